Background: an optimization exercise with open tools, aiming at a short achievable clock period and few clock cycles per item. Do not read the settings as production practice.
In this exercise RTL edits were held to simulation tests only and were not proved equivalent to the original.
The runs stand in the order in which they began. Some may have run side by side, so a run need not build on the results above it, and the first need not be the original design.
Some runs may be left out. An edit can pass the tests and still lose a function that they never use.
Power figures rest on the tool's default switching activity, not on a simulated workload.

==> design/flow/run.sh <==
#!/bin/bash
# synth_recipe.tcl (not shown) runs the flow's synth.tcl, then flattens the netlist and writes it again
# the make line also repeats each setting of config.mk as NAME=value (left out here)
make -C /OpenROAD-flow-scripts/flow DESIGN_CONFIG=/design/flow/config.mk WORK_HOME=/design/flow/orfs CLKGATE_MAP_FILE= SYNTH_SCRIPT=/design/flow/synth_recipe.tcl finish
==> design/flow/config.mk <==
export PLATFORM = sky130hd
export DESIGN_NAME = bf16_alu
export DESIGN_NICKNAME = bf16_alu
export VERILOG_FILES = /design/flow/design.v
export SDC_FILE = /design/flow/constraint.sdc
export NUM_CORES = 4
export LEC_CHECK = 0
export CAP_MARGIN = 20
export CORE_MARGIN = 2
export CORE_UTILIZATION = 40
export SLEW_MARGIN = 20
==> design/flow/constraint.sdc <==
create_clock -name core_clock -period 46.0 [get_ports {clk}]
set_input_delay 9.2000 -clock core_clock [delete_from_list [all_inputs] [get_ports {clk}]]
set_output_delay 9.2000 -clock core_clock [all_outputs]
set_load 0.01 [all_outputs]
==> design/flow/design.v <==
module bf16_classify (
    input  wire [1:0]  sel,    
    input  wire [15:0] a,
    output reg  [15:0] r
);
    wire [7:0] e = a[14:7];
    wire [6:0] m = a[6:0];
    wire is_zero = (e == 8'd0)   && (m == 7'd0);
    wire is_den  = (e == 8'd0)   && (m != 7'd0);
    wire is_inf  = (e == 8'd255) && (m == 7'd0);
    wire is_nan  = (e == 8'd255) && (m != 7'd0);
    reg [2:0] code;
    always @* begin
        if (is_zero)     code = 3'd0;
        else if (is_inf) code = 3'd1;
        else if (is_nan) code = 3'd2;
        else if (is_den) code = 3'd4;
        else             code = 3'd3;
        case (sel)
            2'd0:    r = {15'd0, is_zero};
            2'd1:    r = {15'd0, is_nan};
            2'd2:    r = {15'd0, is_inf};
            default: r = {13'd0, code};
        endcase
    end
endmodule
module bf16_addsub (
    input  wire        clk,
    input  wire        sub,
    input  wire [15:0] a,
    input  wire [15:0] b_in,
    output reg  [15:0] r
);
    wire [15:0] b = {b_in[15] ^ sub, b_in[14:0]};
    wire       sa = a[15];
    wire [7:0] ea = a[14:7];
    wire [6:0] ma = a[6:0];
    wire       sb = b[15];
    wire [7:0] eb = b[14:7];
    wire [6:0] mb = b[6:0];
    wire a_zero = (ea == 8'd0) && (ma == 7'd0);
    wire b_zero = (eb == 8'd0) && (mb == 7'd0);
    wire [7:0] siga = {ea != 8'd0, ma};
    wire [7:0] sigb = {eb != 8'd0, mb};
    wire swap = a[14:0] < b[14:0];
    wire [8:0] dab = {1'b0, ea} - {1'b0, eb};
    wire [8:0] dba = {1'b0, eb} - {1'b0, ea};
    wire [7:0] d   = dab[8] ? dba[7:0] : dab[7:0];
    wire       far = d > 8'd8;
    wire [7:0] greater   = swap ? sigb : siga;
    wire [7:0] lesser = swap ? siga : sigb;
    reg        sp_n;       
    reg [15:0] spv_n;
    always @* begin
        sp_n  = 1'b1;
        spv_n = 16'h0000;
        if (ea == 8'd255) begin
            if (ma != 7'd0)        spv_n = a;
            else if (eb == 8'd255) begin
                if (mb != 7'd0)    spv_n = b;
                else if (sa == sb) spv_n = a;
                else               spv_n = 16'h7FC0;
            end else               spv_n = a;
        end else if (eb == 8'd255) spv_n = b;
        else if (a_zero)           spv_n = b;
        else if (b_zero)           spv_n = a;
        else if (far)              spv_n = swap ? b : a;
        else                       sp_n  = 1'b0;
    end
    reg        sp;
    reg [15:0] spv;
    reg [7:0]  x_big, x_small;    
    reg [7:0]  re;                
    reg        rs;                
    reg        eff_sub;
    always @(posedge clk) begin
        sp      <= sp_n;
        spv     <= spv_n;
        x_big   <= greater;
        x_small <= lesser >> d[3:0];
        re      <= swap ? eb : ea;
        rs      <= swap ? sb : sa;
        eff_sub <= sa ^ sb;
    end
    wire [8:0] sum  = {1'b0, x_big} + {1'b0, x_small};
    wire [7:0] diff = x_big - x_small;
    reg [3:0] k;
    reg [7:0] dn;
    reg [7:0] en;
    integer   i;
    always @* begin
        k = 4'd8;
        for (i = 0; i < 8; i = i + 1)
            if (diff[i]) k = 4'd7 - i[3:0];
        dn = diff << k[2:0];
        en = re - {4'd0, k};
        if (sp)
            r = spv;
        else if (!eff_sub) begin
            if (sum[8]) begin
                if (re == 8'd254) r = {rs, 15'h7F80};
                else              r = {rs, re + 8'd1, sum[7:1]};
            end else              r = {rs, re, sum[6:0]};
        end else begin
            if (diff == 8'd0)                       r = 16'h0000;
            else if (k != 4'd0 && re <= {4'd0, k})  r = {rs, 15'd0};
            else                                    r = {rs, en, dn[6:0]};
        end
    end
endmodule
module bf16_mul (
    input  wire        clk,
    input  wire [15:0] a,
    input  wire [15:0] b,
    output reg  [15:0] r
);
    wire       sa = a[15];
    wire [7:0] ea = a[14:7];
    wire [6:0] ma = a[6:0];
    wire       sb = b[15];
    wire [7:0] eb = b[14:7];
    wire [6:0] mb = b[6:0];
    wire       rs = sa ^ sb;
    wire a_nan  = (ea == 8'd255) && (ma != 7'd0);
    wire b_nan  = (eb == 8'd255) && (mb != 7'd0);
    wire a_inf  = (ea == 8'd255) && (ma == 7'd0);
    wire b_inf  = (eb == 8'd255) && (mb == 7'd0);
    wire a_zero = (ea == 8'd0)   && (ma == 7'd0);
    wire b_zero = (eb == 8'd0)   && (mb == 7'd0);
    reg  [7:0]  siga, sigb;
    reg  [2:0]  ka, kb;
    reg  signed [10:0] re0;
    integer     i;
    always @* begin
        ka = 3'd0;
        kb = 3'd0;
        for (i = 0; i < 7; i = i + 1) begin
            if (ma[i]) ka = 3'd7 - i[2:0];
            if (mb[i]) kb = 3'd7 - i[2:0];
        end
        if (ea == 8'd0) siga = {1'b0, ma} << ka;
        else            siga = {1'b1, ma};
        if (eb == 8'd0) sigb = {1'b0, mb} << kb;
        else            sigb = {1'b1, mb};
        re0 = $signed({3'b000, (ea == 8'd0) ? 8'd1 : ea})
            + $signed({3'b000, (eb == 8'd0) ? 8'd1 : eb})
            - 11'sd127
            - $signed({8'd0, (ea == 8'd0) ? ka : 3'd0})
            - $signed({8'd0, (eb == 8'd0) ? kb : 3'd0});
    end
    reg        sp_n;
    reg [15:0] spv_n;
    always @* begin
        sp_n = 1'b1;
        if (a_nan)                 spv_n = a;
        else if (b_nan)            spv_n = b;
        else if (a_inf)            spv_n = b_zero ? 16'h7FC0 : {rs, 15'h7F80};
        else if (b_inf)            spv_n = a_zero ? 16'h7FC0 : {rs, 15'h7F80};
        else if (a_zero || b_zero) spv_n = {rs, 15'd0};
        else begin
            sp_n  = 1'b0;
            spv_n = {rs, 15'd0};
        end
    end
    reg        sp;
    reg [15:0] spv;
    reg [7:0]  xa, xb;
    reg        s_r;
    reg        ovf0, ovf1, unf0, unf1, den0, den1;
    reg [7:0]  e0, e1;
    reg [2:0]  dsh;
    always @(posedge clk) begin
        sp   <= sp_n;
        spv  <= spv_n;
        xa   <= siga;
        xb   <= sigb;
        s_r  <= rs;
        ovf0 <= re0 >= 11'sd255;
        ovf1 <= re0 >= 11'sd254;
        unf0 <= re0 < -11'sd6;
        unf1 <= re0 < -11'sd7;
        den0 <= re0 <= 11'sd0;
        den1 <= re0 <= -11'sd1;
        e0   <= re0[7:0];
        e1   <= re0[7:0] + 8'd1;
        dsh  <= 3'd0 - re0[2:0];
    end
    wire [15:0] p   = xa * xb;
    wire        p15 = p[15];
    wire [7:0]  pd  = p[15:8] >> dsh;    
    always @* begin
        if (sp)                   r = spv;
        else if (p15 ? ovf1 : ovf0) r = {s_r, 15'h7F80};
        else if (p15 ? unf1 : unf0) r = {s_r, 15'd0};
        else if (p15 ? den1 : den0) r = {s_r, 8'd0, pd[6:0]};
        else if (p15)             r = {s_r, e1, p[14:8]};
        else                      r = {s_r, e0, p[13:7]};
    end
endmodule
module bf16_div (
    input  wire        clk,
    input  wire [15:0] a,
    input  wire [15:0] b,
    output reg  [15:0] r
);
    wire       sa = a[15];
    wire [7:0] ea = a[14:7];
    wire [6:0] ma = a[6:0];
    wire       sb = b[15];
    wire [7:0] eb = b[14:7];
    wire [6:0] mb = b[6:0];
    wire       rs = sa ^ sb;
    wire a_nan  = (ea == 8'd255) && (ma != 7'd0);
    wire b_nan  = (eb == 8'd255) && (mb != 7'd0);
    wire a_inf  = (ea == 8'd255) && (ma == 7'd0);
    wire b_inf  = (eb == 8'd255) && (mb == 7'd0);
    wire a_zero = (ea == 8'd0)   && (ma == 7'd0);
    wire b_zero = (eb == 8'd0)   && (mb == 7'd0);
    wire [7:0] siga = {ea != 8'd0, ma};
    wire [7:0] sigb = {eb != 8'd0, mb};
    localparam [4607:0] RCP_TABLE = 4608'h40409020540c29041141469062541ccd0843425510a6942dfd0c98436cd0ed043fc11112448d9135d4521915b245b851812465191a7c46ed51cf1478bd1f71482d521fc48d1924934978d27364a23129e54ad052ca04b80d2f694c349323f4cebd35224da6538144e6493b144f2693e234fec5414250b5d44705183547af525514afe532b14e5f5405951d154e45555655c7d58ee56b055c99579d9605958901642d5987d68175a8516c175b881702f5c90d745e5d9f978a55eb4d7d065fd05818260f298619621bd8acc634c58f9d64841948c65c3d999a670b99ec9685b9a41b69b45a98f6b161af296c811b4e96df5dbad06f74dc0e170fe5c71d72931cd8674331d41e75df1dae777979e1e2795d1e9147b305f07d7d11df8207f0220000408150411418950843429a50c9843b41111244d7515b2460491a7c473c51f71487f1249349cd929e54b2812f694c8fd35224e0513b144f88d4142511c147af52bf94e5f547455556563b95c9958165642d5a05d6c175c0bd745e5e2957d0660609861962b318f9d65231999a67b25a41b6a63daf296d3a5bad070385c71d73619d41e76b9de1e27a451f07d7e0820000410450843432611112456c91a7c47dc524934a7952f694d4893b145050947af5397d555657265642d5b05d745e5f419861963e75999a6906daf296eb41c71d75079e1e27c1f600004210d1112469f124934bda53b1451ebd5556590b5745e61865999a6bca5c71d7878a00004444924934ec5155565d179999a71c7600004924d55566666a00005555a0000800000000;
    wire [17:0] rcp = RCP_TABLE[sigb * 18 +: 18];
    reg  [7:0]  xa;
    reg  [2:0]  ka, kb;
    integer     i;
    always @* begin
        ka = 3'd0;
        kb = 3'd0;
        for (i = 0; i < 7; i = i + 1) begin
            if (ma[i]) ka = 3'd7 - i[2:0];
            if (mb[i]) kb = 3'd7 - i[2:0];
        end
        if (ea == 8'd0) xa = {1'b0, ma} << ka;
        else            xa = {1'b1, ma};
        if (ea != 8'd0) ka = 3'd0;
        if (eb != 8'd0) kb = 3'd0;
    end
    wire signed [10:0] re_b = $signed({3'b000, ea}) - $signed({3'b000, eb}) + 11'sd127
                            + ((ea == 8'd0) ? 11'sd1 : 11'sd0)
                            - ((eb == 8'd0) ? 11'sd1 : 11'sd0);
    wire signed [10:0] re_n = re_b - $signed({8'd0, ka}) + $signed({8'd0, kb});
    wire sat = (eb == 8'd0) && ({1'b0, siga} >= {sigb, 1'b0});
    reg        sp_n;
    reg [15:0] spv_n;
    always @* begin
        sp_n = 1'b1;
        if (a_nan)                 spv_n = a;
        else if (b_nan)            spv_n = b;
        else if (a_inf && b_inf)   spv_n = 16'h7FC0;
        else if (a_zero && b_zero) spv_n = 16'h7FC0;
        else if (a_inf)            spv_n = {rs, 15'h7F80};
        else if (b_inf)            spv_n = {rs, 15'd0};
        else if (b_zero)           spv_n = {rs, 15'h7F80};
        else if (a_zero)           spv_n = {rs, 15'd0};
        else if (sat) begin
            if (re_b >= 11'sd255)  spv_n = {rs, 15'h7F80};
            else if (re_b <= 11'sd0) spv_n = {rs, 15'd0};
            else                   spv_n = {rs, re_b[7:0], 7'h7F};
        end else begin
            sp_n  = 1'b0;
            spv_n = {rs, 15'd0};
        end
    end
    reg        sp;
    reg [15:0] spv;
    reg [7:0]  x;
    reg [17:0] y;
    reg        s_r;
    reg        ovf1, ovf0, unf1, unf0;
    reg [7:0]  e1, e0;
    always @(posedge clk) begin
        sp   <= sp_n;
        spv  <= spv_n;
        x    <= xa;
        y    <= rcp;
        s_r  <= rs;
        ovf1 <= re_n >= 11'sd255;
        ovf0 <= re_n >= 11'sd256;
        unf1 <= re_n <= 11'sd0;
        unf0 <= re_n <= 11'sd1;
        e1   <= re_n[7:0];
        e0   <= re_n[7:0] - 8'd1;
    end
    wire [25:0] p  = x * y;
    wire [8:0]  q9 = p[24:16];
    wire        hi = q9[8];
    always @* begin
        if (sp)                     r = spv;
        else if (hi ? ovf1 : ovf0)  r = {s_r, 15'h7F80};
        else if (hi ? unf1 : unf0)  r = {s_r, 15'd0};
        else if (hi)                r = {s_r, e1, q9[7:1]};
        else                        r = {s_r, e0, q9[6:0]};
    end
endmodule
module bf16_alu (
    input  wire        clk,
    input  wire        rst,         
    input  wire        in_valid,
    output wire        in_ready,
    input  wire [2:0]  op,
    input  wire [15:0] a,
    input  wire [15:0] b,
    output reg         out_valid,
    output reg  [15:0] r
);
    assign in_ready = 1'b1;
    wire [15:0] r_add, r_mul, r_div, r_cls;
    bf16_addsub u_addsub (.clk(clk), .sub(op[0]), .a(a), .b_in(b), .r(r_add));
    bf16_mul    u_mul    (.clk(clk), .a(a), .b(b), .r(r_mul));
    bf16_div    u_div    (.clk(clk), .a(a), .b(b), .r(r_div));
    bf16_classify u_cls  (.sel(op[1:0]), .a(a), .r(r_cls));
    reg [2:0]  req_op;
    reg [15:0] req_cls;
    always @(posedge clk) begin
        if (rst) out_valid <= 1'b0;
        else     out_valid <= in_valid;
        req_op  <= op;
        req_cls <= r_cls;
    end
    always @* begin
        case (req_op)
            3'b000, 3'b001: r = r_add;
            3'b010:         r = r_mul;
            3'b011:         r = r_div;
            default:        r = req_cls;
        endcase
    end
endmodule
==> summary.txt, run 1 <==
Status
  • Status: finished clean

Clock network
  • CTS tree: done
  • Max H-tree Level: 4
  • Cts bufs inserted: 17
  • Hold Buf Count CTS: 0
  • Sink Count: 162
  • Root Driver: clkbuf_16
  • CTS max path bufs: 2
  • Clock transition at path regs: 0.07 ns
  • Postcts setup bufs: 0
  • Post-CTS resize count: 0

Timing
  • Slew @ Worst Pin: just over 1 ns
  • Finish-stage setup viols: 0
  • Pins Over Slew Limit: 0
  • Hold Violations, Final: 0
  • Tcrit/Tclk final: between 30% and 40%
  • Fin crit period: 17.14 ns
  • Slew margin rel.: 30.8%
  • Max Clock Freq: 0.0584 GHz
  • Total negative slack: 0 ns
  • RSZ-0062 raised after global routing: false

Power and ir drop
  • Worst ir drop on vdd: around 0.032 mV
  • Total power: 1.27 mW
  • Clock share of power: 12.0%
  • Pleak: 10.5 nW
  • P_int: about 610 uW
  • Sequential Power Share: 15.3%
  • Comb power frac: around 73%
  • Switch share: roughly half
  • Switching power: roughly 660 uW
  • Pwr Density: ~50 nW/um^2

Worst setup path
  • WS Path Type: flip-flop to primary output
  • Critical path's slowest cell: dfxtp_1
  • Worst setup path start: u_mul.xa[1]
  • CP Launch Type: flip-flop
  • CP endpoint kind: primary output
  • Crit-path max cell delay: 0.90 ns
  • Most used cell, CP: fa_1
  • Worst path cell trace: nand2_1, fa_1, fa_1, inv_1, fa_1, inv_1, fa_1, inv_1, ha_1, a211oi_2, o21bai_2, a22oi_2, mux2i_1, nand2_1, mux4_2, a221o_1, and3_1, a311o_1, clkdlybuf4s50_1
  • Critical Path RT: 36.80 ns
  • Worst-path fanout max: 32
  • Critical Path AT: 7.94 ns

Logic synthesis
  • Post-synthesis register bit count: around 160
  • Synthesized area: 23000 um^2
  • Synth top area cells: dfxtp_1 (14%), fa_1 (12%), ha_1 (11%)
  • Async S/R FF share, synth: 0%
  • Post-synth EDFFs: 0
  • Area share of the leading cell type in the synthesized netlist: 14.1%
  • Syn Inst Count: roughly 3100
  • Mean Syn Cell Area: approximately 7.5 um^2
  • Syn. warnings: 5
  • Yosys cell types: between 90 and 100
  • Syn Nets: around 3400
  • Most instantiated cells after synthesis: nand2_1 (283), inv_1 (258), a21oi_1 (229)
  • Primary FF master, synth: dfxtp_1
  • Cell with the most instances after synthesis: nand2_1
  • Seq/Total Area, Yosys: about 14%
  • Post-synth top area cell: dfxtp_1

Die
  • Die Ht: 244 um
  • I/O pins: 56
  • Initial Util: 40.6%
  • Row Count: 87
  • Core ar.: 56700 um^2
  • Die Area: 59500 um^2
  • Width of the chip: 244 um

Cells and area
  • Ratio of cells with drive above 1 in the final layout: 4.64%
  • Syn-to-layout area delta: 7.18%
  • Nets: 3362
  • Fill cell total of the finished layout: 5823

Routing
  • 1st-pass router iterations: 6
  • Routed via count: 23770
  • Post-DRT Antenna Nets: 0
  • WL final: 89.5 mm
  • Drt drc: 0
  • Iteration-0 DRC count of the detailed router: 2605
  • Post-DR vias/cell: 6.33
  • Avg WL per Cell: 23.8 um

Place
  • Port-buffer cells: 54
  • HPWL after DPL: 66.5 mm
  • Final Wtd Congestion: 1.03

Worst hold path
  • Hold Path Origin: op[2]
  • Hold Path Stages: 1
  • Hold endpoint: req_op[2]
  • Hold Crit Class: input port to flip-flop

Global routing
  • Vias in the first global route: 23044
  • First-pass GRT wire length: between 100 and 150 mm
  • GRT Overall Usage: 29.5%
  • Largest net degree at the start of global routing: 92
  • Initial antenna violation count: 4
  • Gr ovfl total: 0

Run
  • # Max-Cap Violations: 0
==> layer usage <==
metal	global-route usage [%]	up-vias	wire length [um]
met5	0	-	37
met3	6.40	237	9280
met1	40.9	11469	38500
li1	-	10748	-
met4	11.9	4	3420
met2	44.2	1312	38200
==> worst max-delay path: cells and delay by family (launching register included) <==
| kind | cells | cell delay [ns] |
|---|---|---|
| adders and majority gates | 5 | 2.50 |
| AOI/OAI and AO/OA | 5 | 1.36 |
| and+or+nand+nor | 3 | 1.02 |
| muxes | 2 | 1.00 |
| DFF | 1 | 0.90 |
| buffers and inverters | 4 | 0.65 |
==> placed cells by master, fill, tap and decap left out, drive strengths merged, types with 18 or more instances in the layout <==
| cell | instances |
|---|---|
| clkdlybuf4s50 | 49 |
| or2 | 18 |
| buf | 50 |
| a211oi | 48 |
| nand3 | 80 |
| a31oi | 30 |
| xnor2 | 56 |
| o211ai | 60 |
| o31ai | 23 |
| o21ai | 204 |
| inv | 267 |
| a21oi | 230 |
| mux2i | 29 |
| nor2b | 22 |
| fa | 143 |
| xor2 | 36 |
| ha | 196 |
| o311ai | 30 |
| o22ai | 28 |
| a21o | 35 |
| and2 | 186 |
| and3 | 28 |
| nand2 | 283 |
| a221oi | 19 |
| o21bai | 26 |
| nor3 | 71 |
| nor2 | 222 |
| nand4 | 23 |
| o221ai | 20 |
| a311oi | 22 |
| nand2b | 42 |
| dfxtp | 162 |
==> cell families (layout without fill, tap and decap cells) <==
kind of cell,count (synthesis),in the layout,share of synthesized area [%]
other cells,1,2,0.0163
flops,162,162,14.1
xor+xnor,92,92,3.53
simple gates,1038,1038,22.3
buf+inv,465,395,7.73
compound gates,928,928,26.8
mux,43,43,2.49
fa+ha+maj,339,339,23.1
==> state kept, by name, summed over array words and instances, names as in the netlist, 16 cells and up <==
signal        count
u_div.spv        16
u_div.y          18
u_mul.spv        16
u_addsub.spv     16
==> worst max path at each step <==
stage / end / slack [ns] / cells after the start
floorplan: r[2] / 31.22 / 19
global placement: r[2] / 29.44 / 19
detailed placement: r[2] / 29.35 / 19
CTS: r[2] / 28.82 / 19
global route: r[2] / 28.41 / 19
finish: r[2] / 28.86 / 19
==> metrics by stage <==
stage          area (um^2)  setup WS [ns]  util, %  hold WS [ns]  cells
2_1_floorplan        23000          31.22        -          9.23   3068
3_3_place_gp         24100          29.44     42.4          9.65   3722
3_5_place_dp         24100          29.35     42.4          9.65   3722
4_1_cts              24700          28.82     43.5          9.13   3754
5_1_grt              24700          28.41     43.5          9.15   3754
6_report             24700          28.86     43.6          9.15   3755
==> power groups by stage <==
stage,Clock [mW],Sequential (mW),Combinational [mW]
final,0.153,0.195,0.925
after global routing,0.161,0.198,1.03
after CTS,0.155,0.194,0.915
after detailed placement,0,0.197,0.909
after global placement,0,0.197,0.894
after floorplan,0,0.184,0.688
==> layout make-up <==
| type | count | area, um^2 | area share [%] |
|---|---|---|---|
| diodes | 1 | 2.50 | 0.0101 |
| repair buffers | 99 | 861 | 3.49 |
| well taps | 756 | 946 | 3.83 |
| inverters | 264 | 991 | 4.01 |
| multi-input cells | 2441 | 18000 | 73.0 |
| clock buffers | 17 | 425 | 1.72 |
| clock inverters | 15 | 206 | 0.836 |
| flip-flops and latches | 162 | 3240 | 13.1 |
Testbench counts, summed over its fixed seeds: cycles 16,008, items 16,000.
==> run 2, diff against run 1 <==
==> design/flow/design.v (replaced) <==
module bf16_classify (
    input  wire [1:0]  sel,    
    input  wire [15:0] a,
    output reg  [15:0] r
);
    wire [7:0] e = a[14:7];
    wire [6:0] m = a[6:0];
    wire is_zero = (e == 8'd0)   && (m == 7'd0);
    wire is_den  = (e == 8'd0)   && (m != 7'd0);
    wire is_inf  = (e == 8'd255) && (m == 7'd0);
    wire is_nan  = (e == 8'd255) && (m != 7'd0);
    reg [2:0] code;
    always @* begin
        if (is_zero)     code = 3'd0;
        else if (is_inf) code = 3'd1;
        else if (is_nan) code = 3'd2;
        else if (is_den) code = 3'd4;
        else             code = 3'd3;
        case (sel)
            2'd0:    r = {15'd0, is_zero};
            2'd1:    r = {15'd0, is_nan};
            2'd2:    r = {15'd0, is_inf};
            default: r = {13'd0, code};
        endcase
    end
endmodule
module bf16_addsub (
    input  wire        clk,
    input  wire        sub,
    input  wire [15:0] a,
    input  wire [15:0] b_in,
    output reg         sp_n,      
    output reg  [15:0] spv_n,     
    output reg  [15:0] r          
);
    wire [15:0] b = {b_in[15] ^ sub, b_in[14:0]};
    wire       sa = a[15];
    wire [7:0] ea = a[14:7];
    wire [6:0] ma = a[6:0];
    wire       sb = b[15];
    wire [7:0] eb = b[14:7];
    wire [6:0] mb = b[6:0];
    wire a_zero = (ea == 8'd0) && (ma == 7'd0);
    wire b_zero = (eb == 8'd0) && (mb == 7'd0);
    wire [7:0] siga = {ea != 8'd0, ma};
    wire [7:0] sigb = {eb != 8'd0, mb};
    wire [8:0] dab = {1'b0, ea} - {1'b0, eb};
    wire [8:0] dba = {1'b0, eb} - {1'b0, ea};
    wire       a_ge = !dab[8];                        
    wire       far_a = dab[7:0] > 8'd8;               
    wire       far_b = dba[7:0] > 8'd8;               
    wire       eff_sub = sa ^ sb;
    wire       e_eq  = ea == eb;
    wire       near = eff_sub && (e_eq || dab == 9'd1 || dba == 9'd1);
    always @* begin
        sp_n  = 1'b1;
        spv_n = 16'h0000;
        if (ea == 8'd255) begin
            if (ma != 7'd0)        spv_n = a;
            else if (eb == 8'd255) begin
                if (mb != 7'd0)    spv_n = b;
                else if (sa == sb) spv_n = a;
                else               spv_n = 16'h7FC0;
            end else               spv_n = a;
        end else if (eb == 8'd255) spv_n = b;
        else if (a_zero)           spv_n = b;
        else if (b_zero)           spv_n = a;
        else if (a_ge && far_a)    spv_n = a;
        else if (!a_ge && far_b)   spv_n = b;
        else                       sp_n  = 1'b0;
    end
    wire [7:0] shb = sigb >> dab[3:0];
    wire [7:0] sha = siga >> dba[3:0];
    wire [8:0] nab = {1'b0, siga} - {1'b0, sigb >> dab[0]};
    wire [8:0] nba = {1'b0, sigb} - {1'b0, siga >> dba[0]};
    wire       n_ba = !a_ge || (e_eq && nab[8]);
    wire [7:0] nd   = n_ba ? nba[7:0] : nab[7:0];
    wire [7:0] re_n = a_ge ? ea : eb;
    reg        f_near, f_sub;
    reg [7:0]  x_big, x_small, n_diff;
    reg [7:0]  re, re_p1, re_m1;
    reg        re_254;
    reg        rs_far, rs_near;
    always @(posedge clk) begin
        f_near  <= near;
        f_sub   <= eff_sub;
        x_big   <= a_ge ? siga : sigb;
        x_small <= a_ge ? shb : sha;
        n_diff  <= nd;
        re      <= re_n;
        re_p1   <= a_ge ? ea + 8'd1 : eb + 8'd1;
        re_m1   <= a_ge ? ea - 8'd1 : eb - 8'd1;
        re_254  <= a_ge ? ea == 8'd254 : eb == 8'd254;
        rs_far  <= a_ge ? sa : sb;
        rs_near <= n_ba ? sb : sa;
    end
    wire [8:0] sum  = {1'b0, x_big} + {1'b0, x_small};
    wire [7:0] diff = x_big - x_small;       
    reg [3:0] k;
    reg [7:0] dn;
    reg [7:0] en;
    integer   i;
    always @* begin
        k = 4'd8;
        for (i = 0; i < 8; i = i + 1)
            if (n_diff[i]) k = 4'd7 - i[3:0];
        dn = n_diff << k[2:0];
        en = re - {4'd0, k};
    end
    always @* begin
        if (f_near) begin
            if (n_diff == 8'd0)                     r = 16'h0000;
            else if (k != 4'd0 && re <= {4'd0, k})  r = {rs_near, 15'd0};
            else                                    r = {rs_near, en, dn[6:0]};
        end else if (!f_sub) begin
            if (sum[8]) begin
                if (re_254) r = {rs_far, 15'h7F80};
                else        r = {rs_far, re_p1, sum[7:1]};
            end else        r = {rs_far, re, sum[6:0]};
        end else begin
            if (diff[7])    r = {rs_far, re, diff[6:0]};
            else            r = {rs_far, re_m1, diff[5:0], 1'b0};
        end
    end
endmodule
module bf16_mul (
    input  wire        clk,
    input  wire [15:0] a,
    input  wire [15:0] b,
    output reg         sp_n,
    output reg  [15:0] spv_n,
    output reg  [15:0] r
);
    wire       sa = a[15];
    wire [7:0] ea = a[14:7];
    wire [6:0] ma = a[6:0];
    wire       sb = b[15];
    wire [7:0] eb = b[14:7];
    wire [6:0] mb = b[6:0];
    wire       rs = sa ^ sb;
    wire a_nan  = (ea == 8'd255) && (ma != 7'd0);
    wire b_nan  = (eb == 8'd255) && (mb != 7'd0);
    wire a_inf  = (ea == 8'd255) && (ma == 7'd0);
    wire b_inf  = (eb == 8'd255) && (mb == 7'd0);
    wire a_zero = (ea == 8'd0)   && (ma == 7'd0);
    wire b_zero = (eb == 8'd0)   && (mb == 7'd0);
    wire a_den  = (ea == 8'd0);
    wire b_den  = (eb == 8'd0);
    reg  [7:0]  siga, sigb;
    reg  [2:0]  ka, kb;
    integer     i;
    always @* begin
        ka = 3'd0;
        kb = 3'd0;
        for (i = 0; i < 7; i = i + 1) begin
            if (ma[i]) ka = 3'd7 - i[2:0];
            if (mb[i]) kb = 3'd7 - i[2:0];
        end
        if (a_den) siga = {1'b0, ma} << ka;
        else       siga = {1'b1, ma};
        if (b_den) sigb = {1'b0, mb} << kb;
        else       sigb = {1'b1, mb};
    end
    wire [9:0] ex_a = a_den ? (10'd1 - {7'd0, ka}) : {2'b00, ea};
    wire [9:0] ex_b = b_den ? (10'd1 - {7'd0, kb}) : {2'b00, eb};
    wire signed [9:0] t = ex_a + ex_b;
    always @* begin
        sp_n = 1'b1;
        if (a_nan)                 spv_n = a;
        else if (b_nan)            spv_n = b;
        else if (a_inf)            spv_n = b_zero ? 16'h7FC0 : {rs, 15'h7F80};
        else if (b_inf)            spv_n = a_zero ? 16'h7FC0 : {rs, 15'h7F80};
        else if (a_zero || b_zero) spv_n = {rs, 15'd0};
        else begin
            sp_n  = 1'b0;
            spv_n = {rs, 15'd0};
        end
    end
    function automatic [31:0] csa(input [15:0] x, input [15:0] y, input [15:0] z);
        csa = {((x & y) | (x & z) | (y & z)) << 1, x ^ y ^ z};
    endfunction
    wire [15:0] pp0 = siga[0] ? {8'd0, sigb}      : 16'd0;
    wire [15:0] pp1 = siga[1] ? {7'd0, sigb, 1'b0} : 16'd0;
    wire [15:0] pp2 = siga[2] ? {6'd0, sigb, 2'b0} : 16'd0;
    wire [15:0] pp3 = siga[3] ? {5'd0, sigb, 3'b0} : 16'd0;
    wire [15:0] pp4 = siga[4] ? {4'd0, sigb, 4'b0} : 16'd0;
    wire [15:0] pp5 = siga[5] ? {3'd0, sigb, 5'b0} : 16'd0;
    wire [15:0] pp6 = siga[6] ? {2'd0, sigb, 6'b0} : 16'd0;
    wire [15:0] pp7 = siga[7] ? {1'd0, sigb, 7'b0} : 16'd0;
    wire [31:0] c1a = csa(pp0, pp1, pp2);
    wire [31:0] c1b = csa(pp3, pp4, pp5);
    wire [31:0] c2a = csa(c1a[15:0], c1a[31:16], c1b[15:0]);
    wire [31:0] c2b = csa(c1b[31:16], pp6, pp7);
    reg [15:0] w0, w1, w2, w3;
    reg        s_r;
    reg        ovf0, ovf1, unf0, unf1, den0, den1;
    reg [7:0]  tl;
    reg [2:0]  dsh;
    always @(posedge clk) begin
        w0   <= c2a[15:0];
        w1   <= c2a[31:16];
        w2   <= c2b[15:0];
        w3   <= c2b[31:16];
        s_r  <= rs;
        ovf0 <= t >= 10'sd382;
        ovf1 <= t >= 10'sd381;
        unf0 <= t < 10'sd121;
        unf1 <= t < 10'sd120;
        den0 <= t <= 10'sd127;
        den1 <= t <= 10'sd126;
        tl   <= t[7:0];
        dsh  <= ~t[2:0];
    end
    wire [31:0] c3  = csa(w0, w1, w2);
    wire [31:0] c4  = csa(c3[15:0], c3[31:16], w3);
    wire [15:0] p   = c4[15:0] + c4[31:16];
    wire        p15 = p[15];
    wire [7:0]  pd  = p[15:8] >> dsh;    
    wire [7:0]  e0  = tl + 8'd129;       
    wire [7:0]  e1  = tl + 8'd130;       
    always @* begin
        if (p15 ? ovf1 : ovf0)      r = {s_r, 15'h7F80};
        else if (p15 ? unf1 : unf0) r = {s_r, 15'd0};
        else if (p15 ? den1 : den0) r = {s_r, 8'd0, pd[6:0]};
        else if (p15)               r = {s_r, e1, p[14:8]};
        else                        r = {s_r, e0, p[13:7]};
    end
endmodule
module bf16_div (
    input  wire        clk,
    input  wire [15:0] a,
    input  wire [15:0] b,
    output reg         sp_n,
    output reg  [15:0] spv_n,
    output reg  [15:0] r
);
    wire       sa = a[15];
    wire [7:0] ea = a[14:7];
    wire [6:0] ma = a[6:0];
    wire       sb = b[15];
    wire [7:0] eb = b[14:7];
    wire [6:0] mb = b[6:0];
    wire       rs = sa ^ sb;
    wire a_nan  = (ea == 8'd255) && (ma != 7'd0);
    wire b_nan  = (eb == 8'd255) && (mb != 7'd0);
    wire a_inf  = (ea == 8'd255) && (ma == 7'd0);
    wire b_inf  = (eb == 8'd255) && (mb == 7'd0);
    wire a_zero = (ea == 8'd0)   && (ma == 7'd0);
    wire b_zero = (eb == 8'd0)   && (mb == 7'd0);
    wire a_den  = (ea == 8'd0);
    wire b_den  = (eb == 8'd0);
    wire [7:0] siga = {!a_den, ma};
    wire [7:0] sigb = {!b_den, mb};
    localparam [5119:0] RCP1_TABLE = 5120'h10102102051030a104111051a1062510733108431095410a6910b7f10c9810db310ed010ff011112112361135d11486115b2116e1118121194611a7c11bb511cf111e2f11f71120b5121fc1234612493125e3127361288c129e512b4112ca012e0312f69130d21323f133af1352213699138141399213b1413c9a13e2313fb114142142d7144701460d147af1495414afe14cac14e5f15016151d115391155561571f158ee15ac115c9915e7616059162401642d1661f1681716a1416c1716e201702f172431745e1767e178a517ad317d0617f4118182183ca186191886f18acc18d3118f9d192101948c1970f1999a19c2e19ec91a16e1a41b1a6d11a98f1ac581af291b2041b4e91b7d71bad01bdd31c0e11c3f91c71d1ca4c1cd861d0cc1d41e1d77c1dae71de5e1e1e21e5741e9141ecc11f07d1f4471f8201fc08200001020510411106251084310a6910c9810ed0111121135d115b21181211a7c11cf111f71121fc1249312736129e512ca012f691323f135221381413b1413e231414214470147af14afe14e5f151d115556158ee15c99160591642d1681716c171702f1745e178a517d06181821861918acc18f9d1948c1999a19ec91a41b1a98f1af291b4e91bad01c0e11c71d1cd861d41e1dae71e1e21e9141f07d1f82020000104111084310c9811112115b211a7c11f7112493129e512f691352213b1414142147af14e5f1555615c991642d16c171745e17d061861918f9d1999a1a41b1af291bad01c71d1d41e1e1e21f07d20000108431111211a7c1249312f6913b14147af155561642d1745e186191999a1af291c71d1e1e220000111121249313b14155561745e1999a1c71d2000012493155561999a2000015556200002000000000;
    localparam [5119:0] RCP3_TABLE = 5120'h303063060f3091e30c3330f4e3126f31599318c931bfc31f3b3227d325c83291932c7032fd033336336a233a1733d9234116344a33483634bd234f743531f356d335a8d35e533621f365f4369d236db9371a9375a2379a437daf381c3385e038a0938e3b39276396bd39b0d39f663a3cb3a83c3acb63b13c3b5ce3ba693bf133c3c63c8853cd503d2273d70d3dbfc3e0fa3e6043eb1d3f0423f5733fab3400024055d40aca41043415cb41b624210b426c042c874325d4384543e3c4444544a604508d456c945d1a4637a469ef470794771247dc34848648b5e4924b4994d4a0644a7934aed74b6304bda44c52d4ccce4d48a4dc5b4e44a4ec514f4734fcad5050850d7b5160c51ebb527855307053979542a354beb5555755ee4568925726457c5a58674590b559b1a5a5a65b05c5bb3c5c6435d1775dcd55e8605f418600003060f30c333126f318c931f3b325c832c703333633a17341163483634f74356d335e53365f436db9375a237daf385e038e3b396bd39f663a83c3b13c3ba693c3c63cd503d70d3e0fa3eb1d3f5734000240aca415cb4210b42c8743845444454508d45d1a469ef47712484864924b4a0644aed74bda44ccce4dc5b4ec514fcad50d7b51ebb53070542a3555575689257c5a590b55a5a65bb3c5d1775e8606000030c33318c9325c8333363411634f7435e5336db937daf38e3b39f663b13c3c3c63d70d3eb1d40002415cb42c874444545d1a477124924b4aed74ccce4ec5150d7b530705555757c5a5a5a65d17760000318c93333634f7436db938e3b3b13c3d70d4000242c8745d1a4924b4ccce50d7b555575a5a6600003333636db93b13c4000245d1a4ccce555576000036db9400024ccce6000040002600006000000000;
    wire [19:0] rcp1 = RCP1_TABLE[sigb * 20 +: 20];
    wire [19:0] rcp3 = RCP3_TABLE[sigb * 20 +: 20];
    reg  [7:0]  xa;
    reg  [2:0]  ka, kb;
    integer     i;
    always @* begin
        ka = 3'd0;
        kb = 3'd0;
        for (i = 0; i < 7; i = i + 1) begin
            if (ma[i]) ka = 3'd7 - i[2:0];
            if (mb[i]) kb = 3'd7 - i[2:0];
        end
        if (a_den) xa = {1'b0, ma} << ka;
        else       xa = {1'b1, ma};
    end
    wire [9:0] ex_a = a_den ? (10'd1 - {7'd0, ka}) : {2'b00, ea};
    wire [9:0] ex_b = b_den ? (10'd1 - {7'd0, kb}) : {2'b00, eb};
    wire signed [9:0] t = ex_a - ex_b;
    wire       sat   = b_den && ({1'b0, siga} >= {sigb, 1'b0});
    wire [7:0] ea1   = a_den ? 8'd1 : ea;
    wire       s_ovf = ea1 >= 8'd129;
    wire [7:0] s_e   = ea1 + 8'd126;
    always @* begin
        sp_n = 1'b1;
        if (a_nan)                 spv_n = a;
        else if (b_nan)            spv_n = b;
        else if (a_inf && b_inf)   spv_n = 16'h7FC0;
        else if (a_zero && b_zero) spv_n = 16'h7FC0;
        else if (a_inf)            spv_n = {rs, 15'h7F80};
        else if (b_inf)            spv_n = {rs, 15'd0};
        else if (b_zero)           spv_n = {rs, 15'h7F80};
        else if (a_zero)           spv_n = {rs, 15'd0};
        else if (sat)              spv_n = s_ovf ? {rs, 15'h7F80} : {rs, s_e, 7'h7F};
        else begin
            sp_n  = 1'b0;
            spv_n = {rs, 15'd0};
        end
    end
    function automatic [19:0] pick(input [1:0] d, input [19:0] r1, input [19:0] r3);
        case (d)
            2'd0:    pick = 20'd0;
            2'd1:    pick = r1;
            2'd2:    pick = {r1[18:0], 1'b0};
            default: pick = r3;
        endcase
    endfunction
    reg [19:0] pp0, pp1, pp2, pp3;
    reg        s_r;
    reg        ovf1, ovf0, unf1, unf0;
    reg [7:0]  tl;
    always @(posedge clk) begin
        pp0  <= pick(xa[1:0], rcp1, rcp3);
        pp1  <= pick(xa[3:2], rcp1, rcp3);
        pp2  <= pick(xa[5:4], rcp1, rcp3);
        pp3  <= pick(xa[7:6], rcp1, rcp3);
        s_r  <= rs;
        ovf1 <= t >= 10'sd128;
        ovf0 <= t >= 10'sd129;
        unf1 <= t <= -10'sd127;
        unf0 <= t <= -10'sd126;
        tl   <= t[7:0];
    end
    function automatic [51:0] csa(input [25:0] x, input [25:0] y, input [25:0] z);
        csa = {((x & y) | (x & z) | (y & z)) << 1, x ^ y ^ z};
    endfunction
    wire [51:0] c1 = csa({6'd0, pp0}, {4'd0, pp1, 2'd0}, {2'd0, pp2, 4'd0});
    wire [51:0] c2 = csa(c1[25:0], c1[51:26], {pp3, 6'd0});
    wire [25:0] p  = c2[25:0] + c2[51:26];
    wire [8:0]  q9 = p[24:16];
    wire        hi = q9[8];
    wire [7:0]  e1 = tl + 8'd127;        
    wire [7:0]  e0 = tl + 8'd126;        
    always @* begin
        if (hi ? ovf1 : ovf0)       r = {s_r, 15'h7F80};
        else if (hi ? unf1 : unf0)  r = {s_r, 15'd0};
        else if (hi)                r = {s_r, e1, q9[7:1]};
        else                        r = {s_r, e0, q9[6:0]};
    end
endmodule
module bf16_alu (
    input  wire        clk,
    input  wire        rst,         
    input  wire        in_valid,
    output wire        in_ready,
    input  wire [2:0]  op,
    input  wire [15:0] a,
    input  wire [15:0] b,
    output reg         out_valid,
    output reg  [15:0] r
);
    assign in_ready = 1'b1;
    wire [15:0] r_add, r_mul, r_div, r_cls;
    wire [15:0] v_add, v_mul, v_div;
    wire        s_add, s_mul, s_div;
    bf16_addsub u_addsub (.clk(clk), .sub(op[0]), .a(a), .b_in(b),
                          .sp_n(s_add), .spv_n(v_add), .r(r_add));
    bf16_mul    u_mul    (.clk(clk), .a(a), .b(b),
                          .sp_n(s_mul), .spv_n(v_mul), .r(r_mul));
    bf16_div    u_div    (.clk(clk), .a(a), .b(b),
                          .sp_n(s_div), .spv_n(v_div), .r(r_div));
    bf16_classify u_cls  (.sel(op[1:0]), .a(a), .r(r_cls));
    reg        fix_n;
    reg [15:0] fixv_n;
    always @* begin
        case (op)
            3'b000, 3'b001: begin fix_n = s_add; fixv_n = v_add; end
            3'b010:         begin fix_n = s_mul; fixv_n = v_mul; end
            3'b011:         begin fix_n = s_div; fixv_n = v_div; end
            default:        begin fix_n = 1'b1;  fixv_n = r_cls; end
        endcase
    end
    reg        sel_fix, sel_add, sel_mul, sel_div;
    reg [15:0] fixv;
    always @(posedge clk) begin
        if (rst) out_valid <= 1'b0;
        else     out_valid <= in_valid;
        sel_fix <= fix_n;
        sel_add <= !fix_n && op[2:1] == 2'b00;
        sel_mul <= !fix_n && op == 3'b010;
        sel_div <= !fix_n && op == 3'b011;
        fixv    <= fixv_n;
    end
    always @* begin
        r = ({16{sel_fix}} & fixv)
          | ({16{sel_add}} & r_add)
          | ({16{sel_mul}} & r_mul)
          | ({16{sel_div}} & r_div);
    end
endmodule
==> summary.txt, run 2 <==
Power and ir drop
  • Pleak: 11.0 nW (+4.4%)
  • Pwr Density: 35.8 nW/um^2 (-31%)
  • Worst ir drop on vdd: 0.0251 mV (-21%)

Worst setup path
  • Critical path's slowest cell: xnor2_2
  • Worst-path fanout max: 15 (-53%)
  • Worst path cell trace: fa_1, fa_1, ha_1, a21oi_2, o21ai_0, a221oi_2, nand3_2, xnor2_2, mux2_2, a22o_1, a221oi_1, nand3_1, clkdlybuf4s50_1
  • WS Path Type: flip-flop to primary output
  • CP endpoint kind: primary output
  • Critical Path AT: 5.69 ns (-2.25 ns)
  • Most used cell, CP: fa_1
  • CP Launch Type: flip-flop
  • Crit-path max cell delay: 0.64 ns (-0.26 ns)
  • Worst setup path start: u_div.pp2[13]
  • Critical Path RT: 36.80 ns (about the same)

Place
  • Final Wtd Congestion: 1.12 (+8.4%)
  • Dpl cells: 4316 (+16%)
  • Port-buffer cells: 54 (unchanged)
  • HPWL after DPL: 106 mm (+59%)

Routing
  • Routed wl met2: 60.6 mm (+59%)
  • Post-DR vias/cell: 6.99 (+10%)
  • 1st-pass router iterations: 10 (+4)
  • Post-Route M1 WL: 54.5 mm (+42%)
  • Avg WL per Cell: 33.8 um (+42%)
  • Drt drc: 0 (unchanged)
  • Iteration-0 DRC count of the detailed router: 4984 (+91%)
  • Routed via count: 30562 (+29%)
  • Uppermost layer routed: met5
  • Post-DRT Antenna Nets: 0 (unchanged)
  • WL final: 148 mm (+65%)
  • Metal3 WL: 17.8 mm (+92%)

Global routing
  • Largest net degree at the start of global routing: 141 (+53%)
  • Initial antenna violation count: 17 (+13)
  • Gr ovfl total: 0 (unchanged)
  • First-pass GRT wire length: 212 mm (+55%)
  • Vias in the first global route: 28639 (+24%)
  • GRT Overall Usage: 43.3% (+14 points)

Cells and area
  • Ratio of cells with drive above 1 in the final layout: 8.10% (+3.5 points)
  • Syn-to-layout area delta: 7.79%
  • Commonest non-fill, non-tap cell in the layout: nor2_1
  • Most frequent cells in the layout: nor2_1 (363), nand2_1 (311), a21oi_1 (307), o21ai_0 (304), dfxtp_1 (212)
  • Nets: 3765 (+12%)
  • Biggest regs: u_div.pp1 x19, u_div.pp2 x19, u_div.pp3 x19
  • Final cell count without fillers: 4374 (+16%)

Timing
  • Slew @ Worst Pin: 1.30 ns (+0.266 ns)
  • Fin crit period: 14.89 ns (-2.25 ns)
  • Max Clock Freq: 0.0672 GHz (+15%)
  • Pins Over Slew Limit: 0 (unchanged)
  • Total negative slack: 0 ns (unchanged)
  • Tcrit/Tclk final: 32.4% (-4.9 points)
  • Finish-stage setup viols: 0 (unchanged)
  • Hold Violations, Final: 0 (unchanged)
  • RSZ-0062 raised after global routing: false
  • Slew margin rel.: 13.1% (-18 points)

Logic synthesis
  • Synth top area cells: dfxtp_1 (16%), ha_1 (7.5%), fa_1 (6.2%)
  • Post-synth top area cell: dfxtp_1
  • Post-synthesis register bit count: 212 (+31%)
  • Post-synth EDFFs: 0 (unchanged)
  • Most instantiated cells after synthesis: nor2_1 (364), nand2_1 (312), a21oi_1 (308), o21ai_0 (308), dfxtp_1 (212)
  • Syn Nets: 3885 (+13%)
  • Area share of the leading cell type in the synthesized netlist: 16.4% (+2.3 points)
  • Syn. warnings: 5 (unchanged)
  • Synthesized area: 25900 um^2 (+13%)
  • Seq/Total Area, Yosys: 16.4% (+2.3 points)
  • Primary FF master, synth: dfxtp_1
  • Async S/R FF share, synth: 0% (unchanged)
  • Cell with the most instances after synthesis: nor2_1
  • Syn Inst Count: 3611 (+18%)
  • Yosys cell types: 112 (+23%)
  • Mean Syn Cell Area: 7.18 um^2 (-4.4%)

Die
  • Die Area: 66900 um^2 (+12%)
  • Die Ht: 259 um (+6.0%)
  • I/O pins: 56 (unchanged)
  • Width of the chip: 259 um (+6.0%)
  • Initial Util: 40.4% (-0.25 points)
  • Core ar.: 64200 um^2 (+13%)
  • Row Count: 93 (+6.9%)

Clock network
  • Root Driver: clkbuf_16
  • Max H-tree Level: 1 (-3)
  • Sink Count: 212 (+31%)
  • Cts bufs inserted: 22 (+5)
  • Hold Buf Count CTS: 0 (unchanged)
  • Clock transition at path regs: 0.07 ns (about the same)
  • CTS max path bufs: 3 (+1)
  • Post-CTS resize count: 0 (unchanged)
  • CTS tree: done
  • Postcts setup bufs: 0 (unchanged)

Worst hold path
  • Hold Crit Class: input port to flip-flop
  • Hold Path Origin: b[4]
  • Hold endpoint: u_addsub.x_big[4]
  • Hold Path Stages: 3 (+2)

Status
  • Status: finished clean

Run
  • # Max-Cap Violations: 0 (unchanged)
-- run 2: metal layers --
layer	global-route usage [%]	vias up
met4	35.2	6
met3	14.0	779
li1	-	13046
met5	0	-
met1	52.1	14340
met2	63.2	2391
-- run 2: logic make-up (layout without fill, tap and decap cells) --
logic type	Yosys count	count (layout)	synth area share [%]
mux	79	79	3.51
fa+ha+maj	237	237	13.7
xor+xnor	96	96	3.30
flops	212	212	16.4
buf+inv	481	376	7.59
compound gates	1315	1315	33.5
other cells	1	14	0.0145
simple gates	1190	1190	21.9
-- run 2: power by group --
part / total (mW) / leakage, nW / switching [mW] / internal [mW]
clock: 0.201 / 0.390 / 0.0806 / 0.120
sequential: 0.240 / 1.77 / 0.0277 / 0.212
combinational: 0.559 / 8.84 / 0.359 / 0.200
total: 1.00 / 11.0 / 0.467 / 0.532
-- run 2: area by class of cell --
type	count	area [um^2]
flip-flops and latches	212	4240
multi-input cells	2918	19800
diodes	13	32.5
clock inverters	14	223
well taps	855	1070
inverters	177	664
repair buffers	160	1360
fillers	6788	36300
clock buffers	25	582
-- run 2: worst max path at each step --
stage                  to
5_1_grt             r[14]
6_report            r[14]
2_1_floorplan  u_div.ovf0
3_5_place_dp   u_mul.unf0
4_1_cts             r[14]
3_3_place_gp   u_mul.ovf0
-- run 2: critical path: cells and delay by family (launching register included) --
family	cells	cell delay [ns]
compound gates	5	1.36
simple gates	2	0.50
flops	1	0.33
fa+ha+maj	3	1.39
mux	1	0.41
xor+xnor	1	0.64
buf+inv	1	0.54
-- run 2: through the flow --
stage	util, %	power, mW	worst slack, ns	area (um^2)	hold WS (ns)
6_report	43.5	1.00	31.11	28000	9.14
5_1_grt	43.5	1.05	30.94	27900	9.15
4_1_cts	43.3	0.982	31.07	27800	9.12
3_5_place_dp	42.1	0.780	31.57	27000	9.68
3_3_place_gp	42.1	0.782	31.62	27000	9.69
2_1_floorplan	-	0.604	32.91	25900	9.27
Testbench counts for the RTL of run 2, summed over its fixed seeds: cycles 16,008, items 16,000.
==> run 3, diff against run 2 <==
--- a/design/flow/design.v
+++ b/design/flow/design.v
@@ -193,3 +193,5 @@
     wire [31:0] c2b = csa(c1b[31:16], pp6, pp7);
-    reg [15:0] w0, w1, w2, w3;
+    wire [31:0] c3  = csa(c2a[15:0], c2a[31:16], c2b[15:0]);
+    wire [31:0] c4  = csa(c3[15:0], c3[31:16], c2b[31:16]);
+    reg [15:0] w0, w1;
     reg        s_r;
@@ -199,6 +201,4 @@
     always @(posedge clk) begin
-        w0   <= c2a[15:0];
-        w1   <= c2a[31:16];
-        w2   <= c2b[15:0];
-        w3   <= c2b[31:16];
+        w0   <= c4[15:0];
+        w1   <= c4[31:16];
         s_r  <= rs;
@@ -213,5 +213,3 @@
     end
-    wire [31:0] c3  = csa(w0, w1, w2);
-    wire [31:0] c4  = csa(c3[15:0], c3[31:16], w3);
-    wire [15:0] p   = c4[15:0] + c4[31:16];
+    wire [15:0] p   = w0 + w1;
     wire        p15 = p[15];
@@ -301,3 +299,12 @@
     endfunction
-    reg [19:0] pp0, pp1, pp2, pp3;
+    function automatic [51:0] csa(input [25:0] x, input [25:0] y, input [25:0] z);
+        csa = {((x & y) | (x & z) | (y & z)) << 1, x ^ y ^ z};
+    endfunction
+    wire [19:0] pp0 = pick(xa[1:0], rcp1, rcp3);
+    wire [19:0] pp1 = pick(xa[3:2], rcp1, rcp3);
+    wire [19:0] pp2 = pick(xa[5:4], rcp1, rcp3);
+    wire [19:0] pp3 = pick(xa[7:6], rcp1, rcp3);
+    wire [51:0] c1 = csa({6'd0, pp0}, {4'd0, pp1, 2'd0}, {2'd0, pp2, 4'd0});
+    wire [51:0] c2 = csa(c1[25:0], c1[51:26], {pp3, 6'd0});
+    reg [25:0] w0, w1;
     reg        s_r;
@@ -306,6 +313,4 @@
     always @(posedge clk) begin
-        pp0  <= pick(xa[1:0], rcp1, rcp3);
-        pp1  <= pick(xa[3:2], rcp1, rcp3);
-        pp2  <= pick(xa[5:4], rcp1, rcp3);
-        pp3  <= pick(xa[7:6], rcp1, rcp3);
+        w0   <= c2[25:0];
+        w1   <= c2[51:26];
         s_r  <= rs;
@@ -317,8 +322,3 @@
     end
-    function automatic [51:0] csa(input [25:0] x, input [25:0] y, input [25:0] z);
-        csa = {((x & y) | (x & z) | (y & z)) << 1, x ^ y ^ z};
-    endfunction
-    wire [51:0] c1 = csa({6'd0, pp0}, {4'd0, pp1, 2'd0}, {2'd0, pp2, 4'd0});
-    wire [51:0] c2 = csa(c1[25:0], c1[51:26], {pp3, 6'd0});
-    wire [25:0] p  = c2[25:0] + c2[51:26];
+    wire [25:0] p  = w0 + w1;
     wire [8:0]  q9 = p[24:16];
==> design/flow/flow/run.sh (new file) <==
#!/bin/bash
# The standard layout (standard.sh: the standard synthesis, then
# ORFS floorplan to finish at the design's clock period and SDC), with
# ORFS's timing repair asked to keep going past zero slack: its setup
# margin is raised so that repair_timing upsizes and buffers the paths
# from the inputs to the registers and from the registers to the
# outputs until they stop improving. The constraints are unchanged.
set -euo pipefail
bash standard.sh SETUP_SLACK_MARGIN=34 finish > standard_flow.log 2>&1
==> design/flow/standard.sh (new file) <==
#!/bin/bash
# synth_recipe.tcl (not shown) runs the flow's synth.tcl, then flattens the netlist and writes it again
# the make line also repeats each setting of config.mk as NAME=value (left out here)
make -C /OpenROAD-flow-scripts/flow DESIGN_CONFIG=/design/flow/config.mk WORK_HOME=/design/flow/orfs CLKGATE_MAP_FILE= SYNTH_SCRIPT=/design/flow/synth_recipe.tcl "${@:-finish}"
removed: design/flow/run.sh
==> summary.txt, run 3 <==
Logic synthesis
  • Syn Nets: 3833 (-1.3%)
  • Synth top area cells: dfxtp_1 (13%), ha_1 (8.1%), fa_1 (6.1%)
  • Primary FF master, synth: dfxtp_1
  • Post-synth EDFFs: 0 (unchanged)
  • Async S/R FF share, synth: 0% (unchanged)
  • Syn. warnings: 5 (unchanged)
  • Syn Inst Count: 3551 (-1.7%)
  • Synthesized area: 25500 um^2 (-1.7%)
  • Post-synth top area cell: dfxtp_1
  • Post-synthesis register bit count: 164 (-23%)
  • Area share of the leading cell type in the synthesized netlist: 12.9% (-3.5 points)
  • Yosys cell types: 107 (-4.5%)
  • Most instantiated cells after synthesis: nand2_1 (339), a21oi_1 (275), nor2_1 (255)
  • Cell with the most instances after synthesis: nand2_1
  • Seq/Total Area, Yosys: 12.9% (-3.5 points)
  • Mean Syn Cell Area: 7.18 um^2 (about the same)

Clock network
  • CTS tree: done
  • Sink Count: 164 (-23%)
  • CTS max path bufs: 2 (-1)
  • Max H-tree Level: 4 (+3)
  • Root Driver: clkbuf_16
  • Cts bufs inserted: 17 (-23%)
  • Clock transition at path regs: 0.08 ns (about the same)

Timing
  • Total negative slack: 0 ns (unchanged)
  • Finish-stage setup viols: 0 (unchanged)
  • Max Clock Freq: 0.0770 GHz (+15%)
  • RSZ-0062 raised after global routing: true
  • Hold Violations, Final: 0 (unchanged)
  • Pins Over Slew Limit: 0 (unchanged)
  • Slew margin rel.: 14.0% (+0.85 points)
  • Tcrit/Tclk final: 28.2% (-4.1 points)
  • Slew @ Worst Pin: 1.27 ns (-0.0251 ns)
  • Fin crit period: 12.99 ns (-1.90 ns)

Global routing
  • Initial antenna violation count: 23 (+6)
  • GRT Overall Usage: 50.4% (+7.1 points)
  • Largest net degree at the start of global routing: 65 (-54%)
  • Gr ovfl total: 0 (unchanged)
  • Vias in the first global route: 32468 (+13%)
  • First-pass GRT wire length: 241 mm (+14%)

Die
  • Die Ht: 256 um (-0.85%)
  • Die Area: 65800 um^2 (-1.7%)
  • Core ar.: 63100 um^2 (-1.8%)
  • Width of the chip: 256 um (-0.85%)
  • Initial Util: 40.4% (about the same)
  • Row Count: 92 (-1.1%)
  • I/O pins: 56 (unchanged)

Routing
  • Avg WL per Cell: 35.9 um (+6.3%)
  • Iteration-0 DRC count of the detailed router: 5421 (+8.8%)
  • Drt drc: 0 (unchanged)
  • Routed via count: 34461 (+13%)
  • Post-DR vias/cell: 7.26 (+3.9%)
  • 1st-pass router iterations: 13 (+3)
  • WL final: 170 mm (+15%)
  • Post-DRT Antenna Nets: 0 (unchanged)

Cells and area
  • Reg with most FFs: u_div.w0
  • FF/Latch Area: 3320 um^2 (-22%)
  • Ratio of cells with drive above 1 in the final layout: 38.6% (+31 points)
  • Final core occ: 59.5% (+16 points)
  • Area of the multi-input gates: 25200 um^2 (+27%)
  • Biggest regs: u_div.w0 x21, u_div.w1 x20, fixv x16
  • Commonest non-fill, non-tap cell in the layout: buf_4
  • Syn-to-layout area delta: 47.2%
  • Fill cell total of the finished layout: 5648 (-17%)
  • Nets: 4156 (+10%)
  • Max reg flops: 21
  • Most frequent cells in the layout: buf_4 (366), nand2_1 (285), a21oi_1 (214), nor2_1 (214), o21ai_0 (186)

Power and ir drop
  • Pwr Density: 30.4 nW/um^2 (-15%)
  • Clock share of power: 12.7% (-7.4 points)
  • Sequential Power Share: 18.6% (-5.4 points)
  • Switching power: 561 uW (+20%)
  • Worst ir drop on vdd: 0.0206 mV (-18%)
  • Switch share: 49.2% (+2.4 points)
  • P_int: 580 uW (+8.9%)
  • Pleak: 14.5 nW (+32%)
  • Comb power frac: 68.7% (+13 points)

Run
  • # Max-Cap Violations: 0 (unchanged)

Place
  • Final Wtd Congestion: 1.10 (-1.3%)
  • Port-buffer cells: 54 (unchanged)
  • HPWL after DPL: 106 mm (+0.40%)

Worst setup path
  • CP endpoint kind: flip-flop
  • Critical Path RT: 46.43 ns (+9.63 ns)
  • CP Launch Type: input port
  • Worst-path fanout max: 4 (-11)
  • Critical Path AT: 13.42 ns (+7.73 ns)
  • WS Path Type: input port to flip-flop

Status
  • Status: finished clean

Worst hold path
  • Hold Crit Class: input port to flip-flop
## run 3: worst max-delay path, stage by stage
cell and delay [ns]:
buf_12 0.08, buf_12 0.14, clkinv_16 0.06, ha_4 0.17
buf_6 0.11, buf_6 0.12, buf_8 0.14, buf_12 0.14
nand2b_4 0.16, buf_6 0.15, a31oi_4 0.27, nor3_4 0.08
a211oi_4 0.75, o22ai_2 0.26, or2_4 0.30, nor2_1 0.09
o21ai_1 0.10, fa_2 0.55, inv_2 0.04, fa_2 0.51
## run 3: stage by stage
step	power, mW	hold slack, ns	instance area [um^2]	setup WS [ns]	instances
final	1.14	9.08	37500	33.01	4747
after global routing	1.20	9.09	37500	33.00	4737
after CTS	1.03	9.07	35300	33.22	4634
after detailed placement	0.740	9.75	26800	31.18	4230
after global placement	0.742	9.75	26800	31.16	4230
after floorplan	0.571	9.27	26200	32.87	3551
## run 3: path summary, 6_finish.rpt
kind / start / to / slack (ns) / cells after the start
worst max-delay path: b[1] / u_div.w0[6] / 33.01 / 20
worst min-delay path: a[7] / u_addsub.re_p1[0] / 9.08 / 2
## run 3: routing by layer
metal	track usage, %	share of wire [%]	vias up
met2	71.7	40	2961
met5	2.49	0.21	-
met4	45.3	12	24
met3	24.3	13	1184
li1	-	-	13891
met1	55.1	34	16401
## run 3: area by class of cell
type | instances | area share, %
Antenna cell | 14 | 0.0934
Clock buffer | 17 | 1.13
Clock inverter | 15 | 0.407
Inverter | 195 | 2.37
Multi-Input combinational cell | 2889 | 67.2
Sequential cell | 164 | 8.86
Tap cell | 846 | 2.82
Timing Repair Buffer | 606 | 17.1
Timing Repair inverter | 1 | 0.0233
## run 3: what timing repair did
action / 4_1_cts / 5_1_grt
pin swaps: 260 / 202
gates cloned: 24 / 1
setup endpoints to repair: 151 / 118
setup buffers: 348 / 97
gates resized for setup: 1148 / 289
hold buffers: 0 / 0
## run 3: power by group through the flow
stage	Clock, mW	Combinational [mW]	Sequential, mW
after floorplan	0	0.377	0.194
after global placement	0	0.537	0.205
after detailed placement	0	0.536	0.205
after CTS	0.147	0.681	0.205
after global routing	0.153	0.827	0.215
final	0.145	0.784	0.212
## run 3: cell families after synthesis
kind of cell / after synthesis / synth area share [%]
muxes: 95 / 4.64
other: 1 / 0.0147
and+or+nand+nor: 1174 / 22.3
xor gates and xnor gates: 96 / 3.30
DFF: 164 / 12.9
adders and majority gates: 244 / 14.3
AOI/OAI and AO/OA: 1278 / 34.1
buffers and inverters: 499 / 8.42
Testbench counts for the RTL of run 3, summed over its fixed seeds: cycles 16,008, items 16,000.
==> run 4, diff against run 3 <==
--- a/design/flow/design.v
+++ b/design/flow/design.v
@@ -78,2 +78,11 @@
     wire [7:0] re_n = a_ge ? ea : eb;
+    reg [63:0] em_n;
+    reg [7:0]  fl_n;
+    integer    j;
+    always @* begin
+        for (j = 0; j < 8; j = j + 1) begin
+            em_n[8*j +: 8] = a_ge ? ea - j[7:0] : eb - j[7:0];
+            fl_n[j]        = (j != 0) && (a_ge ? ea <= j[7:0] : eb <= j[7:0]);
+        end
+    end
     reg        f_near, f_sub;
@@ -81,2 +90,4 @@
     reg [7:0]  re, re_p1, re_m1;
+    reg [63:0] em;
+    reg [7:0]  fl;
     reg        re_254;
@@ -93,2 +104,4 @@
         re_254  <= a_ge ? ea == 8'd254 : eb == 8'd254;
+        em      <= em_n;
+        fl      <= fl_n;
         rs_far  <= a_ge ? sa : sb;
@@ -98,12 +111,18 @@
     wire [7:0] diff = x_big - x_small;       
-    reg [3:0] k;
+    reg [7:0] lead;
     reg [7:0] dn;
     reg [7:0] en;
+    reg       flush;
     integer   i;
     always @* begin
-        k = 4'd8;
         for (i = 0; i < 8; i = i + 1)
-            if (n_diff[i]) k = 4'd7 - i[3:0];
-        dn = n_diff << k[2:0];
-        en = re - {4'd0, k};
+            lead[i] = n_diff[7 - i] && (i == 0 || (n_diff >> (8 - i)) == 8'd0);
+        dn    = 8'd0;
+        en    = 8'd0;
+        flush = 1'b0;
+        for (i = 0; i < 8; i = i + 1) begin
+            dn    = dn | ({8{lead[i]}} & (n_diff << i));
+            en    = en | ({8{lead[i]}} & em[8*i +: 8]);
+            flush = flush | (lead[i] & fl[i]);
+        end
     end
@@ -112,3 +131,3 @@
             if (n_diff == 8'd0)                     r = 16'h0000;
-            else if (k != 4'd0 && re <= {4'd0, k})  r = {rs_near, 15'd0};
+            else if (flush)                         r = {rs_near, 15'd0};
             else                                    r = {rs_near, en, dn[6:0]};
@@ -255,3 +274,3 @@
     wire [19:0] rcp3 = RCP3_TABLE[sigb * 20 +: 20];
-    reg  [7:0]  xa;
+    reg  [7:0]  xa, xb;
     reg  [2:0]  ka, kb;
@@ -267,2 +286,4 @@
         else       xa = {1'b1, ma};
+        if (b_den) xb = {1'b0, mb} << kb;
+        else       xb = {1'b1, mb};
     end
@@ -309,3 +330,3 @@
     reg [25:0] w0, w1;
-    reg        s_r;
+    reg        s_r, hi;
     reg        ovf1, ovf0, unf1, unf0;
@@ -316,2 +337,3 @@
         s_r  <= rs;
+        hi   <= xa >= xb;                
         ovf1 <= t >= 10'sd128;
@@ -324,3 +346,2 @@
     wire [8:0]  q9 = p[24:16];
-    wire        hi = q9[8];
     wire [7:0]  e1 = tl + 8'd127;        
==> summary.txt, run 4 <==
Cells and area
  • Syn-to-layout area delta: 48.5%
  • Most frequent cells in the layout: buf_4 (412), nand2_1 (373), nor2_1 (267), a21oi_1 (249), o21ai_0 (241)
  • FF/Latch Area: 4210 um^2 (+27%)
  • Reg with most FFs: u_addsub.em
  • Commonest non-fill, non-tap cell in the layout: buf_4
  • Final instance area: 41900 um^2 (+12%)
  • Ratio of cells with drive above 1 in the final layout: 37.8% (-0.87 points)
  • Max reg flops: 53 (+150%)
  • Nets: 4676 (+13%)
  • Final cell count without fillers: 5350 (+13%)
  • Biggest regs: u_addsub.em x53, u_div.w0 x20, u_div.w1 x20
  • Fill cell total of the finished layout: 6256 (+11%)
  • Area of the multi-input gates: 26900 um^2 (+6.9%)

Timing
  • Hold Violations, Final: 0 (unchanged)
  • Max Clock Freq: 0.0769 GHz (-0.13%)
  • Pins Over Slew Limit: 0 (unchanged)
  • Finish-stage setup viols: 0 (unchanged)
  • Tcrit/Tclk final: 28.3% (+0.037 points)
  • RSZ-0062 raised after global routing: true
  • Fin worst setup slack: 32.99 ns (-0.0168 ns)
  • Slew margin rel.: 25.1% (+11 points)
  • Fin crit period: 13.01 ns (+0.0168 ns)
  • WHS: 9.14 ns (+0.0588 ns)
  • Total negative slack: 0 ns (unchanged)
  • Slew @ Worst Pin: 1.12 ns (-0.147 ns)

Routing
  • Post-Route M1 WL: 68.5 mm (+18%)
  • Routed wl met2: 80.5 mm (+17%)
  • Post-DRT Antenna Nets: 0 (unchanged)
  • Post-DR vias/cell: 7.29 (+0.48%)
  • Metal3 WL: 34.3 mm (+49%)
  • Avg WL per Cell: 39.0 um (+8.7%)
  • 1st-pass router iterations: 13 (unchanged)
  • Drt drc: 0 (unchanged)
  • WL final: 209 mm (+22%)
  • Uppermost layer routed: met5
  • Iteration-0 DRC count of the detailed router: 7028 (+30%)
  • Routed via count: 39023 (+13%)

Clock network
  • CTS max path bufs: 3 (+1)
  • Cts bufs inserted: 26 (+9)
  • Root Driver: clkbuf_16
  • Hold Buf Count CTS: 0 (unchanged)
  • Clock transition at path regs: 0.06 ns (-0.02 ns)
  • Sink Count: 209 (+27%)
  • Max H-tree Level: 1 (-3)
  • CTS tree: done

Place
  • Final Wtd Congestion: 1.15 (+4.3%)
  • HPWL after DPL: 124 mm (+17%)
  • Worst slack at placement: 30.88 ns (-0.300 ns)
  • Port-buffer cells: 54 (unchanged)
  • Placed cell area: 30100 um^2 (+12%)
  • Dpl cells: 4739 (+12%)

Logic synthesis
  • Most instantiated cells after synthesis: nand2_1 (443), o21ai_0 (345), nor2_1 (343)
  • Syn Nets: 4283 (+12%)
  • Post-synthesis register bit count: 209 (+27%)
  • Cell with the most instances after synthesis: nand2_1
  • Mean Syn Cell Area: 7.11 um^2 (-0.99%)
  • Async S/R FF share, synth: 0% (unchanged)
  • Yosys cell types: 110 (+2.8%)
  • Syn. warnings: 5 (unchanged)
  • Primary FF master, synth: dfxtp_1
  • Synth top area cells: dfxtp_1 (15%), ha_1 (8.7%), o21ai_0 (6.1%)
  • Post-synth top area cell: dfxtp_1
  • Post-synth EDFFs: 0 (unchanged)
  • Area share of the leading cell type in the synthesized netlist: 14.8% (+1.9 points)
  • Syn Inst Count: 3972 (+12%)
  • Synthesized area: 28200 um^2 (+11%)
  • Seq/Total Area, Yosys: 14.8% (+1.9 points)

Run
  • # Max-Cap Violations: 0 (unchanged)

Worst setup path
  • CP Launch Type: input port
  • WS Path Type: input port to flip-flop
  • CP endpoint kind: flip-flop
  • Worst Path Buf+Inv: 3 (-6)
  • Worst-path fanout max: 20 (+16)
  • Critical path's slowest cell: a311oi_4
  • Critical Path RT: 46.48 ns (+0.05 ns)
  • Critical Path AT: 13.49 ns (+0.07 ns)
  • Worst path cell trace: buf_16, clkinv_16, buf_6, ha_4, and2_1, or3_4, a311oi_2, a311oi_4, or3_4, mux2_4, a21oi_4, fa_2, fa_2
  • Crit-path max cell delay: 0.84 ns (+0.09 ns)
  • Delay-heaviest family, CP: adder cells

Die
  • Initial Util: 40.4% (about the same)
  • Die Ht: 270 um (+5.2%)
  • Core ar.: 69900 um^2 (+11%)
  • Die Area: 72700 um^2 (+11%)
  • I/O pins: 56 (unchanged)
  • Width of the chip: 270 um (+5.2%)
  • Row Count: 97 (+5.4%)

Power and ir drop
  • Pwr Density: 32.2 nW/um^2 (+6.1%)
  • Pleak: 16.4 nW (+13%)
  • Worst ir drop on vdd: 0.0424 mV (+110%)

Global routing
  • GRT Overall Usage: 55.6% (+5.2 points)
  • Vias in the first global route: 36029 (+11%)
  • Initial antenna violation count: 37 (+61%)
  • Largest net degree at the start of global routing: 70 (+7.7%)
  • Gr ovfl total: 0 (unchanged)
  • First-pass GRT wire length: 288 mm (+20%)

Worst hold path
  • Hold Crit Class: input port to flip-flop

Status
  • Status: finished clean
[run 4: cell types whose count changed after synthesis, sizes merged, moves of 14 or more]
| cell | delta |
|---|---|
| mux2 | -21 |
| nor2 | +88 |
| nor2b | +14 |
| ha | +30 |
| a221oi | +15 |
| o21ai | +100 |
| xnor2 | +49 |
| or2 | -17 |
| nand2 | +105 |
| o211ai | +27 |
| clkbuf | +30 |
| nor3 | -37 |
| a21oi | +59 |
| dfxtp | +45 |
[run 4: layout make-up]
cell class                      instances  area share (%)
Multi-Input combinational cell       3231            64.2
Timing Repair Buffer                  698            18.2
Sequential cell                       209            10.1
Tap cell                              940            2.80
Inverter                              197            2.30
Clock buffer                           33            1.74
Clock inverter                         14           0.483
Antenna cell                           26           0.155
Timing Repair inverter                  2          0.0597
[run 4: logic make-up after synthesis]
family	count (synthesis)	share of synthesized area, %
mux	66	2.81
simple gates	1280	20.9
buf+inv	535	8.34
fa+ha+maj	273	14.1
flops	209	14.8
other cells	1	0.0133
compound gates	1458	34.3
xor+xnor	150	4.72
[run 4: metal layers]
layer	vias up	global-route usage, %
li1	15407	-
met1	18447	59.3
met2	3685	75.9
met3	1460	34.9
met4	24	47.2
met5	-	4.54
[run 4: path summary, 6_finish.rpt]
check | startpoint | to | depth (start not counted)
max | b[2] | u_div.w0[6] | 13
min | b[0] | u_addsub.n_diff[0] | 4
[run 4: stage by stage]
step	util, %	total power [mW]
floorplan	-	0.635
CTS	56.5	1.22
global placement	43.0	0.826
detailed placement	43.0	0.824
finish	60.0	1.35
global route	59.9	1.40
[run 4: power breakdown]
group	switching [mW]	internal [mW]
Combinational	0.505	0.367
Sequential	0.0351	0.224
Clock	0.0863	0.135
Total	0.627	0.725
[run 4: timing repair]
action / in CTS / in global routing
cloned: 38 / 3
setup buffers: 375 / 118
pin swaps: 315 / 194
endpoints found under the setup margin: 209 / 121
gates resized for setup: 1176 / 318
Testbench counts for the RTL of run 4, summed over its fixed seeds: cycles 16,008, items 16,000.

separate check: timing with driven ports:
In the flow no input, the clock included, has a driving cell. The finished layouts below were timed again as built, in two steps.
Step 1 (the two cells are an assumption about what drives the block):
set clk [get_ports {clk}]
set_driving_cell -lib_cell sky130_fd_sc_hd__clkbuf_16 $clk
set_driving_cell -lib_cell sky130_fd_sc_hd__buf_2 [delete_from_list [all_inputs] $clk]
Step 2 moves the port delays by t, midway between the first and last clock arrival at a register: inputs arrive t later, outputs are due t later. That takes back most of the time a late clock gives input paths.
Slacks: no drivers / after step 1 / after step 2; pairs: no drivers / after step 1.
run	t (ns)	setup WS [ns]	worst hold slack (ns)
run 1	0.544	28.862 / 28.808 / 29.352	9.149 / 9.118 / 9.662
run 2	0.597	31.109 / 31.047 / 31.326	9.143 / 9.113 / 9.709
run 3	0.537	33.009 / 32.964 / 32.427	9.083 / 9.051 / 9.588
run 4	0.617	32.992 / 32.814 / 32.197	9.142 / 9.118 / 9.735
After both steps setup and hold are still met in every run listed. For run 4, which loses most, drivers alone change the setup slack by -0.178 ns; drivers and shift together by -0.795 ns.
